What follows belongs to an exercise in optimizing a design on an open flow for small area, a short achievable clock period and few clock cycles per item; a production flow would make more cautious choices.
Only simulation tests tie the RTL to the original design; equivalence was not proved.
The runs stand in the order in which they began. Some may have run side by side, so a run need not build on the results above it, and the first need not be the original design.
Not every run is shown, and edits may drop behaviour that the tests do not exercise.
No activity file was given, so power comes from the tool's default toggle rates.

===== design/flow/run.sh =====
#!/bin/bash
# synth_recipe.tcl (not shown) runs the flow's synth.tcl, then flattens the netlist and writes it again
# the make line also repeats each setting of config.mk as NAME=value (left out here)
make -C /OpenROAD-flow-scripts/flow DESIGN_CONFIG=/design/flow/config.mk WORK_HOME=/design/flow/orfs CLKGATE_MAP_FILE= SYNTH_SCRIPT=/design/flow/synth_recipe.tcl finish

===== design/flow/config.mk =====
export PLATFORM = sky130hd
export DESIGN_NAME = vorgen
export DESIGN_NICKNAME = vorgen
export VERILOG_FILES = /design/flow/design.v
export SDC_FILE = /design/flow/constraint.sdc
export NUM_CORES = 4
export LEC_CHECK = 0
export CAP_MARGIN = 20
export CORE_MARGIN = 2
export CORE_UTILIZATION = 40
export SLEW_MARGIN = 20

===== design/flow/constraint.sdc =====
create_clock -name core_clock -period 14.0 [get_ports {clk}]
set_input_delay 2.8000 -clock core_clock [delete_from_list [all_inputs] [get_ports {clk}]]
set_output_delay 2.8000 -clock core_clock [all_outputs]
set_load 0.01 [all_outputs]

===== design/flow/design.v =====
module vorgen (
    input  wire        clk,
    input  wire        rst,
    input  wire        node_we,
    input  wire [5:0]  node_idx,
    input  wire [9:0]  node_dx,
    input  wire [8:0]  node_dy,
    input  wire [2:0]  node_dp,
    input  wire        node_dc,
    input  wire [2:0]  node_da,
    input  wire        start,
    input  wire [9:0]  start_x,
    input  wire [8:0]  start_y,
    input  wire [17:0] start_len,
    output wire        idle,
    output wire        out_valid,
    input  wire        out_ready,
    output wire [7:0]  out_byte
);
    localparam N_NODES = 40;
    localparam WIDTH   = 800;
    localparam S_IDLE   = 2'd0;
    localparam S_SCAN   = 2'd1;
    localparam S_BORDER = 2'd2;
    localparam S_OUT    = 2'd3;
    reg [9:0] node_x   [0:N_NODES-1];
    reg [8:0] node_y   [0:N_NODES-1];
    reg [2:0] node_pri [0:N_NODES-1];
    reg [2:0] node_alt [0:N_NODES-1];
    always @(posedge clk) begin
        if (node_we && idle && node_idx < N_NODES) begin
            node_x[node_idx]   <= node_dx;
            node_y[node_idx]   <= node_dy;
            node_pri[node_idx] <= node_dp + 3'd1;
            node_alt[node_idx] <= node_dc ? node_da + 3'd1 : node_dp + 3'd1;
        end
    end
    reg [1:0]  state;
    reg [9:0]  cur_x;
    reg [8:0]  cur_y;
    reg [17:0] remaining;
    reg        second;       
    reg [3:0]  hi_pix;       
    reg [7:0]  byte_q;
    reg [5:0]  idx;          
    reg        have1, have2;
    reg [5:0]  i1, i2;
    reg [19:0] d1, d2;
    assign idle      = (state == S_IDLE);
    assign out_valid = (state == S_OUT);
    assign out_byte  = byte_q;
    wire signed [10:0] dx  = $signed({1'b0, cur_x}) - $signed({1'b0, node_x[idx]});
    wire signed [10:0] dy  = $signed({2'b0, cur_y}) - $signed({2'b0, node_y[idx]});
    wire        [19:0] dist_cur = dx * dx + dy * dy;
    wire signed [10:0] ex  = $signed({1'b0, node_x[i2]}) - $signed({1'b0, node_x[i1]});
    wire signed [10:0] ey  = $signed({2'b0, node_y[i2]}) - $signed({2'b0, node_y[i1]});
    wire        [19:0] dd  = ex * ex + ey * ey;
    wire        [19:0] t   = d2 - d1;
    wire        [39:0] tt  = t * t;
    wire        [21:0] dd4 = {dd, 2'b00};
    wire               border = tt < {18'd0, dd4};
    wire               odd    = cur_x[0] ^ cur_y[0];
    wire        [3:0]  colour = border ? 4'd0 : {1'b0, odd ? node_alt[i1] : node_pri[i1]};
    always @(posedge clk) begin
        if (rst) begin
            state <= S_IDLE;
        end else begin
            case (state)
                S_IDLE: begin
                    if (start) begin
                        cur_x     <= start_x;
                        cur_y     <= start_y;
                        remaining <= start_len;
                        second    <= 1'b0;
                        idx       <= 6'd0;
                        have1     <= 1'b0;
                        have2     <= 1'b0;
                        state     <= S_SCAN;
                    end
                end
                S_SCAN: begin
                    if (!have1 || dist_cur < d1) begin
                        i2    <= i1;
                        d2    <= d1;
                        have2 <= have1;
                        i1    <= idx;
                        d1    <= dist_cur;
                        have1 <= 1'b1;
                    end else if (!have2 || dist_cur < d2) begin
                        i2    <= idx;
                        d2    <= dist_cur;
                        have2 <= 1'b1;
                    end
                    if (idx == N_NODES - 1)
                        state <= S_BORDER;
                    else
                        idx <= idx + 6'd1;
                end
                S_BORDER: begin
                    if (cur_x == WIDTH - 1) begin
                        cur_x <= 10'd0;
                        cur_y <= cur_y + 9'd1;
                    end else begin
                        cur_x <= cur_x + 10'd1;
                    end
                    idx   <= 6'd0;
                    have1 <= 1'b0;
                    have2 <= 1'b0;
                    if (!second) begin
                        hi_pix <= colour;
                        second <= 1'b1;
                        state  <= S_SCAN;
                    end else begin
                        byte_q <= {hi_pix, colour};
                        second <= 1'b0;
                        state  <= S_OUT;
                    end
                end
                S_OUT: begin
                    if (out_ready) begin
                        remaining <= remaining - 18'd1;
                        if (remaining == 18'd1)
                            state <= S_IDLE;
                        else
                            state <= S_SCAN;
                    end
                end
            endcase
        end
    end
endmodule

==> results of run 1 <==
[worst register-to-register path, delay by kind of cell, from the launching register on]
family	cells	cell delay (ns)
adder cells (fa/ha/maj)	10	4.46
AO/OA/AOI/OAI	13	3.26
AND/OR/NAND/NOR	8	2.12
buffers and inverters	7	1.19
multiplexers	2	1.06
flip-flops	1	0.55
XOR/XNOR	2	0.42
[how the worst min path moves through the flow]
stage / slack [ns] / endpoint / from
2_1_floorplan: 0.40 / byte_q[4] / hi_pix[0]
4_1_cts: 0.44 / byte_q[5] / hi_pix[1]
3_5_place_dp: 0.43 / byte_q[5] / hi_pix[1]
3_3_place_gp: 0.42 / byte_q[4] / hi_pix[0]
5_1_grt: 0.44 / byte_q[5] / hi_pix[1]
6_report: 0.43 / byte_q[5] / hi_pix[1]
[sequential cells by signal, summed over array words and instances, names as in the netlist, 2 cells and up, named ones only]
register	flops
node_x	400
node_y	360
node_alt	120
node_pri	120
d1	20
d2	20
remaining	18
cur_x	10
cur_y	9
byte_q	6
i1	6
i2	6
idx	6
hi_pix	3
state	2
[synth_stat cells (20+ instances only)]
cell type | instances | share of area, %
mux2i_1 | 75 | 0.89
buf_1 | 51 | 0.23
fa_1 | 689 | 16
mux2_2 | 66 | 0.88
nor2b_1 | 44 | 0.33
mux4_2 | 759 | 20
dfxtp_1 | 20 | 0.47
a21oi_1 | 151 | 0.89
a21o_1 | 61 | 0.54
edfxtp_1 | 1107 | 39
nand3_1 | 34 | 0.20
and2_1 | 30 | 0.22
nor2_1 | 361 | 1.6
nor3_1 | 26 | 0.15
clkbuf_1 | 174 | 0.77
xnor2_1 | 121 | 1.3
ha_1 | 391 | 5.8
xor2_1 | 70 | 0.73
a211oi_1 | 31 | 0.28
inv_1 | 978 | 4.3
buf_2 | 34 | 0.20
nand2_1 | 332 | 1.5
o21ai_0 | 95 | 0.56
[repair_timing]
item                       CTS  global route
setup buffers                0             7
gates resized for setup      0             7
hold buffers                 0             0
setup endpoints to repair    0            50
[kinds of logic after synthesis]
family | count (synthesis) | share of synthesized area [%]
AND/OR/NAND/NOR | 927 | 4.793
adder cells (fa/ha/maj) | 1080 | 22.11
other | 1 | 0.004438
flip-flops | 1127 | 39.82
multiplexers | 903 | 22.04
buffers and inverters | 1256 | 5.639
XOR/XNOR | 193 | 2.026
AO/OA/AOI/OAI | 476 | 3.567
[metrics by stage]
stage / hold slack (ns) / instance area (um^2)
finish: 0.4315 / 94180
global route: 0.4443 / 94180
CTS: 0.4392 / 94020
detailed placement: 0.4261 / 89780
global placement: 0.4238 / 89760
floorplan: 0.4003 / 84500
[layout make-up]
class	count	share of cell area, %
well taps	2805	3.726
inverters	995	3.970
clock buffers	129	3.157
multi-input cells	3581	49.34
clock inverters	88	1.340
diodes	2	0.005314
repair buffers	280	2.693
flip-flops and latches	1127	35.77
[placed cells by master, fill, tap and decap left out, drive strengths merged, types with 7 or more instances in the layout]
master / count
and3: 13
clkinv: 62
o31ai: 9
a21o: 61
o2111ai: 8
a31oi: 17
nand2: 332
nand3b: 7
clkinvlp: 9
nor4: 8
bufinv: 27
nor2: 361
mux2i: 75
a21oi: 153
nand3: 34
clkdlybuf4s50: 78
or2: 11
nor3: 26
inv: 985
o21ai: 103
mux2: 69
edfxtp: 1107
mux4: 759
xor2: 70
and2: 31
a21boi: 7
nor2b: 44
xnor2: 122
fa: 689
buf: 202
nand2b: 18
dfxtp: 20
nand4: 12
o21bai: 19
clkbuf: 129
o22ai: 8
or3: 7
ha: 391
a211oi: 31
o21a: 16
[routing by layer]
layer	vias to the layer above	wire, um
li1	21863	-
met1	27198	96470
met2	2262	115700
met3	451	18110
met4	8	9580
met5	-	50
==> results_dict.tcl, run 1 <==
set metrics [dict create \
    status "complete, no violations" \
    grt_pass1_wl_mm 359.4 \
    fp.dieW_um 463.6 \
    seq_area_mm2 0.03369 \
    crit_slowest_cell "a211oi_1" \
    place_inst 8779 \
    ff2ff_setup_slack_ns 0.62 \
    synth_area_per_cell_um2 14.17 \
    worstPathRequired_ns 14.46 \
    areaGrowthSynthToFinish_pct 11.47 \
    cts_buffers 117 \
    fmax_mhz 74.73 \
    path_class "flip-flop to flip-flop" \
    cp-start-kind "flip-flop" \
    fin_cells 9007 \
    syn_inst 5963 \
    hold_class "flip-flop to flip-flop" \
    fill_cells 18652 \
    grt_util_all_layers_pct 22.44 \
    start_util_pct 40.28 \
    slew_viol_final 0 \
    clk_pin_slew_worst_paths_ns 0.07 \
    worstRegToRegCells 42 \
    wire_per_inst_um 26.63 \
    rows 168 \
    fp.dieH_um 463.6 \
    path_buf_inv 7 \
    min_path_cells 0 \
    yosysWarnings 1 \
    cts_buffer_depth 3 \
    core_mm2 0.2098 \
    syn_area_mm2 0.08449 \
    dp_slack_ns 0.3113 \
    multiInputGateArea_mm2 0.04647 \
    met2_usage_pct 36.71 \
    fin_setup_tns_ns 0 \
    clock_skew_ns 0.1121 \
    synth_edf_count 1107 \
    crit_fanout 15 \
    gp_congestion 0.9041 \
    drive_gt1_share_pct 21.19 \
    grt_pass1_vias 54118 \
    post_drt_via_cell_ratio 5.749 \
    post-route-period-util_pct 95.58 \
    cp_top_family "adder cells" \
    critPathArrivalTime_ns 13.84 \
    setup_viol_count_final 0 \
    cp.depth 42 \
    ys_ff_latch 1127 \
    relSlewSlack_pct 22.59 \
    num_vias 51782 \
    synthFlopType "edfxtp_1" \
    io_buffers 81 \
    rsz0062_at_grt "false" \
    drc 0 \
    finalHoldViolCount 0 \
    async_flop_share_pct 0 \
    fin_ws_ns 0.6189 \
    crit_path_end_kind "flip-flop" \
    top_usage_layer "met2" \
    crit_path_end "hi_pix[1]" \
    htreeDepth 3 \
    drt.antenna.violating_nets 0 \
    grt.overflow.total 0 \
    seq_area_frac_synth_pct 39.82 \
    use_met3_pct 3.802 \
    wl_mm 239.9 \
    io_pins 84 \
    grt_antenna_before_repair 11 \
    nNetsFinal 7256 \
    die_area_mm2 0.2149 \
    cts_tree "done" \
    clk_latency_ns 0.79 \
    post-route-util_pct 44.90 \
    cap_viol_max_count 0 \
    cpPeakStageDelay_ns 0.68 \
    tightest_slew_ns 1.153 \
    clock-root-buffer "clkbuf_16" \
    cts_sinks 1127 \
    r2r_end "hi_pix[1]" \
    hpwlAfterDp_mm 165.4 \
    grt_max_degree 79 \
    fin_crit_ns 13.38 \
    drt_first_iter_violations 4975 \
    synthDistinctLibCells 81 \
    grt_use_met1_pct 30.37 \
    path_common_cell "fa_1" \
    drt_first_pass_iters 5 \
]
Testbench counts, summed over its fixed seeds: cycles 1,633,252, bytes 19,660.
Power of run 1 is not shown: default switching activity piles up to over one toggle a cycle in this logic, so the estimate is an artifact.
==> run 2: changes to the inputs <==
==> design/flow/design.v (replaced) <==
module vorgen (
    input  wire        clk,
    input  wire        rst,
    input  wire        node_we,
    input  wire [5:0]  node_idx,
    input  wire [9:0]  node_dx,
    input  wire [8:0]  node_dy,
    input  wire [2:0]  node_dp,
    input  wire        node_dc,
    input  wire [2:0]  node_da,
    input  wire        start,
    input  wire [9:0]  start_x,
    input  wire [8:0]  start_y,
    input  wire [17:0] start_len,
    output wire        idle,
    output wire        out_valid,
    input  wire        out_ready,
    output wire [7:0]  out_byte
);
    localparam N = 40;
    localparam WIDTH = 800;
    localparam S_IDLE  = 3'd0;
    localparam S_RUN   = 3'd1;    
    localparam S_SCAN  = 3'd2;    
    localparam S_EMIT  = 3'd3;    
    localparam S_DRAIN = 3'd4;    
    reg [9:0]  tx [0:N-1];
    reg [8:0]  ty [0:N-1];
    reg [2:0]  tp [0:N-1];
    reg [2:0]  tq [0:N-1];
    always @(posedge clk) begin
        if (node_we && idle && node_idx < N) begin
            tx[node_idx] <= node_dx;
            ty[node_idx] <= node_dy;
            tp[node_idx] <= node_dp + 3'd1;
            tq[node_idx] <= node_dc ? node_da + 3'd1 : node_dp + 3'd1;
        end
    end
    reg [2:0]  state;
    reg        valid;        
    reg [9:0]  xe;           
    reg [8:0]  yc;
    reg [17:0] remaining;
    reg        init;         
    reg [N-1:0] scan_set;    
    assign idle = (state == S_IDLE);
    reg [20:0] dtab [0:N-1];
    reg        pv_ok [0:1];
    reg [5:0]  pv_i  [0:1];
    reg [20:0] pv_v  [0:1];
    reg [9:0]  pv_x  [0:1];
    reg [8:0]  pv_y  [0:1];
    reg [2:0]  pv_p  [0:1];
    reg [2:0]  pv_q  [0:1];
    reg        w_ok  [0:1];
    reg [5:0]  w_i   [0:1];
    reg [20:0] w_v   [0:1];
    reg [9:0]  w_x   [0:1];
    reg [8:0]  w_y   [0:1];
    reg [2:0]  w_p   [0:1];
    reg [2:0]  w_q   [0:1];
    reg [20:0] m_v;
    reg [5:0]  m_i;
    function automatic lexlt(input [20:0] a, input [5:0] ia, input [20:0] b, input [5:0] ib);
        begin
            lexlt = (a[20] ^ b[20]) ^ ({a[19:0], ia} < {b[19:0], ib});
        end
    endfunction
    reg [N-1:0] beats;
    integer j;
    always @(*) begin
        for (j = 0; j < N; j = j + 1)
            beats[j] = lexlt(dtab[j], j[5:0], m_v, m_i)
                       && (j[5:0] != pv_i[0]) && (j[5:0] != pv_i[1]);
    end
    wire any_beat = |beats;
    reg [2:0]  credit;
    wire       space = (credit < 3'd4);
    wire run_step  = (state == S_RUN)  && space && !any_beat;
    wire emit_step = (state == S_EMIT) && space;
    wire step      = run_step || emit_step;
    wire [N-1:0] low = scan_set & (~scan_set + 1'b1);
    reg  [5:0]  a_idx;
    reg  [9:0]  a_x;
    reg  [8:0]  a_y;
    reg  [2:0]  a_p, a_q;
    reg  [20:0] a_d;
    always @(*) begin
        a_idx = 6'd0; a_x = 10'd0; a_y = 9'd0; a_p = 3'd0; a_q = 3'd0; a_d = 21'd0;
        for (j = 0; j < N; j = j + 1) begin
            a_idx = a_idx | ({6{low[j]}} & j[5:0]);
            a_x   = a_x   | ({10{low[j]}} & tx[j]);
            a_y   = a_y   | ({9{low[j]}}  & ty[j]);
            a_p   = a_p   | ({3{low[j]}}  & tp[j]);
            a_q   = a_q   | ({3{low[j]}}  & tq[j]);
            a_d   = a_d   | ({21{low[j]}} & dtab[j]);
        end
    end
    wire scan_go = (state == S_SCAN) && (scan_set != {N{1'b0}});
    reg        f_ok;
    reg [5:0]  f_idx;
    reg [9:0]  f_x;
    reg [8:0]  f_y;
    reg [2:0]  f_p, f_q;
    reg [20:0] f_d;
    wire signed [11:0] l_dx = $signed({2'b0, f_x}) - $signed({2'b0, xe}) - 12'sd1;
    wire signed [10:0] l_dy = $signed({2'b0, f_y}) - $signed({2'b0, yc});
    wire [9:0]  l_ax = l_dx[11] ? -l_dx[9:0] : l_dx[9:0];
    wire [8:0]  l_ay = l_dy[10] ? -l_dy[8:0] : l_dy[8:0];
    wire [19:0] l_d  = l_ax * l_ax + l_ay * l_ay;
    reg        g_ok;
    reg [5:0]  g_idx;
    reg [9:0]  g_x;
    reg [8:0]  g_y;
    reg [2:0]  g_p, g_q;
    reg [20:0] g_d;
    wire        c_ok  = init ? g_ok  : f_ok;
    wire [5:0]  c_idx = init ? g_idx : f_idx;
    wire [9:0]  c_x   = init ? g_x   : f_x;
    wire [8:0]  c_y   = init ? g_y   : f_y;
    wire [2:0]  c_p   = init ? g_p   : f_p;
    wire [2:0]  c_q   = init ? g_q   : f_q;
    wire [20:0] c_v2  = init ? g_d   : f_d;
    wire [20:0] c_v1  = c_v2 + {10'd0, c_x, 1'b0};
    wire p_ju  = !pv_ok[0] || lexlt(c_v2, c_idx, pv_v[0], pv_i[0]);
    wire p_jw  = !pv_ok[1] || lexlt(c_v2, c_idx, pv_v[1], pv_i[1]);
    wire p_uw  = !pv_ok[1] || (pv_ok[0] && lexlt(pv_v[0], pv_i[0], pv_v[1], pv_i[1]));
    wire p_ins = c_ok && (p_ju || p_jw);
    wire p_slot = p_uw ? 1'b1 : 1'b0;    
    wire w_ju  = !w_ok[0] || lexlt(c_v1, c_idx, w_v[0], w_i[0]);
    wire w_jw  = !w_ok[1] || lexlt(c_v1, c_idx, w_v[1], w_i[1]);
    wire w_uw  = !w_ok[1] || (w_ok[0] && lexlt(w_v[0], w_i[0], w_v[1], w_i[1]));
    wire w_ins = c_ok && (w_ju || w_jw);
    wire w_slot = w_uw ? 1'b1 : 1'b0;
    wire scan_busy = scan_set != {N{1'b0}} || f_ok || g_ok;
    wire [20:0] ps_v0 = pv_v[0] - {9'd0, pv_x[0], 2'b0};
    wire [20:0] ps_v1 = pv_v[1] - {9'd0, pv_x[1], 2'b0};
    wire        ps_01 = lexlt(ps_v0, pv_i[0], ps_v1, pv_i[1]);
    wire [20:0] pw_v0 = pv_v[0] - {10'd0, pv_x[0], 1'b0};
    wire [20:0] pw_v1 = pv_v[1] - {10'd0, pv_x[1], 1'b0};
    wire [9:0]  xe_n = xe + 10'd2;
    wire        wrap = (xe_n == WIDTH);
    integer k;
    always @(posedge clk) begin
        for (k = 0; k < N; k = k + 1) begin
            if (init && g_ok && g_idx == k)
                dtab[k] <= g_d;
            else if (step)
                dtab[k] <= dtab[k] - {9'd0, tx[k], 2'b0};
        end
        f_ok  <= scan_go;
        f_idx <= a_idx; f_x <= a_x; f_y <= a_y; f_p <= a_p; f_q <= a_q; f_d <= a_d;
        g_ok  <= init && f_ok;
        g_idx <= f_idx; g_x <= f_x; g_y <= f_y; g_p <= f_p; g_q <= f_q;
        g_d   <= {1'b0, l_d};
        if (scan_go)
            scan_set <= scan_set & ~low;
        if (step) begin
            for (k = 0; k < 2; k = k + 1) begin
                w_ok[k] <= pv_ok[k]; w_i[k] <= pv_i[k]; w_x[k] <= pv_x[k];
                w_y[k]  <= pv_y[k];  w_p[k] <= pv_p[k]; w_q[k] <= pv_q[k];
            end
            w_v[0]  <= pw_v0;
            w_v[1]  <= pw_v1;
            pv_v[0] <= ps_v0;
            pv_v[1] <= ps_v1;
            m_v     <= ps_01 ? ps_v1 : ps_v0;
            m_i     <= ps_01 ? pv_i[1] : pv_i[0];
        end else begin
            if (p_ins) begin
                pv_ok[p_slot] <= 1'b1; pv_i[p_slot] <= c_idx; pv_v[p_slot] <= c_v2;
                pv_x[p_slot]  <= c_x;  pv_y[p_slot] <= c_y;
                pv_p[p_slot]  <= c_p;  pv_q[p_slot] <= c_q;
            end
            if (w_ins) begin
                w_ok[w_slot] <= 1'b1; w_i[w_slot] <= c_idx; w_v[w_slot] <= c_v1;
                w_x[w_slot]  <= c_x;  w_y[w_slot] <= c_y;
                w_p[w_slot]  <= c_p;  w_q[w_slot] <= c_q;
            end
        end
        if (rst) begin
            state  <= S_IDLE;
            valid  <= 1'b0;
            f_ok   <= 1'b0;
            g_ok   <= 1'b0;
            scan_set <= {N{1'b0}};
            init   <= 1'b0;
        end else begin
            if (node_we && idle)
                valid <= 1'b0;
            case (state)
                S_IDLE: begin
                    if (start) begin
                        remaining <= start_len;
                        if (valid && start_x == xe && start_y == yc) begin
                            state <= S_RUN;
                        end else begin
                            xe       <= start_x;
                            yc       <= start_y;
                            init     <= 1'b1;
                            scan_set <= {N{1'b1}};
                            pv_ok[0] <= 1'b0; pv_ok[1] <= 1'b0;
                            w_ok[0]  <= 1'b0; w_ok[1]  <= 1'b0;
                            state    <= S_SCAN;
                        end
                    end
                end
                S_RUN: begin
                    if (any_beat) begin
                        init     <= 1'b0;
                        scan_set <= beats;
                        state    <= S_SCAN;
                    end
                end
                S_SCAN: begin
                    if (!scan_busy)
                        state <= S_EMIT;
                end
                default: ;
            endcase
            if (step) begin
                remaining <= remaining - 18'd1;
                valid     <= 1'b1;
                if (wrap) begin
                    xe <= 10'd0;
                    yc <= yc + 9'd1;
                end else begin
                    xe <= xe_n;
                end
                if (remaining == 18'd1) begin
                    state <= S_DRAIN;
                    if (wrap) valid <= 1'b0;
                end else if (wrap) begin
                    init     <= 1'b1;
                    scan_set <= {N{1'b1}};
                    pv_ok[0] <= 1'b0; pv_ok[1] <= 1'b0;
                    w_ok[0]  <= 1'b0; w_ok[1]  <= 1'b0;
                    state    <= S_SCAN;
                end else begin
                    state <= S_RUN;
                end
            end
            if (state == S_DRAIN && (credit == 3'd0 || (credit == 3'd1 && out_valid && out_ready)))
                state <= S_IDLE;
        end
    end
    wire [20:0] e1_d  = w_v[0] - w_v[1];
    wire        e1_0  = e1_d[20] | ((e1_d == 21'd0) & (w_i[0] < w_i[1]));
    wire [20:0] e1_t  = e1_d[20] ? -e1_d : e1_d;
    wire [2:0]  e1_c  = e1_0 ? (yc[0] ? w_q[0] : w_p[0]) : (yc[0] ? w_q[1] : w_p[1]);
    wire [10:0] e1_ex = {1'b0, w_x[0]} - {1'b0, w_x[1]};
    wire [9:0]  e1_ey = {1'b0, w_y[0]} - {1'b0, w_y[1]};
    wire [20:0] e2_d  = pv_v[0] - pv_v[1];
    wire        e2_0  = e2_d[20] | ((e2_d == 21'd0) & (pv_i[0] < pv_i[1]));
    wire [20:0] e2_t  = e2_d[20] ? -e2_d : e2_d;
    wire [2:0]  e2_c  = e2_0 ? (yc[0] ? pv_p[0] : pv_q[0]) : (yc[0] ? pv_p[1] : pv_q[1]);
    wire [10:0] e2_ex = {1'b0, pv_x[0]} - {1'b0, pv_x[1]};
    wire [9:0]  e2_ey = {1'b0, pv_y[0]} - {1'b0, pv_y[1]};
    reg        s1_ok;
    reg [10:0] s1_t1, s1_t2;
    reg        s1_b1, s1_b2;     
    reg [2:0]  s1_c1, s1_c2;
    reg [9:0]  s1_x1, s1_x2;
    reg [8:0]  s1_y1, s1_y2;
    reg        s2_ok;
    reg [21:0] s2_tt1, s2_tt2;
    reg [19:0] s2_dd1, s2_dd2;
    reg        s2_b1, s2_b2;
    reg [2:0]  s2_c1, s2_c2;
    always @(posedge clk) begin
        s1_ok <= step;
        s1_t1 <= e1_t[10:0];
        s1_b1 <= |e1_t[19:11];
        s1_c1 <= e1_c;
        s1_x1 <= e1_ex[10] ? -e1_ex[9:0] : e1_ex[9:0];
        s1_y1 <= e1_ey[9]  ? -e1_ey[8:0] : e1_ey[8:0];
        s1_t2 <= e2_t[10:0];
        s1_b2 <= |e2_t[19:11];
        s1_c2 <= e2_c;
        s1_x2 <= e2_ex[10] ? -e2_ex[9:0] : e2_ex[9:0];
        s1_y2 <= e2_ey[9]  ? -e2_ey[8:0] : e2_ey[8:0];
        s2_ok  <= s1_ok;
        s2_tt1 <= s1_t1 * s1_t1;
        s2_dd1 <= s1_x1 * s1_x1 + s1_y1 * s1_y1;
        s2_b1  <= s1_b1;
        s2_c1  <= s1_c1;
        s2_tt2 <= s1_t2 * s1_t2;
        s2_dd2 <= s1_x2 * s1_x2 + s1_y2 * s1_y2;
        s2_b2  <= s1_b2;
        s2_c2  <= s1_c2;
        if (rst) begin
            s1_ok <= 1'b0;
            s2_ok <= 1'b0;
        end
    end
    wire        blk1 = !s2_b1 && (s2_tt1 < {s2_dd1, 2'b00});
    wire        blk2 = !s2_b2 && (s2_tt2 < {s2_dd2, 2'b00});
    wire [7:0]  s2_byte = {1'b0, blk1 ? 3'd0 : s2_c1, 1'b0, blk2 ? 3'd0 : s2_c2};
    reg [7:0]  fifo [0:3];
    reg [1:0]  rd_p, wr_p;
    reg [2:0]  count;
    wire       pop = out_valid && out_ready;
    assign out_valid = (count != 3'd0);
    assign out_byte  = fifo[rd_p];
    always @(posedge clk) begin
        if (s2_ok)
            fifo[wr_p] <= s2_byte;
        if (rst) begin
            rd_p   <= 2'd0;
            wr_p   <= 2'd0;
            count  <= 3'd0;
            credit <= 3'd0;
        end else begin
            if (s2_ok) wr_p <= wr_p + 2'd1;
            if (pop)   rd_p <= rd_p + 2'd1;
            count  <= count + {2'b0, s2_ok} - {2'b0, pop};
            credit <= credit + {2'b0, step} - {2'b0, pop};
        end
    end
endmodule
==> results_dict.tcl, run 2 <==
set metrics [dict create \
    hold_class "flip-flop to flip-flop" \
    cap_viol_max_count 0 \
    fill_cells 40041 \
    clk_pin_slew_worst_paths_ns 0.06 \
    num_vias 134484 \
    cpPeakStageDelay_ns 0.67 \
    post-route-util_pct 44.42 \
    synth_area_leaders "edfxtp_1 (37%), ha_1 (13%), fa_1 (6.1%), dfxtp_1 (4.3%), nand2_1 (4.0%)" \
    wl_mm 621.5 \
    largest-register "dtab" \
    seq_area_frac_synth_pct 41.13 \
    syn_area_mm2 0.1708 \
    cts_buffer_depth 4 \
    drive_gt1_share_pct 6.303 \
    synth_commonest_cells "edfxtp_1 (2096), ha_1 (1829), nand2_1 (1825)" \
    fin_setup_tns_ns 0 \
    fin_crit_ns 10.61 \
    crit_fanout 8 \
    layout_common_cells "edfxtp_1 (2096), ha_1 (1829), nand2_1 (1824), inv_1 (1777), nor2_1 (1129)" \
    yosysWarnings 2 \
    yosysMostFrequentCell "edfxtp_1" \
    io_pins 84 \
    grt_antenna_before_repair 45 \
    syn_inst 17008 \
    rows 239 \
    synth_top_area_cell "edfxtp_1" \
    nNetsFinal 19455 \
    areaGrowthSynthToFinish_pct 10.38 \
    hold_buffers 0 \
    path_class "flip-flop to flip-flop" \
    cts_tree "done" \
    crit_slowest_cell "xor2_1" \
    htreeDepth 5 \
    finalHoldViolCount 0 \
    synth_edf_count 2096 \
    crit_path_end_kind "flip-flop" \
    grt_max_degree 74 \
    grt_pass1_wl_mm 892.3 \
    synthDistinctLibCells 97 \
    fmax_mhz 94.22 \
    wire_per_inst_um 27.10 \
    hpwlAfterDp_mm 462.4 \
    synthFlopType "edfxtp_1" \
    synth_top_area_share_pct 36.86 \
    core_mm2 0.4243 \
    post_drt_via_cell_ratio 5.863 \
    gp_congestion 0.9854 \
    clock-root-buffer "clkbuf_16" \
    largest_reg_flops 840 \
    grt_util_all_layers_pct 28.02 \
    drt_first_pass_iters 7 \
    setup_viol_count_final 0 \
    largestRegisters "dtab x840, tx x400, ty x360" \
    cts_setup_buffers 0 \
    seq_area_mm2 0.07026 \
    io_buffers 81 \
    cts_sinks 2460 \
    post-route-period-util_pct 75.81 \
    multiInputGateArea_mm2 0.09178 \
    layout_commonest_cell "edfxtp_1" \
    drc 0 \
    clk_latency_ns 0.99 \
    tightest_slew_ns 1.384 \
    place_inst 22385 \
    grt_pass1_vias 128029 \
    grt.overflow.total 0 \
    fp.dieH_um 657.4 \
    relSlewSlack_pct 7.720 \
    die_area_mm2 0.4321 \
    rsz0062_at_grt "false" \
    synth_area_per_cell_um2 10.04 \
    fp.dieW_um 657.4 \
    async_flop_share_pct 0 \
    clock_skew_ns 0.1277 \
    worstPathRequired_ns 14.77 \
    drt_first_iter_violations 15041 \
    fin_cells 22937 \
    cts_buffers 300 \
    ys_ff_latch 2460 \
    status "complete, no violations" \
    start_util_pct 40.24 \
    cp-start-kind "flip-flop" \
    critPathArrivalTime_ns 11.38 \
    drt.antenna.violating_nets 0 \
    slew_viol_final 0 \
    cts_resized 0 \
]
-- run 2: cells by family after synthesis --
kind of cell | Yosys count | synth area share, %
compound gates | 3896 | 15.11
xor+xnor | 799 | 4.098
fa+ha+maj | 2347 | 19.47
buf+inv | 2451 | 5.425
flops | 2460 | 41.13
mux | 263 | 1.704
other cells | 1 | 0.002196
simple gates | 4791 | 13.06
-- run 2: area by class of cell --
class	instances	area share (%)
sequential	2460	37.28
clock inverter	135	0.6539
clock buffer	395	4.388
timing repair buffer	358	1.593
antenna	12	0.01593
inverter	1816	3.622
multi-input combinational	12098	48.69
tap	5663	3.759
-- run 2: through the flow --
stage                     instance area [um^2]  worst slack, ns  hold WS [ns]
after global routing                    188500            2.564        0.3336
after detailed placement                178800            3.390        0.3121
after CTS                               188300            3.346        0.3261
after floorplan                         170800            5.071        0.3096
final                                   188500            3.386        0.3254
after global placement                  178700            3.531        0.3128
-- run 2: worst paths after layout --
path         endpoint  slack [ns]  cells after the start      from
min          s2_c1[1]        0.33                      0  s1_c1[1]
max reg2reg   g_d[18]        3.39                     36     xe[1]
max           g_d[18]        3.39                     36     xe[1]
min reg2reg  s2_c1[1]        0.33                      0  s1_c1[1]
-- run 2: worst max-delay path, delay by kind of cell (launching register included) --
family	cells	cell delay (ns)
compound gates	14	3.30
flops	1	0.52
buf+inv	6	0.67
fa+ha+maj	8	3.57
simple gates	7	1.70
xor+xnor	1	0.67
-- run 2: layer usage --
| metal | GRT usage, % | vias to the layer above | routed length [um] |
|---|---|---|---|
| met1 | 35.74 | 65406 | 243300 |
| met4 | 16.88 | 22 | 44280 |
| met2 | 44.50 | 6220 | 277800 |
| met5 | 0 | - | 148 |
| li1 | - | 61312 | - |
| met3 | 4.835 | 1524 | 55940 |
Testbench counts for the RTL of run 2, summed over its fixed seeds: cycles 27,782, bytes 19,660.
Power of run 2 is left out for the same reason.
==> run 3: changes to the inputs <==
==> design/flow/design.v (replaced) <==
module vorgen (
    input  wire        clk,
    input  wire        rst,
    input  wire        node_we,
    input  wire [5:0]  node_idx,
    input  wire [9:0]  node_dx,
    input  wire [8:0]  node_dy,
    input  wire [2:0]  node_dp,
    input  wire        node_dc,
    input  wire [2:0]  node_da,
    input  wire        start,
    input  wire [9:0]  start_x,
    input  wire [8:0]  start_y,
    input  wire [17:0] start_len,
    output wire        idle,
    output wire        out_valid,
    input  wire        out_ready,
    output wire [7:0]  out_byte
);
    localparam N = 40;
    localparam S_IDLE  = 3'd0;
    localparam S_RUN   = 3'd1;    
    localparam S_SCAN  = 3'd2;    
    localparam S_EMIT  = 3'd3;    
    localparam S_DRAIN = 3'd4;    
    function automatic lexlt(input [20:0] a, input [5:0] ia, input [20:0] b, input [5:0] ib);
        reg [31:0] g, p;
        reg [25:0] x, y;
        integer    n, w;
        begin
            x = {a[19:0], ia};
            y = {b[19:0], ib};
            for (n = 0; n < 32; n = n + 1) begin
                g[n] = (n < 26) ? (~x[n % 26] & y[n % 26]) : 1'b0;
                p[n] = (n < 26) ? (~x[n % 26] | y[n % 26]) : 1'b1;
            end
            for (w = 16; w >= 1; w = w / 2)
                for (n = 0; n < 16; n = n + 1)
                    if (n < w) begin
                        g[n] = g[2*n+1] | (p[2*n+1] & g[2*n]);
                        p[n] = p[2*n+1] & p[2*n];
                    end
            lexlt = (a[20] ^ b[20]) ^ g[0];
        end
    endfunction
    function automatic [21:0] sq11(input [10:0] a);
        reg [21:0] s;
        integer    u, v;
        begin
            s = 22'd0;
            for (u = 0; u < 11; u = u + 1) begin
                s = s + ({21'd0, a[u]} << (2 * u));
                for (v = u + 1; v < 11; v = v + 1)
                    s = s + ({21'd0, a[u] & a[v]} << (u + v + 1));
            end
            sq11 = s;
        end
    endfunction
    reg [9:0]  tx [0:N-1];
    reg [8:0]  ty [0:N-1];
    reg [2:0]  tp [0:N-1];
    reg [2:0]  tq [0:N-1];
    reg        wr_en;
    reg [5:0]  wr_idx;
    reg [9:0]  wr_x;
    reg [8:0]  wr_y;
    reg [2:0]  wr_p, wr_a;
    reg        wr_c;
    reg        idle_q;
    assign idle = idle_q;
    always @(posedge clk) begin
        wr_en  <= node_we && idle_q && !rst;
        wr_idx <= node_idx;
        wr_x   <= node_dx;
        wr_y   <= node_dy;
        wr_p   <= node_dp;
        wr_c   <= node_dc;
        wr_a   <= node_da;
        if (wr_en && wr_idx < N) begin
            tx[wr_idx] <= wr_x;
            ty[wr_idx] <= wr_y;
            tp[wr_idx] <= wr_p + 3'd1;
            tq[wr_idx] <= wr_c ? wr_a + 3'd1 : wr_p + 3'd1;
        end
    end
    reg [2:0]  state;
    reg        valid;        
    reg [9:0]  xe;           
    reg [8:0]  yc;
    reg        at_end;       
    reg [17:0] remaining;
    reg        last;         
    reg        init;         
    reg [N-1:0] scan_set;    
    reg [20:0] dtab [0:N-1];
    reg        pv_ok [0:1];
    reg [5:0]  pv_i  [0:1];
    reg [20:0] pv_v  [0:1];
    reg [9:0]  pv_x  [0:1];
    reg [8:0]  pv_y  [0:1];
    reg [2:0]  pv_p  [0:1];
    reg [2:0]  pv_q  [0:1];
    reg        w_ok  [0:1];
    reg [5:0]  w_i   [0:1];
    reg [20:0] w_v   [0:1];
    reg [9:0]  w_x   [0:1];
    reg [8:0]  w_y   [0:1];
    reg [2:0]  w_p   [0:1];
    reg [2:0]  w_q   [0:1];
    reg [20:0] m_v;
    reg [5:0]  m_i;
    reg [N-1:0] beats;
    reg [20:0]  dnext [0:N-1];
    integer j;
    always @(*) begin
        for (j = 0; j < N; j = j + 1) begin
            dnext[j] = dtab[j] - {9'd0, tx[j], 2'b0};
            beats[j] = lexlt(dnext[j], j[5:0], m_v, m_i)
                       && (j[5:0] != pv_i[0]) && (j[5:0] != pv_i[1]);
        end
    end
    function automatic [N-1:0] lowbit(input [N-1:0] s);
        reg [63:0] pre;
        integer    n, d;
        begin
            pre = {24'd0, s};
            for (d = 1; d < 64; d = d * 2)
                for (n = 63; n >= 0; n = n - 1)
                    if (n >= d) pre[n] = pre[n] | pre[n - d];
            lowbit = s & ~{pre[N-2:0], 1'b0};
        end
    endfunction
    reg [2:0]  credit;
    wire       space = !credit[2];
    wire       any_beat = |scan_set;
    wire [N-1:0] low_q  = lowbit(scan_set);
    wire run_step  = (state == S_RUN)  && space && !any_beat;
    wire emit_step = (state == S_EMIT) && space;
    wire step      = run_step || emit_step;
    reg  [5:0]  a_idx;
    reg  [9:0]  a_x;
    reg  [8:0]  a_y;
    reg  [2:0]  a_p, a_q;
    reg  [20:0] a_d;
    always @(*) begin
        a_idx = 6'd0; a_x = 10'd0; a_y = 9'd0; a_p = 3'd0; a_q = 3'd0; a_d = 21'd0;
        for (j = 0; j < N; j = j + 1) begin
            a_idx = a_idx | ({6{low_q[j]}} & j[5:0]);
            a_x   = a_x   | ({10{low_q[j]}} & tx[j]);
            a_y   = a_y   | ({9{low_q[j]}}  & ty[j]);
            a_p   = a_p   | ({3{low_q[j]}}  & tp[j]);
            a_q   = a_q   | ({3{low_q[j]}}  & tq[j]);
            a_d   = a_d   | ({21{low_q[j]}} & dtab[j]);
        end
    end
    wire scan_go = (state == S_SCAN || (state == S_RUN && any_beat)) && (scan_set != {N{1'b0}});
    wire [N-1:0] scan_rest = scan_set & ~low_q;
    reg        f_ok;
    reg [5:0]  f_idx;
    reg [9:0]  f_x;
    reg [8:0]  f_y;
    reg [2:0]  f_p, f_q;
    reg [20:0] f_d;
    wire signed [11:0] l_dx = $signed({2'b0, f_x}) - $signed({2'b0, xe}) - 12'sd1;
    wire signed [10:0] l_dy = $signed({2'b0, f_y}) - $signed({2'b0, yc});
    reg         h_ok;
    reg  [5:0]  h_idx;
    reg  [9:0]  h_x;
    reg  [8:0]  h_y;
    reg  [2:0]  h_p, h_q;
    reg  [9:0]  h_ax;
    reg  [8:0]  h_ay;
    reg         g_ok;
    reg  [5:0]  g_idx;
    reg  [9:0]  g_x;
    reg  [8:0]  g_y;
    reg  [2:0]  g_p, g_q;
    reg  [19:0] g_sx;
    reg  [17:0] g_sy;
    wire [20:0] g_d = {1'b0, g_sx} + {3'b0, g_sy};
    wire        s_ok  = init ? g_ok  : f_ok;
    wire [5:0]  s_idx = init ? g_idx : f_idx;
    wire [9:0]  s_x   = init ? g_x   : f_x;
    wire [8:0]  s_y   = init ? g_y   : f_y;
    wire [2:0]  s_p   = init ? g_p   : f_p;
    wire [2:0]  s_q   = init ? g_q   : f_q;
    wire [20:0] s_d   = init ? g_d   : f_d;
    reg         c_ok;
    reg  [5:0]  c_idx;
    reg  [9:0]  c_x;
    reg  [8:0]  c_y;
    reg  [2:0]  c_p, c_q;
    reg  [20:0] c_v2, c_v1, cn_v;
    wire p_ju  = !pv_ok[0] || lexlt(c_v2, c_idx, pv_v[0], pv_i[0]);
    wire p_jw  = !pv_ok[1] || lexlt(c_v2, c_idx, pv_v[1], pv_i[1]);
    wire p_uw  = !pv_ok[1] || (pv_ok[0] && lexlt(pv_v[0], pv_i[0], pv_v[1], pv_i[1]));
    wire p_ins = c_ok && (p_ju || p_jw);
    wire p_slot = p_uw;
    wire w_ju  = !w_ok[0] || lexlt(c_v1, c_idx, w_v[0], w_i[0]);
    wire w_jw  = !w_ok[1] || lexlt(c_v1, c_idx, w_v[1], w_i[1]);
    wire w_uw  = !w_ok[1] || (w_ok[0] && lexlt(w_v[0], w_i[0], w_v[1], w_i[1]));
    wire w_ins = c_ok && (w_ju || w_jw);
    wire w_slot = w_uw;
    wire scan_busy = scan_set != {N{1'b0}} || f_ok || h_ok || g_ok || c_ok;
    wire [20:0] ps_v0 = pv_v[0] - {9'd0, pv_x[0], 2'b0};
    wire [20:0] ps_v1 = pv_v[1] - {9'd0, pv_x[1], 2'b0};
    wire        kp_ok = p_slot ? pv_ok[0] : pv_ok[1];
    wire [20:0] kp_v  = p_slot ? ps_v0 : ps_v1;
    wire [5:0]  kp_i  = p_slot ? pv_i[0] : pv_i[1];
    wire        kp_far = kp_ok && lexlt(cn_v, c_idx, kp_v, kp_i);
    wire [20:0] pw_v0 = pv_v[0] - {10'd0, pv_x[0], 1'b0};
    wire [20:0] pw_v1 = pv_v[1] - {10'd0, pv_x[1], 1'b0};
    wire [20:0] p8_v0 = pv_v[0] - {8'd0, pv_x[0], 3'b0};
    wire [20:0] p8_v1 = pv_v[1] - {8'd0, pv_x[1], 3'b0};
    wire        p8_01 = lexlt(p8_v0, pv_i[0], p8_v1, pv_i[1]);
    integer k;
    always @(posedge clk) begin
        for (k = 0; k < N; k = k + 1) begin
            if (init && c_ok && c_idx == k)
                dtab[k] <= c_v2;
            else if (step)
                dtab[k] <= dnext[k];
        end
        f_ok  <= scan_go;
        f_idx <= a_idx; f_x <= a_x; f_y <= a_y; f_p <= a_p; f_q <= a_q;
        f_d   <= a_d;
        h_ok  <= init && f_ok;
        h_idx <= f_idx; h_x <= f_x; h_y <= f_y; h_p <= f_p; h_q <= f_q;
        h_ax  <= l_dx[11] ? -l_dx[9:0] : l_dx[9:0];
        h_ay  <= l_dy[10] ? -l_dy[8:0] : l_dy[8:0];
        g_ok  <= h_ok;
        g_idx <= h_idx; g_x <= h_x; g_y <= h_y; g_p <= h_p; g_q <= h_q;
        g_sx  <= sq11({1'b0, h_ax});
        g_sy  <= sq11({2'b0, h_ay});
        c_ok  <= s_ok;
        c_idx <= s_idx; c_x <= s_x; c_y <= s_y; c_p <= s_p; c_q <= s_q;
        c_v2  <= s_d;
        c_v1  <= s_d + {10'd0, s_x, 1'b0};
        cn_v  <= s_d - {9'd0, s_x, 2'b0};
        if (scan_go)
            scan_set <= scan_rest;
        if (step) begin
            for (k = 0; k < 2; k = k + 1) begin
                w_ok[k] <= pv_ok[k]; w_i[k] <= pv_i[k]; w_x[k] <= pv_x[k];
                w_y[k]  <= pv_y[k];  w_p[k] <= pv_p[k]; w_q[k] <= pv_q[k];
            end
            w_v[0]  <= pw_v0;
            w_v[1]  <= pw_v1;
            pv_v[0] <= ps_v0;
            pv_v[1] <= ps_v1;
            m_v     <= p8_01 ? p8_v1 : p8_v0;
            m_i     <= p8_01 ? pv_i[1] : pv_i[0];
            scan_set  <= beats;
        end else begin
            if (p_ins) begin
                m_v <= kp_far ? kp_v : cn_v;
                m_i <= kp_far ? kp_i : c_idx;
            end
            if (p_ins) begin
                pv_ok[p_slot] <= 1'b1; pv_i[p_slot] <= c_idx; pv_v[p_slot] <= c_v2;
                pv_x[p_slot]  <= c_x;  pv_y[p_slot] <= c_y;
                pv_p[p_slot]  <= c_p;  pv_q[p_slot] <= c_q;
            end
            if (w_ins) begin
                w_ok[w_slot] <= 1'b1; w_i[w_slot] <= c_idx; w_v[w_slot] <= c_v1;
                w_x[w_slot]  <= c_x;  w_y[w_slot] <= c_y;
                w_p[w_slot]  <= c_p;  w_q[w_slot] <= c_q;
            end
        end
        if (rst) begin
            state    <= S_IDLE;
            idle_q   <= 1'b1;
            valid    <= 1'b0;
            f_ok     <= 1'b0;
            h_ok     <= 1'b0;
            g_ok     <= 1'b0;
            c_ok     <= 1'b0;
            scan_set <= {N{1'b0}};
            init     <= 1'b0;
        end else begin
            if (node_we && idle_q)
                valid <= 1'b0;
            case (state)
                S_IDLE: begin
                    if (start) begin
                        idle_q    <= 1'b0;
                        remaining <= start_len;
                        last      <= (start_len == 18'd1);
                        if (valid && start_x == xe && start_y == yc) begin
                            state <= S_RUN;
                        end else begin
                            xe       <= start_x;
                            yc       <= start_y;
                            at_end   <= (start_x == 10'd798);
                            init     <= 1'b1;
                            scan_set <= {N{1'b1}};
                            pv_ok[0] <= 1'b0; pv_ok[1] <= 1'b0;
                            w_ok[0]  <= 1'b0; w_ok[1]  <= 1'b0;
                            state    <= S_SCAN;
                        end
                    end
                end
                S_RUN: begin
                    if (any_beat) begin
                        init     <= 1'b0;
                        state    <= S_SCAN;
                    end
                end
                S_SCAN: begin
                    if (!scan_busy)
                        state <= S_EMIT;
                end
                default: ;
            endcase
            if (step) begin
                remaining <= remaining - 18'd1;
                last      <= (remaining == 18'd2);
                valid     <= 1'b1;
                if (at_end) begin
                    xe     <= 10'd0;
                    yc     <= yc + 9'd1;
                    at_end <= 1'b0;
                end else begin
                    xe     <= xe + 10'd2;
                    at_end <= (xe == 10'd796);
                end
                if (last) begin
                    state <= S_DRAIN;
                    if (at_end) valid <= 1'b0;
                end else if (at_end) begin
                    init     <= 1'b1;
                    scan_set <= {N{1'b1}};
                    pv_ok[0] <= 1'b0; pv_ok[1] <= 1'b0;
                    w_ok[0]  <= 1'b0; w_ok[1]  <= 1'b0;
                    state    <= S_SCAN;
                end else begin
                    state <= S_RUN;
                end
            end
            if (state == S_DRAIN && (credit == 3'd0 || (credit == 3'd1 && pop))) begin
                state  <= S_IDLE;
                idle_q <= 1'b1;
            end
        end
    end
    wire [20:0] e1_d  = w_v[0] - w_v[1];
    wire        e1_0  = e1_d[20] | ((e1_d == 21'd0) & (w_i[0] < w_i[1]));
    wire [20:0] e1_t  = e1_d[20] ? -e1_d : e1_d;
    wire [2:0]  e1_c  = e1_0 ? (yc[0] ? w_q[0] : w_p[0]) : (yc[0] ? w_q[1] : w_p[1]);
    wire [10:0] e1_ex = {1'b0, w_x[0]} - {1'b0, w_x[1]};
    wire [9:0]  e1_ey = {1'b0, w_y[0]} - {1'b0, w_y[1]};
    wire [20:0] e2_d  = pv_v[0] - pv_v[1];
    wire        e2_0  = e2_d[20] | ((e2_d == 21'd0) & (pv_i[0] < pv_i[1]));
    wire [20:0] e2_t  = e2_d[20] ? -e2_d : e2_d;
    wire [2:0]  e2_c  = e2_0 ? (yc[0] ? pv_p[0] : pv_q[0]) : (yc[0] ? pv_p[1] : pv_q[1]);
    wire [10:0] e2_ex = {1'b0, pv_x[0]} - {1'b0, pv_x[1]};
    wire [9:0]  e2_ey = {1'b0, pv_y[0]} - {1'b0, pv_y[1]};
    reg        s1_ok;
    reg [10:0] s1_t1, s1_t2;
    reg        s1_b1, s1_b2;     
    reg [2:0]  s1_c1, s1_c2;
    reg [9:0]  s1_x1, s1_x2;
    reg [8:0]  s1_y1, s1_y2;
    reg        s2_ok;
    reg [21:0] s2_tt1, s2_tt2;
    reg [19:0] s2_xx1, s2_xx2;
    reg [17:0] s2_yy1, s2_yy2;
    reg        s2_b1, s2_b2;
    reg [2:0]  s2_c1, s2_c2;
    always @(posedge clk) begin
        s1_ok <= step;
        s1_t1 <= e1_t[10:0];
        s1_b1 <= |e1_t[19:11];
        s1_c1 <= e1_c;
        s1_x1 <= e1_ex[10] ? -e1_ex[9:0] : e1_ex[9:0];
        s1_y1 <= e1_ey[9]  ? -e1_ey[8:0] : e1_ey[8:0];
        s1_t2 <= e2_t[10:0];
        s1_b2 <= |e2_t[19:11];
        s1_c2 <= e2_c;
        s1_x2 <= e2_ex[10] ? -e2_ex[9:0] : e2_ex[9:0];
        s1_y2 <= e2_ey[9]  ? -e2_ey[8:0] : e2_ey[8:0];
        s2_ok  <= s1_ok;
        s2_tt1 <= sq11(s1_t1);
        s2_xx1 <= sq11({1'b0, s1_x1});
        s2_yy1 <= sq11({2'b0, s1_y1});
        s2_b1  <= s1_b1;
        s2_c1  <= s1_c1;
        s2_tt2 <= sq11(s1_t2);
        s2_xx2 <= sq11({1'b0, s1_x2});
        s2_yy2 <= sq11({2'b0, s1_y2});
        s2_b2  <= s1_b2;
        s2_c2  <= s1_c2;
        if (rst) begin
            s1_ok <= 1'b0;
            s2_ok <= 1'b0;
        end
    end
    wire [19:0] dd1  = s2_xx1 + {2'b0, s2_yy1};
    wire [19:0] dd2  = s2_xx2 + {2'b0, s2_yy2};
    wire        blk1 = !s2_b1 && (s2_tt1 < {dd1, 2'b00});
    wire        blk2 = !s2_b2 && (s2_tt2 < {dd2, 2'b00});
    wire [7:0]  s2_byte = {1'b0, blk1 ? 3'd0 : s2_c1, 1'b0, blk2 ? 3'd0 : s2_c2};
    reg [7:0]  oq [0:3];
    reg [2:0]  count;
    reg        ov;
    wire       pop = ov && out_ready;
    assign out_valid = ov;
    assign out_byte  = oq[0];
    wire [2:0] cnt_after_pop = count - {2'b0, pop};
    always @(posedge clk) begin
        for (k = 0; k < 4; k = k + 1) begin
            if (s2_ok && cnt_after_pop == k)
                oq[k] <= s2_byte;
            else if (pop)
                oq[k] <= (k < 3) ? oq[(k + 1) % 4] : oq[k];
        end
        if (rst) begin
            count  <= 3'd0;
            ov     <= 1'b0;
            credit <= 3'd0;
        end else begin
            count  <= cnt_after_pop + {2'b0, s2_ok};
            ov     <= (cnt_after_pop != 3'd0) || s2_ok;
            credit <= credit + {2'b0, step} - {2'b0, pop};
        end
    end
endmodule
==> design/flow/flow/run.sh (new file) <==
#!/bin/bash
# Standard ORFS layout (standard.sh, standard synthesis unchanged), with the
# timing repair asked to keep a setup margin so that the achieved period shrinks.
set -euo pipefail
cat >> config.mk <<'CFG'
export SETUP_SLACK_MARGIN = 9
CFG
bash standard.sh > standard_flow.log 2>&1
==> design/flow/standard.sh (new file) <==
#!/bin/bash
# synth_recipe.tcl (not shown) runs the flow's synth.tcl, then flattens the netlist and writes it again
# the make line also repeats each setting of config.mk as NAME=value (left out here)
make -C /OpenROAD-flow-scripts/flow DESIGN_CONFIG=/design/flow/config.mk WORK_HOME=/design/flow/orfs CLKGATE_MAP_FILE= SYNTH_SCRIPT=/design/flow/synth_recipe.tcl "${@:-finish}"
--- a/design/flow/config.mk
+++ b/design/flow/config.mk
@@ -9,3 +9,4 @@
 export CORE_MARGIN = 2
 export CORE_UTILIZATION = 40
 export SLEW_MARGIN = 20
+export SETUP_SLACK_MARGIN = 9
removed: design/flow/run.sh
==> results_dict.tcl, run 3 <==
set metrics [dict create \
    status "complete, no violations" \
    cts_tree "done" \
    wire_per_inst_um 27.89 \
    cap_viol_max_count 0 \
    rsz0062_at_grt "true" \
    wl_mm 640.5 \
    drt_first_pass_iters 9 \
    grt_pass1_wl_mm 903.9 \
    grt_pass1_vias 129414 \
    slew_viol_final 0 \
    pwr-share-comb_pct 49.2 \
    multiInputGateArea_mm2 0.09079 \
    layout_commonest_cell "edfxtp_1" \
    layout_common_cells "edfxtp_1 (2138), nand2_1 (1580), inv_1 (1346), nor2_1 (1235), ha_1 (1002)" \
    post-route-period-util_pct 40.10 \
    synthDistinctLibCells 107 \
    fill_cells 38477 \
    fmax_mhz 178.1 \
    drt.antenna.violating_nets 0 \
    use_met3_pct 4.809 \
    cts_buffer_depth 4 \
    cpPeakStageDelay_ns 0.46 \
    start_util_pct 40.24 \
    nNetsFinal 18520 \
    drive_gt1_share_pct 15.27 \
    ys_ff_latch 2682 \
    num_vias 139656 \
    yosysWarnings 4 \
    synth_commonest_cells "edfxtp_1 (2138), nand2_1 (1618), inv_1 (1385)" \
    fin_setup_tns_ns 0 \
    worstPathRequired_ns 14.68 \
    clock-root-buffer "clkbuf_16" \
    post_drt_via_cell_ratio 6.082 \
    rows 237 \
    finalHoldViolCount 0 \
    crit_path_end_kind "flip-flop" \
    io_buffers 81 \
    grt_max_degree 61 \
    crit_fanout 5 \
    p_leak_nw 74.74 \
    grt.overflow.total 0 \
    netSwitchingFraction_pct 42.21 \
    met2_usage_pct 44.53 \
    io_pins 84 \
    fin_crit_ns 5.614 \
    fin_ws_ns 8.386 \
    path_buf_inv 5 \
    grt_antenna_before_repair 32 \
    yosysMostFrequentCell "edfxtp_1" \
    drc 0 \
    seq_area_mm2 0.07519 \
    clockPowerShare_pct 21.9 \
    cp.depth 24 \
    grt_util_all_layers_pct 28.69 \
    hold_buffers 0 \
    setup_viol_count_final 0 \
    synth_area_leaders "edfxtp_1 (38%), ha_1 (7.6%), dfxtp_1 (6.5%), xnor2_1 (4.3%), nand2_1 (3.6%)" \
    seq_area_frac_synth_pct 44.73 \
    largest-register "dtab" \
    top_usage_layer "met2" \
    path_class "flip-flop to flip-flop" \
    die_area_mm2 0.4249 \
    clock_skew_ns 0.09969 \
    relSlewSlack_pct 16.82 \
    grt_use_met1_pct 38.70 \
    cp_top_family "compound AO/OA/AOI/OAI gates" \
    powerDensity_mw_per_mm2 198.6 \
    cp-start-kind "flip-flop" \
    cts_buffers 315 \
    fp.dieH_um 651.8 \
    largestRegisters "dtab x840, tx x400, ty x360" \
    clk_latency_ns 1.01 \
    core_mm2 0.4172 \
    clk_pin_slew_worst_paths_ns 0.07 \
    areaGrowthSynthToFinish_pct 16.68 \
    drt_first_iter_violations 18575 \
    gp_congestion 0.9757 \
    synth_edf_count 2138 \
    synth_area_per_cell_um2 9.903 \
    hpwlAfterDp_mm 457.6 \
    synthFlopType "edfxtp_1" \
    synth_top_area_cell "edfxtp_1" \
    tightest_slew_ns 1.238 \
    fp.dieW_um 651.8 \
    min_path_cells 0 \
    critPathArrivalTime_ns 6.30 \
    syn_area_mm2 0.1679 \
    peakVddDrop_uv 218.9 \
    hold_class "flip-flop to flip-flop" \
    path_cells "inv_2 -> ha_4 -> or3b_4 -> a21oi_4 -> o21ai_2 -> a21oi_2 -> o2111a_1 -> o41ai_2 -> mux2_4 -> or2_4 -> buf_12 -> mux2_4 -> a22oi_2 -> and3_1 -> o311a_4 -> a2111oi_4 -> o32a_1 -> o211ai_2 -> mux2i_4 -> buf_6 -> buf_12 -> buf_16 -> mux2i_1 -> o211ai_1" \
    largest_reg_flops 840 \
    cts_sinks 2682 \
    htreeDepth 5 \
    pwr-share-seq_pct 28.9 \
    crit_slowest_cell "edfxtp_1" \
    syn_inst 16952 \
    dp_slack_ns 6.850 \
    async_flop_share_pct 0 \
    worstRegToRegCells 24 \
    switchingPower_w 0.01642 \
    synth_top_area_share_pct 38.24 \
    internal_power_w 0.02248 \
]
==> run 3: changes by cell type in the layout (fill, tap and decap cells not counted), moves of 215 or more <==
| cell | delta |
|---|---|
| a21oi_1 | +263 |
| a22oi_1 | -219 |
| buf_4 | +232 |
| fa_1 | -312 |
| ha_1 | -827 |
| inv_1 | -431 |
| nand2_1 | -244 |
| o21ai_0 | -377 |
| o31ai_1 | -215 |
| xnor2_1 | +239 |
==> run 3: cells by family (layout without fill, tap and decap cells) <==
logic type	count (synthesis)	in the layout	share of synthesized area, %
mux	282	282	1.858
other cells	1	26	0.002234
compound gates	4159	4159	16.66
fa+ha+maj	1540	1540	12.11
simple gates	4963	4969	13.89
xor+xnor	1097	1097	5.723
buf+inv	2228	2712	5.029
flops	2682	2682	44.73
==> run 3: area by class of cell <==
cell class | instances | area share (%)
timing repair buffer | 731 | 3.672
tap | 5497 | 3.511
sequential | 2682 | 38.39
multi-input combinational | 12049 | 46.35
timing repair inverter | 3 | 0.01214
inverter | 1408 | 2.743
clock inverter | 168 | 0.9300
antenna | 24 | 0.03066
clock buffer | 402 | 4.366
==> run 3: final timing paths <==
kind | start | end | slack (ns)
worst max-delay path | pv_i[1][1] | m_i[5] | 8.39
worst min register to register | h_idx[1] | g_idx[1] | 0.25
worst max register to register | pv_i[1][1] | m_i[5] | 8.39
worst min-delay path | h_idx[1] | g_idx[1] | 0.25
==> run 3: power groups by stage <==
stage          combinational [W]  clock (W)  sequential [W]
4_1_cts                   0.0183    0.00858          0.0112
6_report                  0.0192    0.00851          0.0112
2_1_floorplan             0.0121          0          0.0106
3_5_place_dp              0.0172          0          0.0114
3_3_place_gp              0.0170          0          0.0114
5_1_grt                   0.0209    0.00886          0.0113
==> run 3: routing by layer <==
| layer | wire [um] | up-vias |
|---|---|---|
| met5 | 55 | - |
| met4 | 39700 | 8 |
| met3 | 65150 | 1509 |
| met2 | 280700 | 7678 |
| met1 | 255000 | 68066 |
| li1 | - | 62395 |
==> run 3: repair_timing <==
| action | CTS | global route |
|---|---|---|
| setup endpoints to repair | 1338 | 706 |
| resized for setup | 861 | 796 |
| setup buffers | 185 | 153 |
| pin swaps | 439 | 525 |
| gates cloned | 18 | 19 |
==> run 3: metrics by stage <==
stage | std cells | hold slack [ns] | instance area (um^2) | total power (W) | utilization, %
finish | 22964 | 0.2459 | 195900 | 0.03890 | 46.95
floorplan | 16953 | 0.3096 | 168200 | 0.02273 | -
global placement | 21991 | 0.3100 | 175100 | 0.02841 | 41.98
global route | 22951 | 0.2541 | 195900 | 0.04112 | 46.94
detailed placement | 21994 | 0.3121 | 175200 | 0.02857 | 41.99
CTS | 22767 | 0.2410 | 191100 | 0.03804 | 45.80
Testbench counts for the RTL of run 3, summed over its fixed seeds: cycles 27,946, bytes 19,660.
==> run 4: changes to the inputs <==
--- a/design/flow/design.v
+++ b/design/flow/design.v
@@ -95,7 +95,9 @@
     reg [20:0] dtab [0:N-1];
     reg        pv_ok [0:1];
     reg [5:0]  pv_i  [0:1];
-    reg [20:0] pv_v  [0:1];
+    reg [20:0] pv_v  [0:1];    
+    reg [20:0] pn_v  [0:1];    
+    reg [20:0] pb_v  [0:1];    
     reg [9:0]  pv_x  [0:1];
     reg [8:0]  pv_y  [0:1];
     reg [2:0]  pv_p  [0:1];
@@ -115,7 +117,7 @@
     always @(*) begin
         for (j = 0; j < N; j = j + 1) begin
             dnext[j] = dtab[j] - {9'd0, tx[j], 2'b0};
-            beats[j] = lexlt(dnext[j], j[5:0], m_v, m_i)
+            beats[j] = lexlt(dtab[j], j[5:0], m_v, m_i)
                        && (j[5:0] != pv_i[0]) && (j[5:0] != pv_i[1]);
         end
     end
@@ -132,7 +134,7 @@
     endfunction
     reg [2:0]  credit;
     wire       space = !credit[2];
-    wire       any_beat = |scan_set;
+    reg        any_beat;    
     wire [N-1:0] low_q  = lowbit(scan_set);
     wire run_step  = (state == S_RUN)  && space && !any_beat;
     wire emit_step = (state == S_EMIT) && space;
@@ -153,7 +155,7 @@
             a_d   = a_d   | ({21{low_q[j]}} & dtab[j]);
         end
     end
-    wire scan_go = (state == S_SCAN || (state == S_RUN && any_beat)) && (scan_set != {N{1'b0}});
+    wire scan_go = (state == S_SCAN || state == S_RUN) && any_beat;
     wire [N-1:0] scan_rest = scan_set & ~low_q;
     reg        f_ok;
     reg [5:0]  f_idx;
@@ -190,7 +192,11 @@
     reg  [9:0]  c_x;
     reg  [8:0]  c_y;
     reg  [2:0]  c_p, c_q;
-    reg  [20:0] c_v2, c_v1, cn_v;
+    reg  [20:0] c_v2, c_v1, cn_v, cb_v;
+    wire [12:0] s_x2 = {2'b0, s_x, 1'b0};
+    wire [12:0] s_x4 = {1'b0, s_x, 2'b0};
+    wire [12:0] s_x6 = s_x4 + s_x2;
+    wire [12:0] s_x8 = {s_x, 3'b0};
     wire p_ju  = !pv_ok[0] || lexlt(c_v2, c_idx, pv_v[0], pv_i[0]);
     wire p_jw  = !pv_ok[1] || lexlt(c_v2, c_idx, pv_v[1], pv_i[1]);
     wire p_uw  = !pv_ok[1] || (pv_ok[0] && lexlt(pv_v[0], pv_i[0], pv_v[1], pv_i[1]));
@@ -201,25 +207,23 @@
     wire w_uw  = !w_ok[1] || (w_ok[0] && lexlt(w_v[0], w_i[0], w_v[1], w_i[1]));
     wire w_ins = c_ok && (w_ju || w_jw);
     wire w_slot = w_uw;
-    wire scan_busy = scan_set != {N{1'b0}} || f_ok || h_ok || g_ok || c_ok;
-    wire [20:0] ps_v0 = pv_v[0] - {9'd0, pv_x[0], 2'b0};
-    wire [20:0] ps_v1 = pv_v[1] - {9'd0, pv_x[1], 2'b0};
+    wire scan_busy = any_beat || f_ok || h_ok || g_ok || c_ok;
+    wire [20:0] pb_s0 = pb_v[0] - {9'd0, pv_x[0], 2'b0};
+    wire [20:0] pb_s1 = pb_v[1] - {9'd0, pv_x[1], 2'b0};
     wire        kp_ok = p_slot ? pv_ok[0] : pv_ok[1];
-    wire [20:0] kp_v  = p_slot ? ps_v0 : ps_v1;
+    wire [20:0] kp_v  = p_slot ? pn_v[0] : pn_v[1];
     wire [5:0]  kp_i  = p_slot ? pv_i[0] : pv_i[1];
     wire        kp_far = kp_ok && lexlt(cn_v, c_idx, kp_v, kp_i);
     wire [20:0] pw_v0 = pv_v[0] - {10'd0, pv_x[0], 1'b0};
     wire [20:0] pw_v1 = pv_v[1] - {10'd0, pv_x[1], 1'b0};
-    wire [20:0] p8_v0 = pv_v[0] - {8'd0, pv_x[0], 3'b0};
-    wire [20:0] p8_v1 = pv_v[1] - {8'd0, pv_x[1], 3'b0};
-    wire        p8_01 = lexlt(p8_v0, pv_i[0], p8_v1, pv_i[1]);
+    wire        pb_01 = lexlt(pb_v[0], pv_i[0], pb_v[1], pv_i[1]);
     integer k;
     always @(posedge clk) begin
         for (k = 0; k < N; k = k + 1) begin
             if (init && c_ok && c_idx == k)
-                dtab[k] <= c_v2;
-            else if (step)
-                dtab[k] <= dnext[k];
+                dtab[k] <= cn_v;
+            else
+                dtab[k] <= dtab[k] - {9'd0, tx[k] & {10{step}}, 2'b0};
         end
         f_ok  <= scan_go;
         f_idx <= a_idx; f_x <= a_x; f_y <= a_y; f_p <= a_p; f_q <= a_q;
@@ -234,11 +238,13 @@
         g_sy  <= sq11({2'b0, h_ay});
         c_ok  <= s_ok;
         c_idx <= s_idx; c_x <= s_x; c_y <= s_y; c_p <= s_p; c_q <= s_q;
-        c_v2  <= s_d;
-        c_v1  <= s_d + {10'd0, s_x, 1'b0};
-        cn_v  <= s_d - {9'd0, s_x, 2'b0};
+        c_v2  <= s_d + (init ? 21'd0 : {8'd0, s_x4});
+        c_v1  <= s_d + {8'd0, init ? s_x2 : s_x6};
+        cn_v  <= s_d - (init ? {8'd0, s_x4} : 21'd0);
+        cb_v  <= s_d - {8'd0, init ? s_x8 : s_x4};
         if (scan_go)
             scan_set <= scan_rest;
+            any_beat <= |scan_rest;
         if (step) begin
             for (k = 0; k < 2; k = k + 1) begin
                 w_ok[k] <= pv_ok[k]; w_i[k] <= pv_i[k]; w_x[k] <= pv_x[k];
@@ -246,11 +252,16 @@
             end
             w_v[0]  <= pw_v0;
             w_v[1]  <= pw_v1;
-            pv_v[0] <= ps_v0;
-            pv_v[1] <= ps_v1;
-            m_v     <= p8_01 ? p8_v1 : p8_v0;
-            m_i     <= p8_01 ? pv_i[1] : pv_i[0];
+            pv_v[0] <= pn_v[0];
+            pv_v[1] <= pn_v[1];
+            pn_v[0] <= pb_v[0];
+            pn_v[1] <= pb_v[1];
+            pb_v[0] <= pb_s0;
+            pb_v[1] <= pb_s1;
+            m_v     <= pb_01 ? pb_v[1] : pb_v[0];
+            m_i     <= pb_01 ? pv_i[1] : pv_i[0];
             scan_set  <= beats;
+            any_beat  <= |beats;
         end else begin
             if (p_ins) begin
                 m_v <= kp_far ? kp_v : cn_v;
@@ -258,6 +269,7 @@
             end
             if (p_ins) begin
                 pv_ok[p_slot] <= 1'b1; pv_i[p_slot] <= c_idx; pv_v[p_slot] <= c_v2;
+                pn_v[p_slot]  <= cn_v; pb_v[p_slot] <= cb_v;
                 pv_x[p_slot]  <= c_x;  pv_y[p_slot] <= c_y;
                 pv_p[p_slot]  <= c_p;  pv_q[p_slot] <= c_q;
             end
@@ -276,6 +288,7 @@
             g_ok     <= 1'b0;
             c_ok     <= 1'b0;
             scan_set <= {N{1'b0}};
+            any_beat <= 1'b0;
             init     <= 1'b0;
         end else begin
             if (node_we && idle_q)
@@ -294,6 +307,7 @@
                             at_end   <= (start_x == 10'd798);
                             init     <= 1'b1;
                             scan_set <= {N{1'b1}};
+                    any_beat <= 1'b1;
                             pv_ok[0] <= 1'b0; pv_ok[1] <= 1'b0;
                             w_ok[0]  <= 1'b0; w_ok[1]  <= 1'b0;
                             state    <= S_SCAN;
@@ -330,6 +344,7 @@
                 end else if (at_end) begin
                     init     <= 1'b1;
                     scan_set <= {N{1'b1}};
+                    any_beat <= 1'b1;
                     pv_ok[0] <= 1'b0; pv_ok[1] <= 1'b0;
                     w_ok[0]  <= 1'b0; w_ok[1]  <= 1'b0;
                     state    <= S_SCAN;
==> results_dict.tcl, run 4 <==
set metrics [dict create \
    grt.overflow.total 0 \
    fp.dieW_um 644.1 \
    met2_length_mm 269.2 \
    yosysMostFrequentCell "nand2_1" \
    drc 0 \
    min_path_cells 0 \
    fin_setup_tns_ns 0 \
    critPathArrivalTime_ns 6.64 \
    slew_viol_final 0 \
    crit_path_end_kind "flip-flop" \
    cap_viol_max_count 0 \
    synth_area_per_cell_um2 9.675 \
    io_buffers 81 \
    wl_met1_mm 255.6 \
    clk_pin_slew_worst_paths_ns 0.06 \
    core_mm2 0.4087 \
    drt_first_pass_iters 14 \
    grt_pass1_vias 126832 \
    hold_buffers 0 \
    fin_cells 22730 \
    synthFlopType "edfxtp_1" \
    async_flop_share_pct 0 \
    layout_common_cells "nand2_1 (1857), edfxtp_1 (1462), dfxtp_1 (1261), ha_1 (1028), nor2_1 (1024)" \
    synthDistinctLibCells 95 \
    wl_mm 640.2 \
    rsz0062_at_grt "true" \
    highest_layer "met5" \
    clock_skew_ns 0.09079 \
    grt_pass1_wl_mm 898.0 \
    tightest_slew_ns 1.239 \
    cts_buffers 320 \
    layout_commonest_cell "nand2_1" \
    cp-start-kind "flip-flop" \
    synth_edf_count 1462 \
    ys_ff_latch 2785 \
    relSlewSlack_pct 17.43 \
    syn_area_mm2 0.1639 \
    worstPathRequired_ns 14.79 \
    rows 235 \
    hpwlAfterDp_mm 447.9 \
    wire_per_inst_um 28.17 \
    num_vias 137865 \
    grt_antenna_before_repair 42 \
    dp_slack_ns 6.319 \
    largest-register "dtab" \
    drt_first_iter_violations 18425 \
    drt.antenna.violating_nets 0 \
    fill_cells 38254 \
    synth_area_leaders "edfxtp_1 (27%), dfxtp_1 (16%), ha_1 (7.9%), nand2_1 (4.3%), xnor2_1 (4.2%)" \
    clk_latency_ns 0.99 \
    routed-wl-met3_mm 69.60 \
    cts_buffer_depth 4 \
    areaGrowthSynthToFinish_pct 14.76 \
    fmax_mhz 171.0 \
    crit_fanout 33 \
    gp_congestion 1.006 \
    finalHoldViolCount 0 \
    clock-root-buffer "clkbuf_16" \
    nNetsFinal 18332 \
    die_area_mm2 0.4149 \
    synth_commonest_cells "nand2_1 (1867), edfxtp_1 (1462), dfxtp_1 (1323)" \
    seq_area_frac_synth_pct 42.95 \
    post-route-period-util_pct 41.77 \
    start_util_pct 40.10 \
    grt_util_all_layers_pct 29.31 \
    fp.dieH_um 644.1 \
    setup_viol_count_final 0 \
    fin_crit_ns 5.848 \
    syn_inst 16940 \
    path_class "flip-flop to flip-flop" \
    fin_ws_ns 8.152 \
    htreeDepth 5 \
    status "complete, no violations" \
    largestRegisters "dtab x840, tx x400, ty x360" \
    cts_sinks 2785 \
    hold_class "flip-flop to flip-flop" \
    post_drt_via_cell_ratio 6.065 \
    grt_max_degree 64 \
    largest_reg_flops 840 \
    place_inst 21889 \
    yosysWarnings 4 \
    io_pins 84 \
    cts_tree "done" \
    drive_gt1_share_pct 10.66 \
    synth_top_area_share_pct 26.79 \
    synth_top_area_cell "edfxtp_1" \
    worstRegToRegCells 18 \
]
[run 4: cell types whose count changed in the layout (fill, tap and decap cells not counted), moves of 254 or more]
cell,previous run,this run
dfxtp_1,482,1261
edfxtp_1,2138,1462
inv_1,1346,994
a21oi_1,945,668
nand2_1,1580,1857
o21ai_0,639,910
nand2b_1,151,405
[run 4: repair_timing]
| action | in CTS | in global routing |
|---|---|---|
| endpoints found under the hold margin | 0 | 0 |
| pin swaps | 82 | 106 |
| setup endpoints to repair | 1017 | 717 |
| gates cloned | 25 | 21 |
| setup buffers | 95 | 84 |
| gates resized for setup | 388 | 464 |
[run 4: per-stage QoR]
step | util, % | instance area, um^2 | hold slack, ns
finish | 46.02 | 188100 | 0.3256
global route | 46.01 | 188000 | 0.3275
CTS | 45.30 | 185100 | 0.3244
detailed placement | 41.90 | 171200 | 0.3121
global placement | 41.88 | 171200 | 0.3097
floorplan | - | 164000 | 0.3096
[run 4: cell families after synthesis]
group	Yosys count	share of synthesized area, %
AOI/OAI and AO/OA	4131	17.36
xor gates and xnor gates	996	5.323
adders and majority gates	1556	12.51
buffers and inverters	1953	4.557
DFF	2785	42.95
muxes	323	2.174
other	1	0.002288
and+or+nand+nor	5195	15.12
[run 4: area by class of cell]
class | count | area [um^2] | share of cell area, %
multi-input combinational | 12214 | 89330 | 47.50
sequential | 2785 | 70480 | 37.47
clock buffer | 469 | 9348 | 4.970
tap | 5451 | 6820 | 3.626
timing repair buffer | 634 | 6599 | 3.508
inverter | 1036 | 3930 | 2.089
clock inverter | 120 | 1523 | 0.8096
antenna | 21 | 52.55 | 0.02794
[run 4: final timing paths]
path          start       end  slack (ns)
max          m_v[8]  any_beat        8.15
min          h_q[1]    g_q[1]        0.33
min reg2reg  h_q[1]    g_q[1]        0.33
max reg2reg  m_v[8]  any_beat        8.15
[run 4: critical path: stages (launching register included)]
cell and delay, ns:
edfxtp_1 0.41, buf_4 0.28, inv_2 0.08, buf_4 0.53, buf_6 0.49, nand2_1 0.09
o21ai_0 0.09, a221oi_1 0.07, o311ai_1 0.81, a21oi_1 0.30, xnor2_1 0.38, a221o_1 0.24
o2111ai_1 0.12, or4_1 0.42, or4b_4 0.54, a2111oi_4 0.21, nor4b_2 0.24, nor4b_2 0.24
a41oi_1 0.14
[run 4: per-layer routing]
layer,global-route usage (%),vias up
met3,6.134,1721
met1,39.13,66609
met2,43.88,7814
met5,0,-
li1,-,61701
met4,16.98,20
Testbench counts for the RTL of run 4, summed over its fixed seeds: cycles 27,946, bytes 19,660.
Power of run 4 is not shown: the default activity estimate is doubtful for this run.
==> run 5: changes to the inputs <==
==> design/flow/flow/run.sh (replaced) <==
#!/bin/bash
# Standard ORFS layout (standard.sh, standard synthesis unchanged), with the
# timing repair asked to keep a setup margin so that the achieved period shrinks.
set -euo pipefail
cat >> config.mk <<'CFG'
export SETUP_SLACK_MARGIN = 9.2
CFG
bash standard.sh > standard_flow.log 2>&1
--- a/design/flow/config.mk
+++ b/design/flow/config.mk
@@ -8,5 +8,7 @@
 export CAP_MARGIN = 20
 export CORE_MARGIN = 2
 export CORE_UTILIZATION = 40
+export CTS_CLUSTER_DIAMETER = 60
+export CTS_CLUSTER_SIZE = 25
 export SLEW_MARGIN = 20
-export SETUP_SLACK_MARGIN = 9
+export SETUP_SLACK_MARGIN = 9.2
==> results_dict.tcl, run 5 <==
set metrics [dict create \
    status "complete, no violations" \
    layout_common_cells "nand2_1 (1854), edfxtp_1 (1462), dfxtp_1 (1251), nor2_1 (1025), ha_1 (1024)" \
    fin_cells 22826 \
    cts_buffer_depth 4 \
    synthAdderAreaFrac_pct 12.51 \
    largest-register "dtab" \
    yosysWarnings 4 \
    clk_pin_slew_worst_paths_ns 0.08 \
    path_buf_inv 3 \
    cp_top_family "simple AND/OR/NAND/NOR gates" \
    synth_top_area_cell "edfxtp_1" \
    crit_start "m_v[15]" \
    synth.area.mux_share_pct 2.174 \
    fp.dieW_um 644.1 \
    crit_path_end_kind "flip-flop" \
    hold_buffers 0 \
    wire_per_inst_um 28.80 \
    layout_commonest_cell "nand2_1" \
    clk_latency_ns 1.01 \
    crit_slowest_cell "a2111oi_1" \
    synth_area_per_cell_um2 9.675 \
    grt_pass1_wl_mm 909.7 \
    core_mm2 0.4087 \
    async_flop_share_pct 0 \
    cts_buffers 285 \
    io_pins 84 \
    drt_first_pass_iters 10 \
    crit_fanout 44 \
    htreeDepth 5 \
    post-route-util_pct 46.78 \
    drt_first_iter_violations 19103 \
    hold_slack_ns 0.3247 \
    rows 235 \
    fmax_mhz 162.6 \
    synth_edf_count 1462 \
    drive_gt1_share_pct 12.23 \
    synth_area_leaders "edfxtp_1 (27%), dfxtp_1 (16%), ha_1 (7.9%), nand2_1 (4.3%), xnor2_1 (4.2%)" \
    grt_antenna_before_repair 41 \
    fp.dieH_um 644.1 \
    synthFlopType "edfxtp_1" \
    path_class "flip-flop to flip-flop" \
    cpPeakStageDelay_ns 0.82 \
    drc 0 \
    post_drt_via_cell_ratio 6.072 \
    synth_commonest_cells "nand2_1 (1867), edfxtp_1 (1462), dfxtp_1 (1323)" \
    path_cells "buf_4 -> inv_2 -> buf_6 -> nor2_1 -> a221oi_1 -> o211ai_1 -> a2111oi_1 -> nor2_1 -> xnor2_1 -> o221ai_1 -> nand4b_1 -> or4_1 -> or4b_4 -> a2111oi_4 -> nor4b_4 -> nor4b_4 -> a41oi_2" \
    syn_area_mm2 0.1639 \
    synth_compound_area_share_pct 17.36 \
    die_area_mm2 0.4149 \
    largestRegisters "dtab x840, tx x400, ty x360" \
    yosysMostFrequentCell "nand2_1" \
    place_inst 21869 \
    io_buffers 81 \
    start_util_pct 40.10 \
    cp-start-kind "flip-flop" \
    num_vias 138607 \
    grt_pass1_vias 127416 \
    clock_skew_ns 0.09963 \
    synth_comb_area_leader "compound AO/OA/AOI/OAI gates" \
    hold_class "flip-flop to flip-flop" \
    slew_viol_final 0 \
    synth-simple-area-share_pct 15.12 \
    hpwlAfterDp_mm 445.3 \
    synth_top_area_share_pct 26.79 \
    tightest_slew_ns 1.256 \
    finalHoldViolCount 0 \
    rsz0062_at_grt "true" \
    relSlewSlack_pct 15.61 \
    ys_ff_latch 2785 \
    drt.antenna.violating_nets 0 \
    wl_mm 657.5 \
    cap_viol_max_count 0 \
    cts_sinks 2785 \
    nNetsFinal 18433 \
    cts_tree "done" \
    fill_cells 37961 \
    synthXorXnorAreaFrac_pct 5.323 \
    gp_congestion 1.009 \
    worstPathRequired_ns 14.80 \
    setup_viol_count_final 0 \
    r2r-start "m_v[15]" \
    hp-start "h_q[2]" \
    synthDistinctLibCells 95 \
    critPathArrivalTime_ns 6.95 \
    largest_reg_flops 840 \
    grt_max_degree 72 \
    areaGrowthSynthToFinish_pct 16.66 \
    fin_crit_ns 6.151 \
    seq_area_frac_synth_pct 42.95 \
    clock-root-buffer "clkbuf_16" \
    grt_util_all_layers_pct 29.84 \
    fin_setup_tns_ns 0 \
    syn_inst 16940 \
    grt.overflow.total 0 \
    post-route-period-util_pct 43.93 \
]
[run 5: worst paths after layout]
kind / end / slack (ns) / depth (start not counted)
worst max-delay path: any_beat / 7.85 / 17
worst max register to register: any_beat / 7.85 / 17
worst min-delay path: g_q[2] / 0.32 / 0
worst min register to register: g_q[2] / 0.32 / 0
[run 5: layout make-up]
cell class	count	area (um^2)	area share [%]
diodes	42	105.1	0.05497
well taps	5451	6820	3.567
clock buffers	322	7520	3.933
flip-flops and latches	2785	70500	36.87
repair buffers	759	9129	4.775
multi-input cells	12225	90570	47.37
inverters	1036	3964	2.073
clock inverters	206	2584	1.351
[run 5: logic make-up after synthesis]
kind of cell / Yosys count
and+or+nand+nor: 5195
AOI/OAI and AO/OA: 4131
DFF: 2785
buffers and inverters: 1953
adders and majority gates: 1556
xor gates and xnor gates: 996
muxes: 323
other: 1
[run 5: repair_timing]
action | 4_1_cts | 5_1_grt
setup endpoints to repair | 1085 | 937
gates cloned | 57 | 41
setup buffers | 145 | 142
pin swaps | 95 | 134
resized for setup | 557 | 677
[run 5: metal layers]
layer	global-route usage (%)	up-vias	part of all wire, %
li1	-	62053	-
met1	39.23	66855	39
met2	44.40	7804	42
met3	6.765	1885	11
met4	18.65	10	8.2
met5	0	-	0.011
[run 5: per-stage QoR]
stage / instance area [um^2] / worst slack (ns)
2_1_floorplan: 164000 / 7.953
3_3_place_gp: 171100 / 5.687
3_5_place_dp: 171100 / 5.832
5_1_grt: 191100 / 7.761
4_1_cts: 186400 / 7.949
6_report: 191200 / 7.849
Power of run 5 is not shown: the default activity estimate is doubtful for this run.
==> run 6: changes to the inputs <==
--- a/design/flow/design.v
+++ b/design/flow/design.v
@@ -23,6 +23,7 @@
     localparam S_SCAN  = 3'd2;    
     localparam S_EMIT  = 3'd3;    
     localparam S_DRAIN = 3'd4;    
+    localparam S_INIT  = 3'd5;    
     function automatic lexlt(input [20:0] a, input [5:0] ia, input [20:0] b, input [5:0] ib);
         reg [31:0] g, p;
         reg [25:0] x, y;
@@ -207,7 +208,7 @@
     wire w_uw  = !w_ok[1] || (w_ok[0] && lexlt(w_v[0], w_i[0], w_v[1], w_i[1]));
     wire w_ins = c_ok && (w_ju || w_jw);
     wire w_slot = w_uw;
-    wire scan_busy = any_beat || f_ok || h_ok || g_ok || c_ok;
+    wire scan_busy = any_beat || f_ok || h_ok || g_ok;
     wire [20:0] pb_s0 = pb_v[0] - {9'd0, pv_x[0], 2'b0};
     wire [20:0] pb_s1 = pb_v[1] - {9'd0, pv_x[1], 2'b0};
     wire        kp_ok = p_slot ? pv_ok[0] : pv_ok[1];
@@ -299,21 +300,23 @@
                         idle_q    <= 1'b0;
                         remaining <= start_len;
                         last      <= (start_len == 18'd1);
-                        if (valid && start_x == xe && start_y == yc) begin
+                        xe        <= start_x;
+                        yc        <= start_y;
+                        at_end    <= (start_x == 10'd798);
+                        if (valid && start_x == xe && start_y == yc)
                             state <= S_RUN;
-                        end else begin
-                            xe       <= start_x;
-                            yc       <= start_y;
-                            at_end   <= (start_x == 10'd798);
-                            init     <= 1'b1;
-                            scan_set <= {N{1'b1}};
-                    any_beat <= 1'b1;
-                            pv_ok[0] <= 1'b0; pv_ok[1] <= 1'b0;
-                            w_ok[0]  <= 1'b0; w_ok[1]  <= 1'b0;
-                            state    <= S_SCAN;
-                        end
+                        else
+                            state <= S_INIT;
                     end
                 end
+                S_INIT: begin
+                    init     <= 1'b1;
+                    scan_set <= {N{1'b1}};
+                    any_beat <= 1'b1;
+                    pv_ok[0] <= 1'b0; pv_ok[1] <= 1'b0;
+                    w_ok[0]  <= 1'b0; w_ok[1]  <= 1'b0;
+                    state    <= S_SCAN;
+                end
                 S_RUN: begin
                     if (any_beat) begin
                         init     <= 1'b0;
==> design/flow/flow/run.sh (replaced) <==
#!/bin/bash
# Standard ORFS layout (standard.sh, standard synthesis unchanged), with the
# timing repair asked to keep a setup margin so that the achieved period shrinks.
set -euo pipefail
cat >> config.mk <<'CFG'
export SETUP_SLACK_MARGIN = 9
CFG
bash standard.sh > standard_flow.log 2>&1
--- a/design/flow/config.mk
+++ b/design/flow/config.mk
@@ -8,7 +8,5 @@
 export CAP_MARGIN = 20
 export CORE_MARGIN = 2
 export CORE_UTILIZATION = 40
-export CTS_CLUSTER_DIAMETER = 60
-export CTS_CLUSTER_SIZE = 25
 export SLEW_MARGIN = 20
-export SETUP_SLACK_MARGIN = 9.2
+export SETUP_SLACK_MARGIN = 9
==> results_dict.tcl, run 6 <==
set metrics [dict create \
    cp_top_family "compound AO/OA/AOI/OAI gates" \
    grt_util_all_layers_pct 30.58 \
    grt_pass1_vias 131638 \
    cts_buffer_depth 4 \
    drt_first_iter_violations 16341 \
    syn_inst 17322 \
    largest-register "dtab" \
    hpwlAfterDp_mm 474.0 \
    ys_ff_latch 2785 \
    fin_crit_ns 5.221 \
    wl_mm 661.1 \
    areaGrowthSynthToFinish_pct 13.68 \
    synthDistinctLibCells 98 \
    fp.dieH_um 646.3 \
    htreeDepth 5 \
    yosysWarnings 4 \
    synth_top_area_share_pct 26.61 \
    grt_antenna_before_repair 51 \
    start_util_pct 40.23 \
    synth_commonest_cells "nand2_1 (1928), edfxtp_1 (1462), dfxtp_1 (1323)" \
    drc 0 \
    drt_first_pass_iters 12 \
    fp.dieW_um 646.3 \
    hold_class "flip-flop to flip-flop" \
    seq_area_frac_synth_pct 42.66 \
    cp-start-kind "flip-flop" \
    path_class "flip-flop to flip-flop" \
    clock_skew_ns 0.06986 \
    slew_viol_final 0 \
    async_flop_share_pct 0 \
    worstPathRequired_ns 14.81 \
    hold_buffers 0 \
    drive_gt1_share_pct 10.14 \
    tightest_slew_ns 1.260 \
    core_mm2 0.4102 \
    crit_slowest_cell "a211oi_1" \
    rows 235 \
    clock-root-buffer "clkbuf_16" \
    status "complete, no violations" \
    cpPeakStageDelay_ns 0.59 \
    cap_viol_max_count 0 \
    clk_pin_slew_worst_paths_ns 0.06 \
    rsz0062_at_grt "true" \
    wire_per_inst_um 28.70 \
    die_area_mm2 0.4177 \
    post-route-period-util_pct 37.29 \
    drt.antenna.violating_nets 0 \
    layout_commonest_cell "nand2_1" \
    io_pins 84 \
    synth_top_area_cell "edfxtp_1" \
    synthFlopType "edfxtp_1" \
    fin_ws_ns 8.779 \
    path_cells "buf_4 -> inv_2 -> buf_12 -> a222oi_1 -> o211ai_1 -> a211oi_1 -> a2111oi_0 -> a21oi_2 -> mux2i_1 -> nor2_1 -> o2111ai_1 -> nor4_1 -> nand4_1 -> a2111oi_1 -> o2111a_1 -> a21oi_1" \
    setup_viol_count_final 0 \
    critPathArrivalTime_ns 6.03 \
    largest_reg_flops 840 \
    fin_setup_tns_ns 0 \
    synth_area_per_cell_um2 9.525 \
    synth_area_leaders "edfxtp_1 (27%), dfxtp_1 (16%), ha_1 (7.9%), nand2_1 (4.4%), xnor2_1 (3.8%)" \
    clk_latency_ns 0.99 \
    post_drt_via_cell_ratio 6.026 \
    dp_slack_ns 7.736 \
    crit_path_end_kind "flip-flop" \
    nNetsFinal 18640 \
    grt_pass1_wl_mm 934.6 \
    cts_tree "done" \
    fmax_mhz 191.5 \
    gp_congestion 1.021 \
    io_buffers 81 \
    grt_max_degree 80 \
    finalHoldViolCount 0 \
    grt.overflow.total 0 \
    relSlewSlack_pct 16.00 \
    synth_edf_count 1462 \
    num_vias 138804 \
    yosysMostFrequentCell "nand2_1" \
    path_buf_inv 3 \
    cts_buffers 320 \
    layout_common_cells "nand2_1 (1918), edfxtp_1 (1462), dfxtp_1 (1266), inv_1 (1080), nor2_1 (1062)" \
    largestRegisters "dtab x840, tx x400, ty x360" \
    cts_sinks 2785 \
    crit_fanout 51 \
    syn_area_mm2 0.1650 \
]
[run 6: changes by cell type after synthesis, sizes merged, moves of 57 or more]
cell    previous run  this run
a221o             57       148
a21boi           101       160
a22oi            255       371
nand3            217       274
o21ai            982      1093
clkbuf           708       797
inv             1021      1109
nand2           1867      1928
[run 6: worst paths after layout]
| kind | start | to | slack [ns] | cells after the start |
|---|---|---|---|---|
| worst max-delay path | m_v[7] | any_beat | 8.78 | 16 |
| worst max register to register | m_v[7] | any_beat | 8.78 | 16 |
| worst min-delay path | h_q[1] | g_q[1] | 0.31 | 0 |
| worst min register to register | h_q[1] | g_q[1] | 0.31 | 0 |
[run 6: metrics by stage]
| stage | hold slack, ns | std cells | util, % | area, um^2 |
|---|---|---|---|---|
| after floorplan | 0.3096 | 17323 | - | 165100 |
| after global placement | 0.3098 | 22245 | 42.00 | 172300 |
| after detailed placement | 0.3121 | 22247 | 42.00 | 172300 |
| after CTS | 0.3082 | 22926 | 45.20 | 185400 |
| after global routing | 0.3194 | 23023 | 45.72 | 187500 |
| final | 0.3125 | 23034 | 45.73 | 187600 |
[run 6: layout make-up]
type | instances | area (um^2)
Clock buffer | 447 | 9077
Clock inverter | 143 | 1742
Inverter | 1130 | 4304
Sequential cell | 2785 | 70470
Fill cell | 38749 | 222600
Multi-Input combinational cell | 12459 | 89400
Antenna cell | 18 | 45.04
Tap cell | 5451 | 6820
Timing Repair Buffer | 601 | 5712
[run 6: logic make-up (layout without fill, tap and decap cells)]
logic type	after synthesis	count (layout)	share of synthesized area, %
other	1	20	0.002273
adders and majority gates	1507	1507	12.13
buffers and inverters	2092	2321	4.797
and+or+nand+nor	5301	5312	15.21
xor gates and xnor gates	993	993	5.271
AOI/OAI and AO/OA	4367	4369	18.07
muxes	276	276	1.856
DFF	2785	2785	42.66
[run 6: metal layers]
metal | part of all wire [%] | up-vias | GRT usage (%)
met4 | 9.2 | 22 | 23.11
met1 | 37 | 67040 | 36.69
met2 | 44 | 7084 | 48.24
met3 | 9.4 | 2013 | 6.410
li1 | - | 62645 | -
met5 | 0.023 | - | 0
[run 6: what timing repair did]
item	4_1_cts	5_1_grt
resized for setup	287	357
pin swaps	56	95
setup buffers	66	81
gates cloned	23	8
setup endpoints to repair	848	668
[run 6: worst reg2reg max path, stage by stage (launching register included)]
cell and delay, ns:
edfxtp_1 0.37, buf_4 0.40, inv_2 0.35, buf_12 0.30, a222oi_1 0.57, o211ai_1 0.15
a211oi_1 0.59, a2111oi_0 0.24, a21oi_2 0.45, mux2i_1 0.24, nor2_1 0.15, o2111ai_1 0.11
nor4_1 0.32, nand4_1 0.19, a2111oi_1 0.38, o2111a_1 0.24, a21oi_1 0.07
Testbench counts for the RTL of run 6, summed over its fixed seeds: cycles 27,267, bytes 19,660.
Power of run 6 is not shown: the default activity estimate is doubtful for this run.
==> run 7: changes to the inputs <==
--- a/design/flow/design.v
+++ b/design/flow/design.v
@@ -214,7 +214,9 @@
     wire        kp_ok = p_slot ? pv_ok[0] : pv_ok[1];
     wire [20:0] kp_v  = p_slot ? pn_v[0] : pn_v[1];
     wire [5:0]  kp_i  = p_slot ? pv_i[0] : pv_i[1];
-    wire        kp_far = kp_ok && lexlt(cn_v, c_idx, kp_v, kp_i);
+    wire        kp_lt0 = lexlt(cn_v, c_idx, pn_v[0], pv_i[0]);
+    wire        kp_lt1 = lexlt(cn_v, c_idx, pn_v[1], pv_i[1]);
+    wire        kp_far = kp_ok && (p_slot ? kp_lt0 : kp_lt1);
     wire [20:0] pw_v0 = pv_v[0] - {10'd0, pv_x[0], 1'b0};
     wire [20:0] pw_v1 = pv_v[1] - {10'd0, pv_x[1], 1'b0};
     wire        pb_01 = lexlt(pb_v[0], pv_i[0], pb_v[1], pv_i[1]);
==> results_dict.tcl, run 7 <==
set metrics [dict create \
    wire_per_inst_um 28.67 \
    hpwlAfterDp_mm 480.6 \
    fin_setup_tns_ns 0 \
    drt.antenna.violating_nets 0 \
    synth_top_area_cell "edfxtp_1" \
    crit_fanout 21 \
    yosysMostFrequentCell "nand2_1" \
    path_buf_inv 1 \
    cpPeakStageDelay_ns 0.53 \
    wl_mm 663.2 \
    crit_slowest_cell "o211ai_1" \
    path_class "flip-flop to flip-flop" \
    io_pins 84 \
    setup_viol_count_final 0 \
    hold_class "flip-flop to flip-flop" \
    largest_reg_flops 840 \
    layout_common_cells "nand2_1 (1975), edfxtp_1 (1462), dfxtp_1 (1251), nor2_1 (1133), o21ai_0 (1103)" \
    relSlewSlack_pct 15.70 \
    cap_viol_max_count 0 \
    post_drt_via_cell_ratio 6.037 \
    fp.dieH_um 646.5 \
    async_flop_share_pct 0 \
    cts_buffers 325 \
    synth_edf_count 1462 \
    clock_skew_ns 0.1157 \
    path_cells "buf_4 -> nand2_2 -> a21o_1 -> maj3_1 -> maj3_1 -> o211ai_1 -> a21oi_1 -> xnor2_2 -> o21ai_1 -> nor4_4 -> nand4b_1 -> or4_1 -> nor4_1 -> o221ai_1" \
    largest-register "dtab" \
    drc 0 \
    clk_latency_ns 0.98 \
    io_buffers 81 \
    num_vias 139665 \
    crit_path_end_kind "flip-flop" \
    tightest_slew_ns 1.264 \
    synth_area_per_cell_um2 9.416 \
    clock-root-buffer "clkbuf_16" \
    nNetsFinal 18720 \
    grt_antenna_before_repair 39 \
    worstPathRequired_ns 14.76 \
    drt_first_pass_iters 11 \
    status "complete, no violations" \
    rsz0062_at_grt "true" \
    post-route-period-util_pct 37.18 \
    drt_first_iter_violations 18342 \
    cts_buffer_depth 4 \
    syn_inst 17538 \
    grt_util_all_layers_pct 30.37 \
    critPathArrivalTime_ns 5.97 \
    fmax_mhz 192.1 \
    rows 235 \
    synth_top_area_share_pct 26.59 \
    grt_pass1_vias 128524 \
    synth_commonest_cells "nand2_1 (1989), edfxtp_1 (1462), dfxtp_1 (1323)" \
    grt.overflow.total 0 \
    htreeDepth 5 \
    fp.dieW_um 646.5 \
    grt_pass1_wl_mm 928.4 \
    gp_congestion 1.061 \
    core_mm2 0.4105 \
    yosysWarnings 4 \
    start_util_pct 40.23 \
    seq_area_frac_synth_pct 42.62 \
    synthFlopType "edfxtp_1" \
    cp-start-kind "flip-flop" \
    finalHoldViolCount 0 \
    cp_top_family "simple AND/OR/NAND/NOR gates" \
    ys_ff_latch 2785 \
    grt_max_degree 86 \
    areaGrowthSynthToFinish_pct 13.04 \
    clk_pin_slew_worst_paths_ns 0.06 \
    cts_tree "done" \
    synthDistinctLibCells 100 \
    layout_commonest_cell "nand2_1" \
    path_common_cell "maj3_1" \
    die_area_mm2 0.4180 \
    synth_area_leaders "edfxtp_1 (27%), dfxtp_1 (16%), ha_1 (7.9%), nand2_1 (4.5%), xnor2_1 (3.9%)" \
    largestRegisters "dtab x840, tx x400, ty x360" \
    cts_sinks 2785 \
    fin_crit_ns 5.206 \
    drive_gt1_share_pct 9.021 \
    slew_viol_final 0 \
    syn_area_mm2 0.1651 \
]
run 7: layer usage:
metal	global-route usage, %	vias up	wire (um)	part of all wire (%)
li1	-	62846	-	-
met1	38.94	67381	259400	39
met2	46.09	7607	283600	43
met3	7.017	1813	69120	10
met4	19.33	18	51070	7.7
met5	0	-	100	0.015
run 7: area by class of cell:
type | count | area [um^2]
clock inverters | 137 | 1556
fillers | 39161 | 223800
multi-input cells | 12655 | 88980
repair buffers | 487 | 5215
inverters | 1121 | 4254
diodes | 38 | 95.09
well taps | 5451 | 6820
flip-flops and latches | 2785 | 70490
clock buffers | 462 | 9251
run 7: metrics by stage:
stage	util, %	hold slack, ns	setup slack (ns)	std cells	cell area, um^2
final	45.48	0.3051	8.794	23136	186700
after global routing	45.46	0.3070	8.841	23106	186600
after CTS	44.90	0.3073	8.844	23037	184300
after detailed placement	41.89	0.3121	7.906	22402	172000
after global placement	41.88	0.3100	7.895	22399	171900
after floorplan	-	0.3096	9.021	17539	165100
run 7: kinds of logic after synthesis:
logic type      after synthesis  synth area share [%]
buf+inv                    2101                 4.815
compound gates             4559                 18.26
simple gates               5307                 15.06
flops                      2785                 42.62
fa+ha+maj                  1568                 12.49
other cells                   1              0.002271
xor+xnor                   1013                 5.373
mux                         204                 1.371
run 7: worst paths after layout:
check	start	depth (start not counted)	to	slack, ns
setup / recovery	m_i[1]	14	any_beat	8.79
hold / removal	h_x[8]	0	g_x[8]	0.31
setup reg to reg	m_i[1]	14	any_beat	8.79
hold reg to reg	h_x[8]	0	g_x[8]	0.31
run 7: repair_timing:
action	CTS	global route
endpoints found under the setup margin	730	618
resized for setup	256	418
pin swaps	19	58
hold buffers	0	0
cloned	11	15
setup buffers	25	36
Testbench counts for the RTL of run 7, summed over its fixed seeds: cycles 27,267, bytes 19,660.
Power of run 7 is not shown: the default activity estimate is doubtful for this run.

re-timing with driven ports:
Ports are ideal in the flow. The routed layouts listed here were re-timed in OpenROAD.
Step 1 (the two cells are an assumption about what drives the block):
set clk [get_ports {clk}]
set_driving_cell -lib_cell sky130_fd_sc_hd__clkbuf_16 $clk
set_driving_cell -lib_cell sky130_fd_sc_hd__buf_2 [delete_from_list [all_inputs] $clk]
Step 2 times the ports against the registers' clock, not the clock port: input delays grow and output delays shrink by t, the midpoint of the rising clock arrivals with the driver on.
a / b / c = ideal / step 1 / step 2; a / b = the first two.
| run | t (ns) | setup slack, ns | worst data-port slew with drivers (ns) | pins driven straight from the clock port |
|---|---|---|---|---|
| run 1 | 0.819 | 0.619 / 0.619 / 0.619 | 0.19 | 1 |
| run 2 | 1.046 | 3.386 / 3.386 / 3.386 | 0.26 | 1 |
| run 3 | 1.089 | 8.386 / 8.386 / 7.977 | 0.21 | 1 |
| run 4 | 1.058 | 8.152 / 8.152 / 7.311 | 0.15 | 1 |
| run 5 | 1.066 | 7.849 / 7.849 / 6.949 | 0.15 | 1 |
| run 6 | 1.064 | 8.779 / 8.779 / 8.284 | 0.08 | 1 |
| run 7 | 1.052 | 8.794 / 8.794 / 8.421 | 0.06 | 1 |
After both steps setup and hold are still met in every run listed. The setup slack of run 5, which loses most, moves by 0.000 ns with the drivers and by -0.900 ns with both steps.
